Context: an optimization exercise on an open-source flow, tuned for small area, a short achievable clock period and few clock cycles. The choices shown serve that exercise and are no tape-out recipe. In this exercise RTL edits were held to simulation tests only and were not proved equivalent to the original. Order is by start time. A run may have started before the one above it ended, and the first run may already hold edits. Not every run is shown, and edits may drop behaviour that the tests do not exercise. Power figures rest on the tool's default switching activity, not on a simulated workload.

--- flow/run.sh ---
#!/bin/bash
# synth_recipe.tcl (not shown) runs the flow's synth.tcl, then flattens the netlist and writes it again
# the make line also repeats each setting of config.mk as NAME=value (left out here)
make -C /OpenROAD-flow-scripts/flow DESIGN_CONFIG=/design/flow/config.mk WORK_HOME=/design/flow/orfs CLKGATE_MAP_FILE= SYNTH_SCRIPT=/design/flow/synth_recipe.tcl finish
--- flow/config.mk ---
export PLATFORM = sky130hd
export DESIGN_NAME = ed61_ladder
export DESIGN_NICKNAME = ed61_ladder
export VERILOG_FILES = /design/flow/design.v
export SDC_FILE = /design/flow/constraint.sdc
export NUM_CORES = 4
export LEC_CHECK = 0
export CAP_MARGIN = 20
export CORE_MARGIN = 2
export CORE_UTILIZATION = 40
export SLEW_MARGIN = 20
--- flow/constraint.sdc ---
create_clock -name core_clock -period 25.0 [get_ports {clk}]
set_input_delay 5.0000 -clock core_clock [delete_from_list [all_inputs] [get_ports {clk}]]
set_output_delay 5.0000 -clock core_clock [all_outputs]
set_load 0.01 [all_outputs]
--- flow/design.v ---
module ladder_rom (
    input  wire [6:0]  addr,
    output reg  [16:0] word
);
    always @(*) begin
        case (addr)
            7'd0  : word = {2'd2, 5'd21, 5'd 5, 5'd 8};  
            7'd1  : word = {2'd2, 5'd22, 5'd21, 5'd21};  
            7'd2  : word = {2'd2, 5'd23, 5'd 3, 5'd 6};  
            7'd3  : word = {2'd2, 5'd24, 5'd 4, 5'd 7};  
            7'd4  : word = {2'd2, 5'd25, 5'd23, 5'd24};  
            7'd5  : word = {2'd2, 5'd25, 5'd 2, 5'd25};  
            7'd6  : word = {2'd1, 5'd26, 5'd22, 5'd25};  
            7'd7  : word = {2'd0, 5'd27, 5'd22, 5'd25};  
            7'd8  : word = {2'd0, 5'd28, 5'd 3, 5'd 4};  
            7'd9  : word = {2'd0, 5'd22, 5'd 6, 5'd 7};  
            7'd10 : word = {2'd2, 5'd28, 5'd28, 5'd22};  
            7'd11 : word = {2'd1, 5'd28, 5'd28, 5'd23};  
            7'd12 : word = {2'd1, 5'd28, 5'd28, 5'd24};  
            7'd13 : word = {2'd2, 5'd22, 5'd21, 5'd26};  
            7'd14 : word = {2'd2, 5'd12, 5'd22, 5'd28};  
            7'd15 : word = {2'd2, 5'd22, 5'd21, 5'd27};  
            7'd16 : word = {2'd1, 5'd28, 5'd24, 5'd23};  
            7'd17 : word = {2'd2, 5'd13, 5'd22, 5'd28};  
            7'd18 : word = {2'd2, 5'd14, 5'd26, 5'd27};  
            7'd19 : word = {2'd2, 5'd21, 5'd 5, 5'd 5};  
            7'd20 : word = {2'd2, 5'd22, 5'd21, 5'd21};  
            7'd21 : word = {2'd2, 5'd23, 5'd 3, 5'd 3};  
            7'd22 : word = {2'd2, 5'd24, 5'd 4, 5'd 4};  
            7'd23 : word = {2'd2, 5'd25, 5'd23, 5'd24};  
            7'd24 : word = {2'd2, 5'd25, 5'd 2, 5'd25};  
            7'd25 : word = {2'd1, 5'd26, 5'd22, 5'd25};  
            7'd26 : word = {2'd0, 5'd27, 5'd22, 5'd25};  
            7'd27 : word = {2'd0, 5'd28, 5'd 3, 5'd 4};  
            7'd28 : word = {2'd0, 5'd22, 5'd 3, 5'd 4};  
            7'd29 : word = {2'd2, 5'd28, 5'd28, 5'd22};  
            7'd30 : word = {2'd1, 5'd28, 5'd28, 5'd23};  
            7'd31 : word = {2'd1, 5'd28, 5'd28, 5'd24};  
            7'd32 : word = {2'd2, 5'd22, 5'd21, 5'd26};  
            7'd33 : word = {2'd2, 5'd 9, 5'd22, 5'd28};  
            7'd34 : word = {2'd2, 5'd22, 5'd21, 5'd27};  
            7'd35 : word = {2'd1, 5'd28, 5'd24, 5'd23};  
            7'd36 : word = {2'd2, 5'd10, 5'd22, 5'd28};  
            7'd37 : word = {2'd2, 5'd11, 5'd26, 5'd27};  
            7'd38 : word = {2'd2, 5'd21, 5'd 5, 5'd 8};  
            7'd39 : word = {2'd2, 5'd22, 5'd21, 5'd21};  
            7'd40 : word = {2'd2, 5'd23, 5'd 3, 5'd 6};  
            7'd41 : word = {2'd2, 5'd24, 5'd 4, 5'd 7};  
            7'd42 : word = {2'd2, 5'd25, 5'd23, 5'd24};  
            7'd43 : word = {2'd2, 5'd25, 5'd 2, 5'd25};  
            7'd44 : word = {2'd1, 5'd26, 5'd22, 5'd25};  
            7'd45 : word = {2'd0, 5'd27, 5'd22, 5'd25};  
            7'd46 : word = {2'd0, 5'd28, 5'd 3, 5'd 4};  
            7'd47 : word = {2'd0, 5'd22, 5'd 6, 5'd 7};  
            7'd48 : word = {2'd2, 5'd28, 5'd28, 5'd22};  
            7'd49 : word = {2'd1, 5'd28, 5'd28, 5'd23};  
            7'd50 : word = {2'd1, 5'd28, 5'd28, 5'd24};  
            7'd51 : word = {2'd2, 5'd22, 5'd21, 5'd26};  
            7'd52 : word = {2'd2, 5'd15, 5'd22, 5'd28};  
            7'd53 : word = {2'd2, 5'd22, 5'd21, 5'd27};  
            7'd54 : word = {2'd1, 5'd28, 5'd24, 5'd23};  
            7'd55 : word = {2'd2, 5'd16, 5'd22, 5'd28};  
            7'd56 : word = {2'd2, 5'd17, 5'd26, 5'd27};  
            7'd57 : word = {2'd2, 5'd21, 5'd 8, 5'd 8};  
            7'd58 : word = {2'd2, 5'd22, 5'd21, 5'd21};  
            7'd59 : word = {2'd2, 5'd23, 5'd 6, 5'd 6};  
            7'd60 : word = {2'd2, 5'd24, 5'd 7, 5'd 7};  
            7'd61 : word = {2'd2, 5'd25, 5'd23, 5'd24};  
            7'd62 : word = {2'd2, 5'd25, 5'd 2, 5'd25};  
            7'd63 : word = {2'd1, 5'd26, 5'd22, 5'd25};  
            7'd64 : word = {2'd0, 5'd27, 5'd22, 5'd25};  
            7'd65 : word = {2'd0, 5'd28, 5'd 6, 5'd 7};  
            7'd66 : word = {2'd0, 5'd22, 5'd 6, 5'd 7};  
            7'd67 : word = {2'd2, 5'd28, 5'd28, 5'd22};  
            7'd68 : word = {2'd1, 5'd28, 5'd28, 5'd23};  
            7'd69 : word = {2'd1, 5'd28, 5'd28, 5'd24};  
            7'd70 : word = {2'd2, 5'd22, 5'd21, 5'd26};  
            7'd71 : word = {2'd2, 5'd18, 5'd22, 5'd28};  
            7'd72 : word = {2'd2, 5'd22, 5'd21, 5'd27};  
            7'd73 : word = {2'd1, 5'd28, 5'd24, 5'd23};  
            7'd74 : word = {2'd2, 5'd19, 5'd22, 5'd28};  
            7'd75 : word = {2'd2, 5'd20, 5'd26, 5'd27};  
            7'd76 : word = {2'd3, 5'd 9, 5'd 0, 5'd 1};  
            7'd77 : word = {2'd3, 5'd10, 5'd 1, 5'd 1};  
            7'd78 : word = {2'd3, 5'd11, 5'd 1, 5'd 1};  
            7'd79 : word = {2'd3, 5'd12, 5'd 0, 5'd 1};  
            7'd80 : word = {2'd3, 5'd13, 5'd 1, 5'd 1};  
            7'd81 : word = {2'd3, 5'd14, 5'd 1, 5'd 1};  
            7'd82 : word = {2'd3, 5'd15, 5'd 0, 5'd 0};  
            7'd83 : word = {2'd3, 5'd16, 5'd 1, 5'd 0};  
            7'd84 : word = {2'd3, 5'd17, 5'd 1, 5'd 0};  
            7'd85 : word = {2'd3, 5'd18, 5'd 0, 5'd 0};  
            7'd86 : word = {2'd3, 5'd19, 5'd 1, 5'd 0};  
            7'd87 : word = {2'd3, 5'd20, 5'd 1, 5'd 0};  
            7'd88 : word = {2'd2, 5'd21, 5'd11, 5'd17};  
            7'd89 : word = {2'd2, 5'd22, 5'd21, 5'd21};  
            7'd90 : word = {2'd2, 5'd23, 5'd 9, 5'd15};  
            7'd91 : word = {2'd2, 5'd24, 5'd10, 5'd16};  
            7'd92 : word = {2'd2, 5'd25, 5'd23, 5'd24};  
            7'd93 : word = {2'd2, 5'd25, 5'd 2, 5'd25};  
            7'd94 : word = {2'd1, 5'd26, 5'd22, 5'd25};  
            7'd95 : word = {2'd0, 5'd27, 5'd22, 5'd25};  
            7'd96 : word = {2'd0, 5'd28, 5'd 9, 5'd10};  
            7'd97 : word = {2'd0, 5'd22, 5'd15, 5'd16};  
            7'd98 : word = {2'd2, 5'd28, 5'd28, 5'd22};  
            7'd99 : word = {2'd1, 5'd28, 5'd28, 5'd23};  
            7'd100: word = {2'd1, 5'd28, 5'd28, 5'd24};  
            7'd101: word = {2'd2, 5'd22, 5'd21, 5'd26};  
            7'd102: word = {2'd2, 5'd 3, 5'd22, 5'd28};  
            7'd103: word = {2'd2, 5'd22, 5'd21, 5'd27};  
            7'd104: word = {2'd1, 5'd28, 5'd24, 5'd23};  
            7'd105: word = {2'd2, 5'd 4, 5'd22, 5'd28};  
            7'd106: word = {2'd2, 5'd 5, 5'd26, 5'd27};  
            7'd107: word = {2'd2, 5'd21, 5'd14, 5'd20};  
            7'd108: word = {2'd2, 5'd22, 5'd21, 5'd21};  
            7'd109: word = {2'd2, 5'd23, 5'd12, 5'd18};  
            7'd110: word = {2'd2, 5'd24, 5'd13, 5'd19};  
            7'd111: word = {2'd2, 5'd25, 5'd23, 5'd24};  
            7'd112: word = {2'd2, 5'd25, 5'd 2, 5'd25};  
            7'd113: word = {2'd1, 5'd26, 5'd22, 5'd25};  
            7'd114: word = {2'd0, 5'd27, 5'd22, 5'd25};  
            7'd115: word = {2'd0, 5'd28, 5'd12, 5'd13};  
            7'd116: word = {2'd0, 5'd22, 5'd18, 5'd19};  
            7'd117: word = {2'd2, 5'd28, 5'd28, 5'd22};  
            7'd118: word = {2'd1, 5'd28, 5'd28, 5'd23};  
            7'd119: word = {2'd1, 5'd28, 5'd28, 5'd24};  
            7'd120: word = {2'd2, 5'd22, 5'd21, 5'd26};  
            7'd121: word = {2'd2, 5'd 6, 5'd22, 5'd28};  
            7'd122: word = {2'd2, 5'd22, 5'd21, 5'd27};  
            7'd123: word = {2'd1, 5'd28, 5'd24, 5'd23};  
            7'd124: word = {2'd2, 5'd 7, 5'd22, 5'd28};  
            7'd125: word = {2'd2, 5'd 8, 5'd26, 5'd27};  
            default: word = 17'd0;
        endcase
    end
endmodule
module ed61_ladder (
    input  wire        clk,
    input  wire        rst,
    input  wire        start,
    input  wire [60:0] px,
    input  wire [60:0] py,
    input  wire [60:0] pz,
    input  wire [63:0] k,
    output wire        ready,
    output reg         done,
    output wire [60:0] qx,
    output wire [60:0] qy,
    output wire [60:0] qz
);
    localparam [60:0] P_MOD = 61'h1FFF_FFFF_FFFF_FFFF;
    localparam [60:0] CURVE_D = 61'h190d4e86c64ec401;
    localparam [6:0]  LAST_PC = 7'd125;
    localparam [1:0] OP_ADD = 2'd0, OP_SUB = 2'd1, OP_MUL = 2'd2, OP_CSET = 2'd3;
    reg [60:0] rf [0:31];
    reg        running;
    reg [6:0]  pc;
    reg [5:0]  step;
    reg [63:0] scalar;
    reg        mbusy;
    reg [3:0]  mcnt;
    reg [60:0] ma;
    reg [63:0] mb;
    reg [60:0] macc;
    wire [16:0] word;
    ladder_rom u_rom (.addr(pc), .word(word));
    wire [1:0] op  = word[16:15];
    wire [4:0] dst = word[14:10];
    wire [4:0] sa  = word[9:5];
    wire [4:0] sb  = word[4:0];
    function [60:0] rf_read(input [4:0] idx);
        case (idx)
            5'd0:    rf_read = 61'd0;
            5'd1:    rf_read = 61'd1;
            5'd2:    rf_read = CURVE_D;
            default: rf_read = rf[idx];
        endcase
    endfunction
    function [60:0] fadd(input [60:0] a, input [60:0] b);
        reg [61:0] s;
        begin
            s = {1'b0, a} + {1'b0, b};
            if (s >= {1'b0, P_MOD})
                s = s - {1'b0, P_MOD};
            fadd = s[60:0];
        end
    endfunction
    function [60:0] fsub(input [60:0] a, input [60:0] b);
        begin
            if (a >= b)
                fsub = a - b;
            else
                fsub = a - b + P_MOD;
        end
    endfunction
    wire [60:0] va = rf_read(sa);
    wire [60:0] vb = rf_read(sb);
    function [60:0] fold65(input [64:0] v);
        reg [61:0] s;
        begin
            s = {1'b0, v[60:0]} + {58'd0, v[64:61]};
            if (s >= {1'b0, P_MOD})
                s = s - {1'b0, P_MOD};
            fold65 = s[60:0];
        end
    endfunction
    wire [60:0] macc_x16  = {macc[56:0], macc[60:57]};
    wire [64:0] digit_pp  = ma * mb[63:60];
    wire [60:0] macc_next = fadd(macc_x16, fold65(digit_pp));
    wire bit_now = scalar[63];
    assign ready = !running;
    assign qx = rf[3];
    assign qy = rf[4];
    assign qz = rf[5];
    always @(posedge clk) begin
        if (rst) begin
            running <= 1'b0;
            done    <= 1'b0;
            mbusy   <= 1'b0;
            pc      <= 7'd0;
            step    <= 6'd0;
        end else begin
            done <= 1'b0;
            if (!running) begin
                if (start) begin
                    rf[3]   <= 61'd0;
                    rf[4]   <= 61'd1;
                    rf[5]   <= 61'd1;
                    rf[6]   <= px;
                    rf[7]   <= py;
                    rf[8]   <= pz;
                    scalar  <= k;
                    pc      <= 7'd0;
                    step    <= 6'd0;
                    running <= 1'b1;
                end
            end else begin : exec
                reg advance;
                advance = 1'b0;
                case (op)
                    OP_ADD: begin
                        rf[dst] <= fadd(va, vb);
                        advance = 1'b1;
                    end
                    OP_SUB: begin
                        rf[dst] <= fsub(va, vb);
                        advance = 1'b1;
                    end
                    OP_CSET: begin
                        if (bit_now == sb[0])
                            rf[dst] <= va;
                        advance = 1'b1;
                    end
                    default: begin  
                        if (!mbusy) begin
                            ma    <= va;
                            mb    <= {3'b000, vb};
                            macc  <= 61'd0;
                            mcnt  <= 4'd15;
                            mbusy <= 1'b1;
                        end else begin
                            macc <= macc_next;
                            mb   <= {mb[59:0], 4'b0000};
                            mcnt <= mcnt - 4'd1;
                            if (mcnt == 4'd0) begin
                                rf[dst] <= macc_next;
                                mbusy   <= 1'b0;
                                advance = 1'b1;
                            end
                        end
                    end
                endcase
                if (advance) begin
                    if (pc == LAST_PC) begin
                        pc     <= 7'd0;
                        scalar <= {scalar[62:0], 1'b0};
                        step   <= step + 6'd1;
                        if (step == 6'd63) begin
                            running <= 1'b0;
                            done    <= 1'b1;
                        end
                    end else begin
                        pc <= pc + 7'd1;
                    end
                end
            end
        end
    end
endmodule
==> qor.txt, run 1 <==
Worst-path clk slew: 0.06 ns
hold depth: 1
Ys Warns: 2
hpwl dp: 394000 um
Placer Congestion: 1.02
CP Launch Type: flop
min Tclk post-route: 18.69 ns
Cells after Synth: 10702
top post-synthesis cells by area: edfxtp_1, mux4_2, ha_1, nor2_1, nand2_1
overall global routing resource usage: 0.313
drt total wl: 561000 um
worst stage delay on the critical path: 1.00 ns
Cell Pwr Density: 115 nW/um2
postcts setup bufs: 0
Core ar.: 346000 um2
status: no timing/DRC/antenna violations
CP required: 25.48 ns
num rows: 216
Clock power frac: 0.211
Sw Share: 0.450
total CTS buffers: 245
net switching power: 8.15 mW
Top FF cell, synth: edfxtp_1
Starting Density: 0.401
Synth Net Count: 11356
Post-synth EDFFs: 2203
WL/cell: 35.7 um
Reg power frac: 0.298
Clock Latency Late Sink: 1.01 ns
GRT overflow: 0
f_max: 53.5 MHz
Routed Antenna Nets: 0
boundary pin count: 435
CTS tree: built
Setup Total Neg Slack: 0 ns
Internal: 9.94 mW
Setup Crit Path Kind: reg2reg
cell total after placement: 15221
mapped cell area: 139000 um2
unrepaired setup endpoints after global routing: no
CTS Sinks: 2236
Final Cycle Share: 0.748
nets: 11546
DIE AREA: 351000 um2
r2r setup slk: 6.31 ns
Comb pwr share: 0.491
Clock Path Buffers: 4
crit end category: flop
non-filler cells, final: 15706
Max rail drop VDD: 0.0000969 V
1st-iter DRT viols: 14724
critical path's slowest cell: a311oi_1
hold buffer count at cts: 0
Synth Area per Inst: 13.0 um2
endpoints failing setup: 0
total design power: 18.1 mW
via count of the routed design: 105572
Root Buffer: clkbuf_16
area leader, netlist: edfxtp_1
WP data arrival: 19.17 ns
R2R Path Start: mb[63]
Via density: 6.72
ys async rst share: 0
initial antenna violation count: 48
Hold Violations, Final: 0
synthesized flop and latch total: 2236
area grow syn2layout: 13.1%
router iterations before antenna repair: 6
vias in the first global route: 102347
Pins Over Slew Limit: 0
H-tree level count: 4
Remaining DRCs: 0
die height: 593 um
I/O Buffers: 434
top-area cell type share of the netlist area: 0.477
clk_skew: 0.134 ns
Hold EP: step[0]
relative slew slack: 0.100
register area share after synthesis: 0.482
Hold Startpoint: step[0]
worst reg2reg path endpoint: rf[16][51]
r2r worst-path depth: 49
final cell utilization of the core: 0.454
Die W: 593 um
Hold Path Class: reg2reg
# resized after CTS: 0
crit path max fanout: 61
Max Cap Viol: 0
Unique masters post-synth: 126
global-route wire length before repair: 783000 um
largest net degree at the start of global routing: 119
Worst-Margin Slew: 1.32 ns
Static Leakage: 52.1 nW
hold_ws: 0.516 ns
share of layout cells above drive strength 1: 0.196
-- power by group through the flow --
stage / clock network, mW / logic [mW] / registers [mW]
after global placement: 0 / 8.47 / 5.46
after floorplan: 0 / 5.12 / 5.40
after detailed placement: 0 / 8.57 / 5.46
after CTS: 3.86 / 8.60 / 5.38
final: 3.82 / 8.88 / 5.39
after global routing: 3.99 / 9.32 / 5.40
-- per-layer routing --
| metal | global-route usage | vias to the layer above | wire length (um) | part of all wire |
|---|---|---|---|---|
| met5 | 0 | - | 97 | 0.00017 |
| met4 | 0.161 | 14 | 34100 | 0.061 |
| met3 | 0.0727 | 1224 | 63600 | 0.11 |
| met2 | 0.478 | 7061 | 251000 | 0.45 |
| met1 | 0.417 | 54496 | 212000 | 0.38 |
| li1 | - | 42777 | - | - |
-- synth_stat cells (29+ instances only) --
cell type and n:
edfxtp_1 2203, mux4_2 1216, nor2_1 850, nand2_1 802, clkbuf_1 561, a21oi_1 543
inv_1 454, o21ai_0 403, and2_1 282, ha_1 282, xnor2_1 211, nor3_1 208
nand3_1 181, nand4_1 157, mux2_2 143, xor2_1 123, fa_1 122, buf_1 102
a211oi_1 96, a21o_1 91, nor4_1 91, o211ai_1 88, a31oi_1 79, a22o_1 75
a22oi_1 73, o21ai_1 71, o31ai_1 71, or3_1 64, and3_1 54, buf_2 53
or2_2 46, nand2b_1 45, nor2b_1 45, and4_1 44, o21bai_1 40, mux2i_1 38
or4_1 38, o21a_1 37, dfxtp_1 33, a221oi_1 31, a311oi_1 30, o221ai_1 30
o22ai_1 29
-- final cells by class --
cell class                 count  area, um2
antenna                       26       65.1
clock buffer                 291       6300
clock inverter               166       2060
fill                       30657     189000
inverter                     463       1750
multi-input combinational   7277      67800
sequential                  2236      66900
tap                         4578       5730
timing repair buffer         669       6270
-- registers in the layout, indices dropped and copies added (netlist names), 4 cells and up --
register,cells
rf,1949
mb,64
scalar,64
ma,61
macc,61
u_rom.word,12
pc,7
step,6
word,5
mcnt,4
-- through the flow --
stage	worst slack, ns	area (um2)
floorplan	11.73	139000
global placement	6.84	148000
detailed placement	6.55	148000
CTS	6.50	157000
global route	4.88	157000
finish	6.31	157000
-- cell families (layout without fill, tap and decap cells) --
group | after synthesis | after routing | share of synthesized area
AND/OR/NAND/NOR | 3040 | 3040 | 0.108
flip-flops | 2236 | 2236 | 0.482
AO/OA/AOI/OAI | 2099 | 2099 | 0.101
multiplexers | 1400 | 1400 | 0.212
buffers and inverters | 1189 | 1589 | 0.0330
adder cells (fa/ha/maj) | 404 | 404 | 0.0431
XOR/XNOR | 334 | 334 | 0.0211
other | 0 | 26 | 0
-- layout by cell type, fill, tap and decap left out, types with 121 or more instances in the layout --
| cell | Yosys | layout |
|---|---|---|
| a21oi_1 | 543 | 541 |
| and2_1 | 282 | 281 |
| buf_4 | 5 | 222 |
| clkbuf_16 | 0 | 245 |
| clkdlybuf4s50_1 | 0 | 434 |
| edfxtp_1 | 2203 | 2203 |
| fa_1 | 122 | 122 |
| ha_1 | 282 | 282 |
| inv_1 | 454 | 452 |
| mux2_2 | 143 | 143 |
| mux4_2 | 1216 | 1216 |
| nand2_1 | 802 | 795 |
| nand3_1 | 181 | 181 |
| nand4_1 | 157 | 157 |
| nor2_1 | 850 | 813 |
| nor3_1 | 208 | 207 |
| o21ai_0 | 403 | 403 |
| xnor2_1 | 211 | 211 |
| xor2_1 | 123 | 121 |
-- critical path: cells and delay by family, from the launching register on --
| kind | cells | cell delay, ns |
|---|---|---|
| buf+inv | 3 | 1.40 |
| simple gates | 20 | 6.22 |
| xor+xnor | 3 | 0.67 |
| fa+ha+maj | 5 | 2.39 |
| flops | 1 | 0.32 |
| compound gates | 18 | 7.13 |
-- how the worst max path moves through the flow --
| stage | endpoint | startpoint |
|---|---|---|
| floorplan | rf[0][57] | mb[63] |
| global placement | rf[21][51] | mb[63] |
| detailed placement | rf[13][51] | mb[63] |
| CTS | rf[16][51] | mb[63] |
| global route | rf[16][51] | mb[63] |
| finish | rf[16][51] | mb[63] |
Testbench counts, summed over its fixed seeds: cycles 1,308,692.
==> run 2, diff against run 1 <==
==> flow/design.v (replaced) <==
module ed61_mul (
    input  wire        clk,
    input  wire [60:0] a,
    input  wire [60:0] b,
    output wire [60:0] r
);
    wire [62:0] bx = {1'b0, b, 1'b0};
    wire [60:0] a2 = {a[59:0], a[60:60]};
    wire n0 = bx[2];
    wire o0 = bx[1] ^ bx[0];
    wire t0 = (bx[2] & ~bx[1] & ~bx[0]) | (~bx[2] & bx[1] & bx[0]);
    wire [60:0] u0 = (a & {61{o0}}) | (a2 & {61{t0}});
    wire [60:0] v0 = u0 ^ {61{n0}};
    wire [60:0] pp0 = v0;
    wire n1 = bx[4];
    wire o1 = bx[3] ^ bx[2];
    wire t1 = (bx[4] & ~bx[3] & ~bx[2]) | (~bx[4] & bx[3] & bx[2]);
    wire [60:0] u1 = (a & {61{o1}}) | (a2 & {61{t1}});
    wire [60:0] v1 = u1 ^ {61{n1}};
    wire [60:0] pp1 = {v1[58:0], v1[60:59]};
    wire n2 = bx[6];
    wire o2 = bx[5] ^ bx[4];
    wire t2 = (bx[6] & ~bx[5] & ~bx[4]) | (~bx[6] & bx[5] & bx[4]);
    wire [60:0] u2 = (a & {61{o2}}) | (a2 & {61{t2}});
    wire [60:0] v2 = u2 ^ {61{n2}};
    wire [60:0] pp2 = {v2[56:0], v2[60:57]};
    wire n3 = bx[8];
    wire o3 = bx[7] ^ bx[6];
    wire t3 = (bx[8] & ~bx[7] & ~bx[6]) | (~bx[8] & bx[7] & bx[6]);
    wire [60:0] u3 = (a & {61{o3}}) | (a2 & {61{t3}});
    wire [60:0] v3 = u3 ^ {61{n3}};
    wire [60:0] pp3 = {v3[54:0], v3[60:55]};
    wire n4 = bx[10];
    wire o4 = bx[9] ^ bx[8];
    wire t4 = (bx[10] & ~bx[9] & ~bx[8]) | (~bx[10] & bx[9] & bx[8]);
    wire [60:0] u4 = (a & {61{o4}}) | (a2 & {61{t4}});
    wire [60:0] v4 = u4 ^ {61{n4}};
    wire [60:0] pp4 = {v4[52:0], v4[60:53]};
    wire n5 = bx[12];
    wire o5 = bx[11] ^ bx[10];
    wire t5 = (bx[12] & ~bx[11] & ~bx[10]) | (~bx[12] & bx[11] & bx[10]);
    wire [60:0] u5 = (a & {61{o5}}) | (a2 & {61{t5}});
    wire [60:0] v5 = u5 ^ {61{n5}};
    wire [60:0] pp5 = {v5[50:0], v5[60:51]};
    wire n6 = bx[14];
    wire o6 = bx[13] ^ bx[12];
    wire t6 = (bx[14] & ~bx[13] & ~bx[12]) | (~bx[14] & bx[13] & bx[12]);
    wire [60:0] u6 = (a & {61{o6}}) | (a2 & {61{t6}});
    wire [60:0] v6 = u6 ^ {61{n6}};
    wire [60:0] pp6 = {v6[48:0], v6[60:49]};
    wire n7 = bx[16];
    wire o7 = bx[15] ^ bx[14];
    wire t7 = (bx[16] & ~bx[15] & ~bx[14]) | (~bx[16] & bx[15] & bx[14]);
    wire [60:0] u7 = (a & {61{o7}}) | (a2 & {61{t7}});
    wire [60:0] v7 = u7 ^ {61{n7}};
    wire [60:0] pp7 = {v7[46:0], v7[60:47]};
    wire n8 = bx[18];
    wire o8 = bx[17] ^ bx[16];
    wire t8 = (bx[18] & ~bx[17] & ~bx[16]) | (~bx[18] & bx[17] & bx[16]);
    wire [60:0] u8 = (a & {61{o8}}) | (a2 & {61{t8}});
    wire [60:0] v8 = u8 ^ {61{n8}};
    wire [60:0] pp8 = {v8[44:0], v8[60:45]};
    wire n9 = bx[20];
    wire o9 = bx[19] ^ bx[18];
    wire t9 = (bx[20] & ~bx[19] & ~bx[18]) | (~bx[20] & bx[19] & bx[18]);
    wire [60:0] u9 = (a & {61{o9}}) | (a2 & {61{t9}});
    wire [60:0] v9 = u9 ^ {61{n9}};
    wire [60:0] pp9 = {v9[42:0], v9[60:43]};
    wire n10 = bx[22];
    wire o10 = bx[21] ^ bx[20];
    wire t10 = (bx[22] & ~bx[21] & ~bx[20]) | (~bx[22] & bx[21] & bx[20]);
    wire [60:0] u10 = (a & {61{o10}}) | (a2 & {61{t10}});
    wire [60:0] v10 = u10 ^ {61{n10}};
    wire [60:0] pp10 = {v10[40:0], v10[60:41]};
    wire n11 = bx[24];
    wire o11 = bx[23] ^ bx[22];
    wire t11 = (bx[24] & ~bx[23] & ~bx[22]) | (~bx[24] & bx[23] & bx[22]);
    wire [60:0] u11 = (a & {61{o11}}) | (a2 & {61{t11}});
    wire [60:0] v11 = u11 ^ {61{n11}};
    wire [60:0] pp11 = {v11[38:0], v11[60:39]};
    wire n12 = bx[26];
    wire o12 = bx[25] ^ bx[24];
    wire t12 = (bx[26] & ~bx[25] & ~bx[24]) | (~bx[26] & bx[25] & bx[24]);
    wire [60:0] u12 = (a & {61{o12}}) | (a2 & {61{t12}});
    wire [60:0] v12 = u12 ^ {61{n12}};
    wire [60:0] pp12 = {v12[36:0], v12[60:37]};
    wire n13 = bx[28];
    wire o13 = bx[27] ^ bx[26];
    wire t13 = (bx[28] & ~bx[27] & ~bx[26]) | (~bx[28] & bx[27] & bx[26]);
    wire [60:0] u13 = (a & {61{o13}}) | (a2 & {61{t13}});
    wire [60:0] v13 = u13 ^ {61{n13}};
    wire [60:0] pp13 = {v13[34:0], v13[60:35]};
    wire n14 = bx[30];
    wire o14 = bx[29] ^ bx[28];
    wire t14 = (bx[30] & ~bx[29] & ~bx[28]) | (~bx[30] & bx[29] & bx[28]);
    wire [60:0] u14 = (a & {61{o14}}) | (a2 & {61{t14}});
    wire [60:0] v14 = u14 ^ {61{n14}};
    wire [60:0] pp14 = {v14[32:0], v14[60:33]};
    wire n15 = bx[32];
    wire o15 = bx[31] ^ bx[30];
    wire t15 = (bx[32] & ~bx[31] & ~bx[30]) | (~bx[32] & bx[31] & bx[30]);
    wire [60:0] u15 = (a & {61{o15}}) | (a2 & {61{t15}});
    wire [60:0] v15 = u15 ^ {61{n15}};
    wire [60:0] pp15 = {v15[30:0], v15[60:31]};
    wire n16 = bx[34];
    wire o16 = bx[33] ^ bx[32];
    wire t16 = (bx[34] & ~bx[33] & ~bx[32]) | (~bx[34] & bx[33] & bx[32]);
    wire [60:0] u16 = (a & {61{o16}}) | (a2 & {61{t16}});
    wire [60:0] v16 = u16 ^ {61{n16}};
    wire [60:0] pp16 = {v16[28:0], v16[60:29]};
    wire n17 = bx[36];
    wire o17 = bx[35] ^ bx[34];
    wire t17 = (bx[36] & ~bx[35] & ~bx[34]) | (~bx[36] & bx[35] & bx[34]);
    wire [60:0] u17 = (a & {61{o17}}) | (a2 & {61{t17}});
    wire [60:0] v17 = u17 ^ {61{n17}};
    wire [60:0] pp17 = {v17[26:0], v17[60:27]};
    wire n18 = bx[38];
    wire o18 = bx[37] ^ bx[36];
    wire t18 = (bx[38] & ~bx[37] & ~bx[36]) | (~bx[38] & bx[37] & bx[36]);
    wire [60:0] u18 = (a & {61{o18}}) | (a2 & {61{t18}});
    wire [60:0] v18 = u18 ^ {61{n18}};
    wire [60:0] pp18 = {v18[24:0], v18[60:25]};
    wire n19 = bx[40];
    wire o19 = bx[39] ^ bx[38];
    wire t19 = (bx[40] & ~bx[39] & ~bx[38]) | (~bx[40] & bx[39] & bx[38]);
    wire [60:0] u19 = (a & {61{o19}}) | (a2 & {61{t19}});
    wire [60:0] v19 = u19 ^ {61{n19}};
    wire [60:0] pp19 = {v19[22:0], v19[60:23]};
    wire n20 = bx[42];
    wire o20 = bx[41] ^ bx[40];
    wire t20 = (bx[42] & ~bx[41] & ~bx[40]) | (~bx[42] & bx[41] & bx[40]);
    wire [60:0] u20 = (a & {61{o20}}) | (a2 & {61{t20}});
    wire [60:0] v20 = u20 ^ {61{n20}};
    wire [60:0] pp20 = {v20[20:0], v20[60:21]};
    wire n21 = bx[44];
    wire o21 = bx[43] ^ bx[42];
    wire t21 = (bx[44] & ~bx[43] & ~bx[42]) | (~bx[44] & bx[43] & bx[42]);
    wire [60:0] u21 = (a & {61{o21}}) | (a2 & {61{t21}});
    wire [60:0] v21 = u21 ^ {61{n21}};
    wire [60:0] pp21 = {v21[18:0], v21[60:19]};
    wire n22 = bx[46];
    wire o22 = bx[45] ^ bx[44];
    wire t22 = (bx[46] & ~bx[45] & ~bx[44]) | (~bx[46] & bx[45] & bx[44]);
    wire [60:0] u22 = (a & {61{o22}}) | (a2 & {61{t22}});
    wire [60:0] v22 = u22 ^ {61{n22}};
    wire [60:0] pp22 = {v22[16:0], v22[60:17]};
    wire n23 = bx[48];
    wire o23 = bx[47] ^ bx[46];
    wire t23 = (bx[48] & ~bx[47] & ~bx[46]) | (~bx[48] & bx[47] & bx[46]);
    wire [60:0] u23 = (a & {61{o23}}) | (a2 & {61{t23}});
    wire [60:0] v23 = u23 ^ {61{n23}};
    wire [60:0] pp23 = {v23[14:0], v23[60:15]};
    wire n24 = bx[50];
    wire o24 = bx[49] ^ bx[48];
    wire t24 = (bx[50] & ~bx[49] & ~bx[48]) | (~bx[50] & bx[49] & bx[48]);
    wire [60:0] u24 = (a & {61{o24}}) | (a2 & {61{t24}});
    wire [60:0] v24 = u24 ^ {61{n24}};
    wire [60:0] pp24 = {v24[12:0], v24[60:13]};
    wire n25 = bx[52];
    wire o25 = bx[51] ^ bx[50];
    wire t25 = (bx[52] & ~bx[51] & ~bx[50]) | (~bx[52] & bx[51] & bx[50]);
    wire [60:0] u25 = (a & {61{o25}}) | (a2 & {61{t25}});
    wire [60:0] v25 = u25 ^ {61{n25}};
    wire [60:0] pp25 = {v25[10:0], v25[60:11]};
    wire n26 = bx[54];
    wire o26 = bx[53] ^ bx[52];
    wire t26 = (bx[54] & ~bx[53] & ~bx[52]) | (~bx[54] & bx[53] & bx[52]);
    wire [60:0] u26 = (a & {61{o26}}) | (a2 & {61{t26}});
    wire [60:0] v26 = u26 ^ {61{n26}};
    wire [60:0] pp26 = {v26[8:0], v26[60:9]};
    wire n27 = bx[56];
    wire o27 = bx[55] ^ bx[54];
    wire t27 = (bx[56] & ~bx[55] & ~bx[54]) | (~bx[56] & bx[55] & bx[54]);
    wire [60:0] u27 = (a & {61{o27}}) | (a2 & {61{t27}});
    wire [60:0] v27 = u27 ^ {61{n27}};
    wire [60:0] pp27 = {v27[6:0], v27[60:7]};
    wire n28 = bx[58];
    wire o28 = bx[57] ^ bx[56];
    wire t28 = (bx[58] & ~bx[57] & ~bx[56]) | (~bx[58] & bx[57] & bx[56]);
    wire [60:0] u28 = (a & {61{o28}}) | (a2 & {61{t28}});
    wire [60:0] v28 = u28 ^ {61{n28}};
    wire [60:0] pp28 = {v28[4:0], v28[60:5]};
    wire n29 = bx[60];
    wire o29 = bx[59] ^ bx[58];
    wire t29 = (bx[60] & ~bx[59] & ~bx[58]) | (~bx[60] & bx[59] & bx[58]);
    wire [60:0] u29 = (a & {61{o29}}) | (a2 & {61{t29}});
    wire [60:0] v29 = u29 ^ {61{n29}};
    wire [60:0] pp29 = {v29[2:0], v29[60:3]};
    wire n30 = bx[62];
    wire o30 = bx[61] ^ bx[60];
    wire t30 = (bx[62] & ~bx[61] & ~bx[60]) | (~bx[62] & bx[61] & bx[60]);
    wire [60:0] u30 = (a & {61{o30}}) | (a2 & {61{t30}});
    wire [60:0] v30 = u30 ^ {61{n30}};
    wire [60:0] pp30 = {v30[0:0], v30[60:1]};
    wire [60:0] xs0 = pp0 ^ pp1 ^ pp2;
    wire [60:0] xc0_ = (pp0 & pp1) | (pp0 & pp2) | (pp1 & pp2);
    wire [60:0] xc0 = {xc0_[59:0], xc0_[60:60]};
    wire [60:0] xs1 = pp3 ^ pp4 ^ pp5;
    wire [60:0] xc1_ = (pp3 & pp4) | (pp3 & pp5) | (pp4 & pp5);
    wire [60:0] xc1 = {xc1_[59:0], xc1_[60:60]};
    wire [60:0] xs2 = pp6 ^ pp7 ^ pp8;
    wire [60:0] xc2_ = (pp6 & pp7) | (pp6 & pp8) | (pp7 & pp8);
    wire [60:0] xc2 = {xc2_[59:0], xc2_[60:60]};
    wire [60:0] xs3 = pp9 ^ pp10 ^ pp11;
    wire [60:0] xc3_ = (pp9 & pp10) | (pp9 & pp11) | (pp10 & pp11);
    wire [60:0] xc3 = {xc3_[59:0], xc3_[60:60]};
    wire [60:0] xs4 = pp12 ^ pp13 ^ pp14;
    wire [60:0] xc4_ = (pp12 & pp13) | (pp12 & pp14) | (pp13 & pp14);
    wire [60:0] xc4 = {xc4_[59:0], xc4_[60:60]};
    wire [60:0] xs5 = pp15 ^ pp16 ^ pp17;
    wire [60:0] xc5_ = (pp15 & pp16) | (pp15 & pp17) | (pp16 & pp17);
    wire [60:0] xc5 = {xc5_[59:0], xc5_[60:60]};
    wire [60:0] xs6 = pp18 ^ pp19 ^ pp20;
    wire [60:0] xc6_ = (pp18 & pp19) | (pp18 & pp20) | (pp19 & pp20);
    wire [60:0] xc6 = {xc6_[59:0], xc6_[60:60]};
    wire [60:0] xs7 = pp21 ^ pp22 ^ pp23;
    wire [60:0] xc7_ = (pp21 & pp22) | (pp21 & pp23) | (pp22 & pp23);
    wire [60:0] xc7 = {xc7_[59:0], xc7_[60:60]};
    wire [60:0] xs8 = pp24 ^ pp25 ^ pp26;
    wire [60:0] xc8_ = (pp24 & pp25) | (pp24 & pp26) | (pp25 & pp26);
    wire [60:0] xc8 = {xc8_[59:0], xc8_[60:60]};
    wire [60:0] xs9 = pp27 ^ pp28 ^ pp29;
    wire [60:0] xc9_ = (pp27 & pp28) | (pp27 & pp29) | (pp28 & pp29);
    wire [60:0] xc9 = {xc9_[59:0], xc9_[60:60]};
    wire [60:0] xs10 = xs0 ^ xs1 ^ xs2;
    wire [60:0] xc10_ = (xs0 & xs1) | (xs0 & xs2) | (xs1 & xs2);
    wire [60:0] xc10 = {xc10_[59:0], xc10_[60:60]};
    wire [60:0] xs11 = xs3 ^ xs4 ^ xs5;
    wire [60:0] xc11_ = (xs3 & xs4) | (xs3 & xs5) | (xs4 & xs5);
    wire [60:0] xc11 = {xc11_[59:0], xc11_[60:60]};
    wire [60:0] xs12 = xs6 ^ xs7 ^ xs8;
    wire [60:0] xc12_ = (xs6 & xs7) | (xs6 & xs8) | (xs7 & xs8);
    wire [60:0] xc12 = {xc12_[59:0], xc12_[60:60]};
    wire [60:0] xs13 = xs9 ^ xc0 ^ xc1;
    wire [60:0] xc13_ = (xs9 & xc0) | (xs9 & xc1) | (xc0 & xc1);
    wire [60:0] xc13 = {xc13_[59:0], xc13_[60:60]};
    wire [60:0] xs14 = xc2 ^ xc3 ^ xc4;
    wire [60:0] xc14_ = (xc2 & xc3) | (xc2 & xc4) | (xc3 & xc4);
    wire [60:0] xc14 = {xc14_[59:0], xc14_[60:60]};
    wire [60:0] xs15 = xc5 ^ xc6 ^ xc7;
    wire [60:0] xc15_ = (xc5 & xc6) | (xc5 & xc7) | (xc6 & xc7);
    wire [60:0] xc15 = {xc15_[59:0], xc15_[60:60]};
    wire [60:0] xs16 = xc8 ^ xc9 ^ pp30;
    wire [60:0] xc16_ = (xc8 & xc9) | (xc8 & pp30) | (xc9 & pp30);
    wire [60:0] xc16 = {xc16_[59:0], xc16_[60:60]};
    wire [60:0] xs17 = xs10 ^ xs11 ^ xs12;
    wire [60:0] xc17_ = (xs10 & xs11) | (xs10 & xs12) | (xs11 & xs12);
    wire [60:0] xc17 = {xc17_[59:0], xc17_[60:60]};
    wire [60:0] xs18 = xs13 ^ xs14 ^ xs15;
    wire [60:0] xc18_ = (xs13 & xs14) | (xs13 & xs15) | (xs14 & xs15);
    wire [60:0] xc18 = {xc18_[59:0], xc18_[60:60]};
    wire [60:0] xs19 = xs16 ^ xc10 ^ xc11;
    wire [60:0] xc19_ = (xs16 & xc10) | (xs16 & xc11) | (xc10 & xc11);
    wire [60:0] xc19 = {xc19_[59:0], xc19_[60:60]};
    wire [60:0] xs20 = xc12 ^ xc13 ^ xc14;
    wire [60:0] xc20_ = (xc12 & xc13) | (xc12 & xc14) | (xc13 & xc14);
    wire [60:0] xc20 = {xc20_[59:0], xc20_[60:60]};
    wire [60:0] xs21 = xs17 ^ xs18 ^ xs19;
    wire [60:0] xc21_ = (xs17 & xs18) | (xs17 & xs19) | (xs18 & xs19);
    wire [60:0] xc21 = {xc21_[59:0], xc21_[60:60]};
    wire [60:0] xs22 = xs20 ^ xc17 ^ xc18;
    wire [60:0] xc22_ = (xs20 & xc17) | (xs20 & xc18) | (xc17 & xc18);
    wire [60:0] xc22 = {xc22_[59:0], xc22_[60:60]};
    wire [60:0] xs23 = xc19 ^ xc20 ^ xc15;
    wire [60:0] xc23_ = (xc19 & xc20) | (xc19 & xc15) | (xc20 & xc15);
    wire [60:0] xc23 = {xc23_[59:0], xc23_[60:60]};
    reg [60:0] pr [0:6];
    always @(posedge clk) begin
        pr[0] <= xs21;
        pr[1] <= xs22;
        pr[2] <= xs23;
        pr[3] <= xc21;
        pr[4] <= xc22;
        pr[5] <= xc23;
        pr[6] <= xc16;
    end
    wire [60:0] q0 = pr[0];
    wire [60:0] q1 = pr[1];
    wire [60:0] q2 = pr[2];
    wire [60:0] q3 = pr[3];
    wire [60:0] q4 = pr[4];
    wire [60:0] q5 = pr[5];
    wire [60:0] q6 = pr[6];
    wire [60:0] ys0 = q0 ^ q1 ^ q2;
    wire [60:0] yc0_ = (q0 & q1) | (q0 & q2) | (q1 & q2);
    wire [60:0] yc0 = {yc0_[59:0], yc0_[60:60]};
    wire [60:0] ys1 = q3 ^ q4 ^ q5;
    wire [60:0] yc1_ = (q3 & q4) | (q3 & q5) | (q4 & q5);
    wire [60:0] yc1 = {yc1_[59:0], yc1_[60:60]};
    wire [60:0] ys2 = ys0 ^ ys1 ^ yc0;
    wire [60:0] yc2_ = (ys0 & ys1) | (ys0 & yc0) | (ys1 & yc0);
    wire [60:0] yc2 = {yc2_[59:0], yc2_[60:60]};
    wire [60:0] ys3 = ys2 ^ yc2 ^ yc1;
    wire [60:0] yc3_ = (ys2 & yc2) | (ys2 & yc1) | (yc2 & yc1);
    wire [60:0] yc3 = {yc3_[59:0], yc3_[60:60]};
    wire [60:0] ys4 = ys3 ^ yc3 ^ q6;
    wire [60:0] yc4_ = (ys3 & yc3) | (ys3 & q6) | (yc3 & q6);
    wire [60:0] yc4 = {yc4_[59:0], yc4_[60:60]};
    wire [60:0] kg = ys4 & yc4;
    wire [60:0] kp = ys4 ^ yc4;
    wire kG0 = kg[1] | (kp[1] & kg[0]);
    wire kP0 = kp[1] & kp[0];
    wire kG1 = kg[3] | (kp[3] & kg[2]);
    wire kP1 = kp[3] & kp[2];
    wire kG2 = kg[5] | (kp[5] & kg[4]);
    wire kP2 = kp[5] & kp[4];
    wire kG3 = kg[7] | (kp[7] & kg[6]);
    wire kP3 = kp[7] & kp[6];
    wire kG4 = kg[9] | (kp[9] & kg[8]);
    wire kP4 = kp[9] & kp[8];
    wire kG5 = kg[11] | (kp[11] & kg[10]);
    wire kP5 = kp[11] & kp[10];
    wire kG6 = kg[13] | (kp[13] & kg[12]);
    wire kP6 = kp[13] & kp[12];
    wire kG7 = kg[15] | (kp[15] & kg[14]);
    wire kP7 = kp[15] & kp[14];
    wire kG8 = kg[17] | (kp[17] & kg[16]);
    wire kP8 = kp[17] & kp[16];
    wire kG9 = kg[19] | (kp[19] & kg[18]);
    wire kP9 = kp[19] & kp[18];
    wire kG10 = kg[21] | (kp[21] & kg[20]);
    wire kP10 = kp[21] & kp[20];
    wire kG11 = kg[23] | (kp[23] & kg[22]);
    wire kP11 = kp[23] & kp[22];
    wire kG12 = kg[25] | (kp[25] & kg[24]);
    wire kP12 = kp[25] & kp[24];
    wire kG13 = kg[27] | (kp[27] & kg[26]);
    wire kP13 = kp[27] & kp[26];
    wire kG14 = kg[29] | (kp[29] & kg[28]);
    wire kP14 = kp[29] & kp[28];
    wire kG15 = kg[31] | (kp[31] & kg[30]);
    wire kP15 = kp[31] & kp[30];
    wire kG16 = kg[33] | (kp[33] & kg[32]);
    wire kP16 = kp[33] & kp[32];
    wire kG17 = kg[35] | (kp[35] & kg[34]);
    wire kP17 = kp[35] & kp[34];
    wire kG18 = kg[37] | (kp[37] & kg[36]);
    wire kP18 = kp[37] & kp[36];
    wire kG19 = kg[39] | (kp[39] & kg[38]);
    wire kP19 = kp[39] & kp[38];
    wire kG20 = kg[41] | (kp[41] & kg[40]);
    wire kP20 = kp[41] & kp[40];
    wire kG21 = kg[43] | (kp[43] & kg[42]);
    wire kP21 = kp[43] & kp[42];
    wire kG22 = kg[45] | (kp[45] & kg[44]);
    wire kP22 = kp[45] & kp[44];
    wire kG23 = kg[47] | (kp[47] & kg[46]);
    wire kP23 = kp[47] & kp[46];
    wire kG24 = kg[49] | (kp[49] & kg[48]);
    wire kP24 = kp[49] & kp[48];
    wire kG25 = kg[51] | (kp[51] & kg[50]);
    wire kP25 = kp[51] & kp[50];
    wire kG26 = kg[53] | (kp[53] & kg[52]);
    wire kP26 = kp[53] & kp[52];
    wire kG27 = kg[55] | (kp[55] & kg[54]);
    wire kP27 = kp[55] & kp[54];
    wire kG28 = kg[57] | (kp[57] & kg[56]);
    wire kP28 = kp[57] & kp[56];
    wire kG29 = kg[59] | (kp[59] & kg[58]);
    wire kP29 = kp[59] & kp[58];
    wire kG30 = kG1 | (kP1 & kG0);
    wire kP30 = kP1 & kP0;
    wire kG31 = kG3 | (kP3 & kG2);
    wire kP31 = kP3 & kP2;
    wire kG32 = kG5 | (kP5 & kG4);
    wire kP32 = kP5 & kP4;
    wire kG33 = kG7 | (kP7 & kG6);
    wire kP33 = kP7 & kP6;
    wire kG34 = kG9 | (kP9 & kG8);
    wire kP34 = kP9 & kP8;
    wire kG35 = kG11 | (kP11 & kG10);
    wire kP35 = kP11 & kP10;
    wire kG36 = kG13 | (kP13 & kG12);
    wire kP36 = kP13 & kP12;
    wire kG37 = kG15 | (kP15 & kG14);
    wire kP37 = kP15 & kP14;
    wire kG38 = kG17 | (kP17 & kG16);
    wire kP38 = kP17 & kP16;
    wire kG39 = kG19 | (kP19 & kG18);
    wire kP39 = kP19 & kP18;
    wire kG40 = kG21 | (kP21 & kG20);
    wire kP40 = kP21 & kP20;
    wire kG41 = kG23 | (kP23 & kG22);
    wire kP41 = kP23 & kP22;
    wire kG42 = kG25 | (kP25 & kG24);
    wire kP42 = kP25 & kP24;
    wire kG43 = kG27 | (kP27 & kG26);
    wire kP43 = kP27 & kP26;
    wire kG44 = kG29 | (kP29 & kG28);
    wire kP44 = kP29 & kP28;
    wire kG45 = kG31 | (kP31 & kG30);
    wire kP45 = kP31 & kP30;
    wire kG46 = kG33 | (kP33 & kG32);
    wire kP46 = kP33 & kP32;
    wire kG47 = kG35 | (kP35 & kG34);
    wire kP47 = kP35 & kP34;
    wire kG48 = kG37 | (kP37 & kG36);
    wire kP48 = kP37 & kP36;
    wire kG49 = kG39 | (kP39 & kG38);
    wire kP49 = kP39 & kP38;
    wire kG50 = kG41 | (kP41 & kG40);
    wire kP50 = kP41 & kP40;
    wire kG51 = kG43 | (kP43 & kG42);
    wire kP51 = kP43 & kP42;
    wire kG52 = kG46 | (kP46 & kG45);
    wire kP52 = kP46 & kP45;
    wire kG53 = kG48 | (kP48 & kG47);
    wire kP53 = kP48 & kP47;
    wire kG54 = kG50 | (kP50 & kG49);
    wire kP54 = kP50 & kP49;
    wire kG55 = kG53 | (kP53 & kG52);
    wire kP55 = kP53 & kP52;
    wire kG56 = kg[2] | (kp[2] & kG0);
    wire kP56 = kp[2] & kP0;
    wire kG57 = kg[4] | (kp[4] & kG30);
    wire kP57 = kp[4] & kP30;
    wire kG58 = kG2 | (kP2 & kG30);
    wire kP58 = kP2 & kP30;
    wire kG59 = kg[6] | (kp[6] & kG58);
    wire kP59 = kp[6] & kP58;
    wire kG60 = kg[8] | (kp[8] & kG45);
    wire kP60 = kp[8] & kP45;
    wire kG61 = kG4 | (kP4 & kG45);
    wire kP61 = kP4 & kP45;
    wire kG62 = kg[10] | (kp[10] & kG61);
    wire kP62 = kp[10] & kP61;
    wire kG63 = kG32 | (kP32 & kG45);
    wire kP63 = kP32 & kP45;
    wire kG64 = kg[12] | (kp[12] & kG63);
    wire kP64 = kp[12] & kP63;
    wire kG65 = kG6 | (kP6 & kG63);
    wire kP65 = kP6 & kP63;
    wire kG66 = kg[14] | (kp[14] & kG65);
    wire kP66 = kp[14] & kP65;
    wire kG67 = kg[16] | (kp[16] & kG52);
    wire kP67 = kp[16] & kP52;
    wire kG68 = kG8 | (kP8 & kG52);
    wire kP68 = kP8 & kP52;
    wire kG69 = kg[18] | (kp[18] & kG68);
    wire kP69 = kp[18] & kP68;
    wire kG70 = kG34 | (kP34 & kG52);
    wire kP70 = kP34 & kP52;
    wire kG71 = kg[20] | (kp[20] & kG70);
    wire kP71 = kp[20] & kP70;
    wire kG72 = kG10 | (kP10 & kG70);
    wire kP72 = kP10 & kP70;
    wire kG73 = kg[22] | (kp[22] & kG72);
    wire kP73 = kp[22] & kP72;
    wire kG74 = kG47 | (kP47 & kG52);
    wire kP74 = kP47 & kP52;
    wire kG75 = kg[24] | (kp[24] & kG74);
    wire kP75 = kp[24] & kP74;
    wire kG76 = kG12 | (kP12 & kG74);
    wire kP76 = kP12 & kP74;
    wire kG77 = kg[26] | (kp[26] & kG76);
    wire kP77 = kp[26] & kP76;
    wire kG78 = kG36 | (kP36 & kG74);
    wire kP78 = kP36 & kP74;
    wire kG79 = kg[28] | (kp[28] & kG78);
    wire kP79 = kp[28] & kP78;
    wire kG80 = kG14 | (kP14 & kG78);
    wire kP80 = kP14 & kP78;
    wire kG81 = kg[30] | (kp[30] & kG80);
    wire kP81 = kp[30] & kP80;
    wire kG82 = kg[32] | (kp[32] & kG55);
    wire kP82 = kp[32] & kP55;
    wire kG83 = kG16 | (kP16 & kG55);
    wire kP83 = kP16 & kP55;
    wire kG84 = kg[34] | (kp[34] & kG83);
    wire kP84 = kp[34] & kP83;
    wire kG85 = kG38 | (kP38 & kG55);
    wire kP85 = kP38 & kP55;
    wire kG86 = kg[36] | (kp[36] & kG85);
    wire kP86 = kp[36] & kP85;
    wire kG87 = kG18 | (kP18 & kG85);
    wire kP87 = kP18 & kP85;
    wire kG88 = kg[38] | (kp[38] & kG87);
    wire kP88 = kp[38] & kP87;
    wire kG89 = kG49 | (kP49 & kG55);
    wire kP89 = kP49 & kP55;
    wire kG90 = kg[40] | (kp[40] & kG89);
    wire kP90 = kp[40] & kP89;
    wire kG91 = kG20 | (kP20 & kG89);
    wire kP91 = kP20 & kP89;
    wire kG92 = kg[42] | (kp[42] & kG91);
    wire kP92 = kp[42] & kP91;
    wire kG93 = kG40 | (kP40 & kG89);
    wire kP93 = kP40 & kP89;
    wire kG94 = kg[44] | (kp[44] & kG93);
    wire kP94 = kp[44] & kP93;
    wire kG95 = kG22 | (kP22 & kG93);
    wire kP95 = kP22 & kP93;
    wire kG96 = kg[46] | (kp[46] & kG95);
    wire kP96 = kp[46] & kP95;
    wire kG97 = kG54 | (kP54 & kG55);
    wire kP97 = kP54 & kP55;
    wire kG98 = kg[48] | (kp[48] & kG97);
    wire kP98 = kp[48] & kP97;
    wire kG99 = kG24 | (kP24 & kG97);
    wire kP99 = kP24 & kP97;
    wire kG100 = kg[50] | (kp[50] & kG99);
    wire kP100 = kp[50] & kP99;
    wire kG101 = kG42 | (kP42 & kG97);
    wire kP101 = kP42 & kP97;
    wire kG102 = kg[52] | (kp[52] & kG101);
    wire kP102 = kp[52] & kP101;
    wire kG103 = kG26 | (kP26 & kG101);
    wire kP103 = kP26 & kP101;
    wire kG104 = kg[54] | (kp[54] & kG103);
    wire kP104 = kp[54] & kP103;
    wire kG105 = kG51 | (kP51 & kG97);
    wire kP105 = kP51 & kP97;
    wire kG106 = kg[56] | (kp[56] & kG105);
    wire kP106 = kp[56] & kP105;
    wire kG107 = kG28 | (kP28 & kG105);
    wire kP107 = kP28 & kP105;
    wire kG108 = kg[58] | (kp[58] & kG107);
    wire kP108 = kp[58] & kP107;
    wire kG109 = kG44 | (kP44 & kG105);
    wire kP109 = kP44 & kP105;
    wire kG110 = kg[60] | (kp[60] & kG109);
    wire kP110 = kp[60] & kP109;
    wire [60:0] kc = {(kG109 | (kP109 & kG110)), (kG108 | (kP108 & kG110)), (kG107 | (kP107 & kG110)), (kG106 | (kP106 & kG110)), (kG105 | (kP105 & kG110)), (kG104 | (kP104 & kG110)), (kG103 | (kP103 & kG110)), (kG102 | (kP102 & kG110)), (kG101 | (kP101 & kG110)), (kG100 | (kP100 & kG110)), (kG99 | (kP99 & kG110)), (kG98 | (kP98 & kG110)), (kG97 | (kP97 & kG110)), (kG96 | (kP96 & kG110)), (kG95 | (kP95 & kG110)), (kG94 | (kP94 & kG110)), (kG93 | (kP93 & kG110)), (kG92 | (kP92 & kG110)), (kG91 | (kP91 & kG110)), (kG90 | (kP90 & kG110)), (kG89 | (kP89 & kG110)), (kG88 | (kP88 & kG110)), (kG87 | (kP87 & kG110)), (kG86 | (kP86 & kG110)), (kG85 | (kP85 & kG110)), (kG84 | (kP84 & kG110)), (kG83 | (kP83 & kG110)), (kG82 | (kP82 & kG110)), (kG55 | (kP55 & kG110)), (kG81 | (kP81 & kG110)), (kG80 | (kP80 & kG110)), (kG79 | (kP79 & kG110)), (kG78 | (kP78 & kG110)), (kG77 | (kP77 & kG110)), (kG76 | (kP76 & kG110)), (kG75 | (kP75 & kG110)), (kG74 | (kP74 & kG110)), (kG73 | (kP73 & kG110)), (kG72 | (kP72 & kG110)), (kG71 | (kP71 & kG110)), (kG70 | (kP70 & kG110)), (kG69 | (kP69 & kG110)), (kG68 | (kP68 & kG110)), (kG67 | (kP67 & kG110)), (kG52 | (kP52 & kG110)), (kG66 | (kP66 & kG110)), (kG65 | (kP65 & kG110)), (kG64 | (kP64 & kG110)), (kG63 | (kP63 & kG110)), (kG62 | (kP62 & kG110)), (kG61 | (kP61 & kG110)), (kG60 | (kP60 & kG110)), (kG45 | (kP45 & kG110)), (kG59 | (kP59 & kG110)), (kG58 | (kP58 & kG110)), (kG57 | (kP57 & kG110)), (kG30 | (kP30 & kG110)), (kG56 | (kP56 & kG110)), (kG0 | (kP0 & kG110)), (kg[0] | (kp[0] & kG110)), kG110};
    assign r = kp ^ kc;
endmodule
module ed61_add3 (
    input  wire [60:0] x,
    input  wire [60:0] y,
    input  wire [60:0] z,
    output wire [60:0] r
);
    wire [60:0] s = x ^ y ^ z;
    wire [60:0] c_ = (x & y) | (x & z) | (y & z);
    wire [60:0] c = {c_[59:0], c_[60:60]};
    wire [60:0] kg = s & c;
    wire [60:0] kp = s ^ c;
    wire kG0 = kg[1] | (kp[1] & kg[0]);
    wire kP0 = kp[1] & kp[0];
    wire kG1 = kg[3] | (kp[3] & kg[2]);
    wire kP1 = kp[3] & kp[2];
    wire kG2 = kg[5] | (kp[5] & kg[4]);
    wire kP2 = kp[5] & kp[4];
    wire kG3 = kg[7] | (kp[7] & kg[6]);
    wire kP3 = kp[7] & kp[6];
    wire kG4 = kg[9] | (kp[9] & kg[8]);
    wire kP4 = kp[9] & kp[8];
    wire kG5 = kg[11] | (kp[11] & kg[10]);
    wire kP5 = kp[11] & kp[10];
    wire kG6 = kg[13] | (kp[13] & kg[12]);
    wire kP6 = kp[13] & kp[12];
    wire kG7 = kg[15] | (kp[15] & kg[14]);
    wire kP7 = kp[15] & kp[14];
    wire kG8 = kg[17] | (kp[17] & kg[16]);
    wire kP8 = kp[17] & kp[16];
    wire kG9 = kg[19] | (kp[19] & kg[18]);
    wire kP9 = kp[19] & kp[18];
    wire kG10 = kg[21] | (kp[21] & kg[20]);
    wire kP10 = kp[21] & kp[20];
    wire kG11 = kg[23] | (kp[23] & kg[22]);
    wire kP11 = kp[23] & kp[22];
    wire kG12 = kg[25] | (kp[25] & kg[24]);
    wire kP12 = kp[25] & kp[24];
    wire kG13 = kg[27] | (kp[27] & kg[26]);
    wire kP13 = kp[27] & kp[26];
    wire kG14 = kg[29] | (kp[29] & kg[28]);
    wire kP14 = kp[29] & kp[28];
    wire kG15 = kg[31] | (kp[31] & kg[30]);
    wire kP15 = kp[31] & kp[30];
    wire kG16 = kg[33] | (kp[33] & kg[32]);
    wire kP16 = kp[33] & kp[32];
    wire kG17 = kg[35] | (kp[35] & kg[34]);
    wire kP17 = kp[35] & kp[34];
    wire kG18 = kg[37] | (kp[37] & kg[36]);
    wire kP18 = kp[37] & kp[36];
    wire kG19 = kg[39] | (kp[39] & kg[38]);
    wire kP19 = kp[39] & kp[38];
    wire kG20 = kg[41] | (kp[41] & kg[40]);
    wire kP20 = kp[41] & kp[40];
    wire kG21 = kg[43] | (kp[43] & kg[42]);
    wire kP21 = kp[43] & kp[42];
    wire kG22 = kg[45] | (kp[45] & kg[44]);
    wire kP22 = kp[45] & kp[44];
    wire kG23 = kg[47] | (kp[47] & kg[46]);
    wire kP23 = kp[47] & kp[46];
    wire kG24 = kg[49] | (kp[49] & kg[48]);
    wire kP24 = kp[49] & kp[48];
    wire kG25 = kg[51] | (kp[51] & kg[50]);
    wire kP25 = kp[51] & kp[50];
    wire kG26 = kg[53] | (kp[53] & kg[52]);
    wire kP26 = kp[53] & kp[52];
    wire kG27 = kg[55] | (kp[55] & kg[54]);
    wire kP27 = kp[55] & kp[54];
    wire kG28 = kg[57] | (kp[57] & kg[56]);
    wire kP28 = kp[57] & kp[56];
    wire kG29 = kg[59] | (kp[59] & kg[58]);
    wire kP29 = kp[59] & kp[58];
    wire kG30 = kG1 | (kP1 & kG0);
    wire kP30 = kP1 & kP0;
    wire kG31 = kG3 | (kP3 & kG2);
    wire kP31 = kP3 & kP2;
    wire kG32 = kG5 | (kP5 & kG4);
    wire kP32 = kP5 & kP4;
    wire kG33 = kG7 | (kP7 & kG6);
    wire kP33 = kP7 & kP6;
    wire kG34 = kG9 | (kP9 & kG8);
    wire kP34 = kP9 & kP8;
    wire kG35 = kG11 | (kP11 & kG10);
    wire kP35 = kP11 & kP10;
    wire kG36 = kG13 | (kP13 & kG12);
    wire kP36 = kP13 & kP12;
    wire kG37 = kG15 | (kP15 & kG14);
    wire kP37 = kP15 & kP14;
    wire kG38 = kG17 | (kP17 & kG16);
    wire kP38 = kP17 & kP16;
    wire kG39 = kG19 | (kP19 & kG18);
    wire kP39 = kP19 & kP18;
    wire kG40 = kG21 | (kP21 & kG20);
    wire kP40 = kP21 & kP20;
    wire kG41 = kG23 | (kP23 & kG22);
    wire kP41 = kP23 & kP22;
    wire kG42 = kG25 | (kP25 & kG24);
    wire kP42 = kP25 & kP24;
    wire kG43 = kG27 | (kP27 & kG26);
    wire kP43 = kP27 & kP26;
    wire kG44 = kG29 | (kP29 & kG28);
    wire kP44 = kP29 & kP28;
    wire kG45 = kG31 | (kP31 & kG30);
    wire kP45 = kP31 & kP30;
    wire kG46 = kG33 | (kP33 & kG32);
    wire kP46 = kP33 & kP32;
    wire kG47 = kG35 | (kP35 & kG34);
    wire kP47 = kP35 & kP34;
    wire kG48 = kG37 | (kP37 & kG36);
    wire kP48 = kP37 & kP36;
    wire kG49 = kG39 | (kP39 & kG38);
    wire kP49 = kP39 & kP38;
    wire kG50 = kG41 | (kP41 & kG40);
    wire kP50 = kP41 & kP40;
    wire kG51 = kG43 | (kP43 & kG42);
    wire kP51 = kP43 & kP42;
    wire kG52 = kG46 | (kP46 & kG45);
    wire kP52 = kP46 & kP45;
    wire kG53 = kG48 | (kP48 & kG47);
    wire kP53 = kP48 & kP47;
    wire kG54 = kG50 | (kP50 & kG49);
    wire kP54 = kP50 & kP49;
    wire kG55 = kG53 | (kP53 & kG52);
    wire kP55 = kP53 & kP52;
    wire kG56 = kg[2] | (kp[2] & kG0);
    wire kP56 = kp[2] & kP0;
    wire kG57 = kg[4] | (kp[4] & kG30);
    wire kP57 = kp[4] & kP30;
    wire kG58 = kG2 | (kP2 & kG30);
    wire kP58 = kP2 & kP30;
    wire kG59 = kg[6] | (kp[6] & kG58);
    wire kP59 = kp[6] & kP58;
    wire kG60 = kg[8] | (kp[8] & kG45);
    wire kP60 = kp[8] & kP45;
    wire kG61 = kG4 | (kP4 & kG45);
    wire kP61 = kP4 & kP45;
    wire kG62 = kg[10] | (kp[10] & kG61);
    wire kP62 = kp[10] & kP61;
    wire kG63 = kG32 | (kP32 & kG45);
    wire kP63 = kP32 & kP45;
    wire kG64 = kg[12] | (kp[12] & kG63);
    wire kP64 = kp[12] & kP63;
    wire kG65 = kG6 | (kP6 & kG63);
    wire kP65 = kP6 & kP63;
    wire kG66 = kg[14] | (kp[14] & kG65);
    wire kP66 = kp[14] & kP65;
    wire kG67 = kg[16] | (kp[16] & kG52);
    wire kP67 = kp[16] & kP52;
    wire kG68 = kG8 | (kP8 & kG52);
    wire kP68 = kP8 & kP52;
    wire kG69 = kg[18] | (kp[18] & kG68);
    wire kP69 = kp[18] & kP68;
    wire kG70 = kG34 | (kP34 & kG52);
    wire kP70 = kP34 & kP52;
    wire kG71 = kg[20] | (kp[20] & kG70);
    wire kP71 = kp[20] & kP70;
    wire kG72 = kG10 | (kP10 & kG70);
    wire kP72 = kP10 & kP70;
    wire kG73 = kg[22] | (kp[22] & kG72);
    wire kP73 = kp[22] & kP72;
    wire kG74 = kG47 | (kP47 & kG52);
    wire kP74 = kP47 & kP52;
    wire kG75 = kg[24] | (kp[24] & kG74);
    wire kP75 = kp[24] & kP74;
    wire kG76 = kG12 | (kP12 & kG74);
    wire kP76 = kP12 & kP74;
    wire kG77 = kg[26] | (kp[26] & kG76);
    wire kP77 = kp[26] & kP76;
    wire kG78 = kG36 | (kP36 & kG74);
    wire kP78 = kP36 & kP74;
    wire kG79 = kg[28] | (kp[28] & kG78);
    wire kP79 = kp[28] & kP78;
    wire kG80 = kG14 | (kP14 & kG78);
    wire kP80 = kP14 & kP78;
    wire kG81 = kg[30] | (kp[30] & kG80);
    wire kP81 = kp[30] & kP80;
    wire kG82 = kg[32] | (kp[32] & kG55);
    wire kP82 = kp[32] & kP55;
    wire kG83 = kG16 | (kP16 & kG55);
    wire kP83 = kP16 & kP55;
    wire kG84 = kg[34] | (kp[34] & kG83);
    wire kP84 = kp[34] & kP83;
    wire kG85 = kG38 | (kP38 & kG55);
    wire kP85 = kP38 & kP55;
    wire kG86 = kg[36] | (kp[36] & kG85);
    wire kP86 = kp[36] & kP85;
    wire kG87 = kG18 | (kP18 & kG85);
    wire kP87 = kP18 & kP85;
    wire kG88 = kg[38] | (kp[38] & kG87);
    wire kP88 = kp[38] & kP87;
    wire kG89 = kG49 | (kP49 & kG55);
    wire kP89 = kP49 & kP55;
    wire kG90 = kg[40] | (kp[40] & kG89);
    wire kP90 = kp[40] & kP89;
    wire kG91 = kG20 | (kP20 & kG89);
    wire kP91 = kP20 & kP89;
    wire kG92 = kg[42] | (kp[42] & kG91);
    wire kP92 = kp[42] & kP91;
    wire kG93 = kG40 | (kP40 & kG89);
    wire kP93 = kP40 & kP89;
    wire kG94 = kg[44] | (kp[44] & kG93);
    wire kP94 = kp[44] & kP93;
    wire kG95 = kG22 | (kP22 & kG93);
    wire kP95 = kP22 & kP93;
    wire kG96 = kg[46] | (kp[46] & kG95);
    wire kP96 = kp[46] & kP95;
    wire kG97 = kG54 | (kP54 & kG55);
    wire kP97 = kP54 & kP55;
    wire kG98 = kg[48] | (kp[48] & kG97);
    wire kP98 = kp[48] & kP97;
    wire kG99 = kG24 | (kP24 & kG97);
    wire kP99 = kP24 & kP97;
    wire kG100 = kg[50] | (kp[50] & kG99);
    wire kP100 = kp[50] & kP99;
    wire kG101 = kG42 | (kP42 & kG97);
    wire kP101 = kP42 & kP97;
    wire kG102 = kg[52] | (kp[52] & kG101);
    wire kP102 = kp[52] & kP101;
    wire kG103 = kG26 | (kP26 & kG101);
    wire kP103 = kP26 & kP101;
    wire kG104 = kg[54] | (kp[54] & kG103);
    wire kP104 = kp[54] & kP103;
    wire kG105 = kG51 | (kP51 & kG97);
    wire kP105 = kP51 & kP97;
    wire kG106 = kg[56] | (kp[56] & kG105);
    wire kP106 = kp[56] & kP105;
    wire kG107 = kG28 | (kP28 & kG105);
    wire kP107 = kP28 & kP105;
    wire kG108 = kg[58] | (kp[58] & kG107);
    wire kP108 = kp[58] & kP107;
    wire kG109 = kG44 | (kP44 & kG105);
    wire kP109 = kP44 & kP105;
    wire kG110 = kg[60] | (kp[60] & kG109);
    wire kP110 = kp[60] & kP109;
    wire [60:0] kc = {(kG109 | (kP109 & kG110)), (kG108 | (kP108 & kG110)), (kG107 | (kP107 & kG110)), (kG106 | (kP106 & kG110)), (kG105 | (kP105 & kG110)), (kG104 | (kP104 & kG110)), (kG103 | (kP103 & kG110)), (kG102 | (kP102 & kG110)), (kG101 | (kP101 & kG110)), (kG100 | (kP100 & kG110)), (kG99 | (kP99 & kG110)), (kG98 | (kP98 & kG110)), (kG97 | (kP97 & kG110)), (kG96 | (kP96 & kG110)), (kG95 | (kP95 & kG110)), (kG94 | (kP94 & kG110)), (kG93 | (kP93 & kG110)), (kG92 | (kP92 & kG110)), (kG91 | (kP91 & kG110)), (kG90 | (kP90 & kG110)), (kG89 | (kP89 & kG110)), (kG88 | (kP88 & kG110)), (kG87 | (kP87 & kG110)), (kG86 | (kP86 & kG110)), (kG85 | (kP85 & kG110)), (kG84 | (kP84 & kG110)), (kG83 | (kP83 & kG110)), (kG82 | (kP82 & kG110)), (kG55 | (kP55 & kG110)), (kG81 | (kP81 & kG110)), (kG80 | (kP80 & kG110)), (kG79 | (kP79 & kG110)), (kG78 | (kP78 & kG110)), (kG77 | (kP77 & kG110)), (kG76 | (kP76 & kG110)), (kG75 | (kP75 & kG110)), (kG74 | (kP74 & kG110)), (kG73 | (kP73 & kG110)), (kG72 | (kP72 & kG110)), (kG71 | (kP71 & kG110)), (kG70 | (kP70 & kG110)), (kG69 | (kP69 & kG110)), (kG68 | (kP68 & kG110)), (kG67 | (kP67 & kG110)), (kG52 | (kP52 & kG110)), (kG66 | (kP66 & kG110)), (kG65 | (kP65 & kG110)), (kG64 | (kP64 & kG110)), (kG63 | (kP63 & kG110)), (kG62 | (kP62 & kG110)), (kG61 | (kP61 & kG110)), (kG60 | (kP60 & kG110)), (kG45 | (kP45 & kG110)), (kG59 | (kP59 & kG110)), (kG58 | (kP58 & kG110)), (kG57 | (kP57 & kG110)), (kG30 | (kP30 & kG110)), (kG56 | (kP56 & kG110)), (kG0 | (kP0 & kG110)), (kg[0] | (kp[0] & kG110)), kG110};
    assign r = kp ^ kc;
endmodule
module ed61_ladder (
    input  wire        clk,
    input  wire        rst,
    input  wire        start,
    input  wire [60:0] px,
    input  wire [60:0] py,
    input  wire [60:0] pz,
    input  wire [63:0] k,
    output wire        ready,
    output reg         done,
    output wire [60:0] qx,
    output wire [60:0] qy,
    output wire [60:0] qz
);
    localparam [5:0] KSTART = 6'd38;
    localparam [5:0] KEND   = 6'd60;
    localparam [4:0] NREP1 = 5'd30;
    localparam [5:0] PARK   = 6'd62;
    localparam [60:0] CURVE_D = 61'h190d4e86c64ec401;
    reg [60:0] r_PeX;
    reg [60:0] r_PeY;
    reg [60:0] r_PeZ;
    reg [60:0] r_PeD;
    reg [60:0] r_QX;
    reg [60:0] r_QY;
    reg [60:0] r_QZ;
    reg [60:0] r_QD;
    reg [60:0] r_AX;
    reg [60:0] r_AY;
    reg [60:0] r_AZ;
    reg [60:0] r_T0;
    reg [60:0] r_T1;
    reg [60:0] r_T2;
    reg        running;
    reg        fin;
    reg        c_shift, c_last;
    reg        ready_r;
    reg [60:0] q_x, q_y, q_z;
    reg [5:0] pcn;
    reg [4:0]  wc;
    reg [66:0] sc;
    wire [5:0] ra = running ? pcn : 6'd1;
    wire [67:0] rw;
    function [22:0] rom0(input [5:0] a);
        case (a)
            6'd0: rom0 = 23'h0;
            6'd1: rom0 = 23'h0;
            6'd2: rom0 = 23'h81;
            6'd3: rom0 = 23'h101;
            6'd4: rom0 = 23'h82;
            6'd5: rom0 = 23'h204;
            6'd6: rom0 = 23'h410201;
            6'd7: rom0 = 23'h410108;
            6'd8: rom0 = 23'h202;
            6'd9: rom0 = 23'h408;
            6'd10: rom0 = 23'h110;
            6'd11: rom0 = 23'h20410;
            6'd12: rom0 = 23'h820;
            6'd13: rom0 = 23'h40220;
            6'd14: rom0 = 23'h0;
            6'd15: rom0 = 23'h82;
            6'd16: rom0 = 23'h101;
            6'd17: rom0 = 23'h204;
            6'd18: rom0 = 23'h81;
            6'd19: rom0 = 23'h80090;
            6'd20: rom0 = 23'h84;
            6'd21: rom0 = 23'h201;
            6'd22: rom0 = 23'h82;
            6'd23: rom0 = 23'h204;
            6'd24: rom0 = 23'h101;
            6'd25: rom0 = 23'h80084;
            6'd26: rom0 = 23'h80090;
            6'd27: rom0 = 23'h201;
            6'd28: rom0 = 23'h84;
            6'd29: rom0 = 23'h80840;
            6'd30: rom0 = 23'h110;
            6'd31: rom0 = 23'h1002;
            6'd32: rom0 = 23'h2002;
            6'd33: rom0 = 23'h4004;
            6'd34: rom0 = 23'h100808;
            6'd35: rom0 = 23'h300810;
            6'd36: rom0 = 23'h308010;
            6'd37: rom0 = 23'h802;
            6'd38: rom0 = 23'h82;
            6'd39: rom0 = 23'h101;
            6'd40: rom0 = 23'h204;
            6'd41: rom0 = 23'h80081;
            6'd42: rom0 = 23'h80090;
            6'd43: rom0 = 23'h84;
            6'd44: rom0 = 23'h201;
            6'd45: rom0 = 23'h82;
            6'd46: rom0 = 23'h204;
            6'd47: rom0 = 23'h101;
            6'd48: rom0 = 23'h80084;
            6'd49: rom0 = 23'h80090;
            6'd50: rom0 = 23'h201;
            6'd51: rom0 = 23'h84;
            6'd52: rom0 = 23'h80840;
            6'd53: rom0 = 23'h110;
            6'd54: rom0 = 23'h1002;
            6'd55: rom0 = 23'h2002;
            6'd56: rom0 = 23'h4004;
            6'd57: rom0 = 23'h100808;
            6'd58: rom0 = 23'h300810;
            6'd59: rom0 = 23'h308010;
            6'd60: rom0 = 23'h802;
            6'd61: rom0 = 23'h0;
            6'd62: rom0 = 23'h0;
            default: rom0 = 23'h0;
        endcase
    endfunction
    assign rw[22:0] = rom0(ra);
    function [22:0] rom1(input [5:0] a);
        case (a)
            6'd0: rom1 = 23'h0;
            6'd1: rom1 = 23'h0;
            6'd2: rom1 = 23'h0;
            6'd3: rom1 = 23'h0;
            6'd4: rom1 = 23'h400210;
            6'd5: rom1 = 23'h0;
            6'd6: rom1 = 23'h4408;
            6'd7: rom1 = 23'h400320;
            6'd8: rom1 = 23'h0;
            6'd9: rom1 = 23'h0;
            6'd10: rom1 = 23'h0;
            6'd11: rom1 = 23'h0;
            6'd12: rom1 = 23'h1;
            6'd13: rom1 = 23'h0;
            6'd14: rom1 = 23'h0;
            6'd15: rom1 = 23'h0;
            6'd16: rom1 = 23'h0;
            6'd17: rom1 = 23'h0;
            6'd18: rom1 = 23'h42812;
            6'd19: rom1 = 23'h342;
            6'd20: rom1 = 23'h0;
            6'd21: rom1 = 23'h0;
            6'd22: rom1 = 23'h0;
            6'd23: rom1 = 23'h0;
            6'd24: rom1 = 23'h0;
            6'd25: rom1 = 23'ha840;
            6'd26: rom1 = 23'h384;
            6'd27: rom1 = 23'h0;
            6'd28: rom1 = 23'h0;
            6'd29: rom1 = 23'h81002;
            6'd30: rom1 = 23'h0;
            6'd31: rom1 = 23'h0;
            6'd32: rom1 = 23'h0;
            6'd33: rom1 = 23'h0;
            6'd34: rom1 = 23'h5000a;
            6'd35: rom1 = 23'h4;
            6'd36: rom1 = 23'h142;
            6'd37: rom1 = 23'h0;
            6'd38: rom1 = 23'h0;
            6'd39: rom1 = 23'h0;
            6'd40: rom1 = 23'h0;
            6'd41: rom1 = 23'h42802;
            6'd42: rom1 = 23'h342;
            6'd43: rom1 = 23'h0;
            6'd44: rom1 = 23'h0;
            6'd45: rom1 = 23'h0;
            6'd46: rom1 = 23'h0;
            6'd47: rom1 = 23'h0;
            6'd48: rom1 = 23'ha804;
            6'd49: rom1 = 23'h384;
            6'd50: rom1 = 23'h0;
            6'd51: rom1 = 23'h0;
            6'd52: rom1 = 23'h81002;
            6'd53: rom1 = 23'h0;
            6'd54: rom1 = 23'h0;
            6'd55: rom1 = 23'h0;
            6'd56: rom1 = 23'h0;
            6'd57: rom1 = 23'h5000a;
            6'd58: rom1 = 23'h4;
            6'd59: rom1 = 23'h142;
            6'd60: rom1 = 23'h0;
            6'd61: rom1 = 23'h0;
            6'd62: rom1 = 23'h0;
            default: rom1 = 23'h0;
        endcase
    endfunction
    assign rw[45:23] = rom1(ra);
    function [21:0] rom2(input [5:0] a);
        case (a)
            6'd0: rom2 = 22'h0;
            6'd1: rom2 = 22'h0;
            6'd2: rom2 = 22'h0;
            6'd3: rom2 = 22'h8000;
            6'd4: rom2 = 22'h40000;
            6'd5: rom2 = 22'h1;
            6'd6: rom2 = 22'h20102;
            6'd7: rom2 = 22'h4;
            6'd8: rom2 = 22'h2000;
            6'd9: rom2 = 22'h1;
            6'd10: rom2 = 22'h10;
            6'd11: rom2 = 22'h120;
            6'd12: rom2 = 22'h840;
            6'd13: rom2 = 22'h4008;
            6'd14: rom2 = 22'h80;
            6'd15: rom2 = 22'h0;
            6'd16: rom2 = 22'h8000;
            6'd17: rom2 = 22'h2000;
            6'd18: rom2 = 22'h20a00;
            6'd19: rom2 = 22'h4400;
            6'd20: rom2 = 22'h1000;
            6'd21: rom2 = 22'h200;
            6'd22: rom2 = 22'h2000;
            6'd23: rom2 = 22'h8000;
            6'd24: rom2 = 22'h200;
            6'd25: rom2 = 22'h22800;
            6'd26: rom2 = 22'h4400;
            6'd27: rom2 = 22'h8000;
            6'd28: rom2 = 22'h102000;
            6'd29: rom2 = 22'h91000;
            6'd30: rom2 = 22'h200;
            6'd31: rom2 = 22'h1000;
            6'd32: rom2 = 22'h1000;
            6'd33: rom2 = 22'h2000;
            6'd34: rom2 = 22'h31000;
            6'd35: rom2 = 22'h42000;
            6'd36: rom2 = 22'h2800;
            6'd37: rom2 = 22'h1000;
            6'd38: rom2 = 22'h200;
            6'd39: rom2 = 22'h8000;
            6'd40: rom2 = 22'h2000;
            6'd41: rom2 = 22'h20a00;
            6'd42: rom2 = 22'h4400;
            6'd43: rom2 = 22'h1000;
            6'd44: rom2 = 22'h200;
            6'd45: rom2 = 22'h2000;
            6'd46: rom2 = 22'h8000;
            6'd47: rom2 = 22'h200;
            6'd48: rom2 = 22'h22800;
            6'd49: rom2 = 22'h4400;
            6'd50: rom2 = 22'h8000;
            6'd51: rom2 = 22'h102000;
            6'd52: rom2 = 22'h91000;
            6'd53: rom2 = 22'h200;
            6'd54: rom2 = 22'h1000;
            6'd55: rom2 = 22'h1000;
            6'd56: rom2 = 22'h2000;
            6'd57: rom2 = 22'h31000;
            6'd58: rom2 = 22'h42000;
            6'd59: rom2 = 22'h2800;
            6'd60: rom2 = 22'h1000;
            6'd61: rom2 = 22'h200200;
            6'd62: rom2 = 22'h0;
            default: rom2 = 22'h0;
        endcase
    endfunction
    assign rw[67:46] = rom2(ra);
    wire w_ma_AX = rw[0];
    wire w_ma_AY = rw[1];
    wire w_ma_AZ = rw[2];
    wire w_ma_T2 = rw[3];
    wire w_ma_T1 = rw[4];
    wire w_ma_KD = rw[5];
    wire w_ma_TY = rw[6];
    wire w_mb_AY = rw[7];
    wire w_mb_AX = rw[8];
    wire w_mb_AZ = rw[9];
    wire w_mb_PeD = rw[10];
    wire w_mb_T0 = rw[11];
    wire w_mb_TZ = rw[12];
    wire w_mb_TD = rw[13];
    wire w_mb_TX = rw[14];
    wire w_mb_T2 = rw[15];
    wire w_a0p0_PeX = rw[16];
    wire w_a0p0_TX = rw[17];
    wire w_a0p0_TZ = rw[18];
    wire w_a0p0_T0 = rw[19];
    wire w_a0p0_AY = rw[20];
    wire w_a0n0 = rw[21];
    wire w_a0p1_PeY = rw[22];
    wire w_a0p1_TY = rw[23];
    wire w_a0p1_AZ = rw[24];
    wire w_a0p1_AX = rw[25];
    wire w_a0n1 = rw[26];
    wire w_a0p2_T0 = rw[27];
    wire w_a0p2_PeZ = rw[28];
    wire w_a0p2_AX = rw[29];
    wire w_a0p2_AZ = rw[30];
    wire w_a0n2 = rw[31];
    wire w_a0r = rw[32];
    wire w_a1p0_PeX = rw[33];
    wire w_a1p0_T0 = rw[34];
    wire w_a1p0_TY = rw[35];
    wire w_a1n0 = rw[36];
    wire w_a1p1_PeY = rw[37];
    wire w_a1p1_AX = rw[38];
    wire w_a1p1_AY = rw[39];
    wire w_a1n1 = rw[40];
    wire w_a1p2_AZ = rw[41];
    wire w_a1p2_TX = rw[42];
    wire w_a1n2 = rw[43];
    wire w_a1r = rw[44];
    wire w_we_PeX_M = rw[45];
    wire w_we_PeY_M = rw[46];
    wire w_we_PeZ_M = rw[47];
    wire w_we_PeD_A0 = rw[48];
    wire w_we_PeD_M = rw[49];
    wire w_we_QX_M = rw[50];
    wire w_we_QY_M = rw[51];
    wire w_we_QZ_M = rw[52];
    wire w_we_QD_M = rw[53];
    wire w_we_AX_A0 = rw[54];
    wire w_we_AX_M = rw[55];
    wire w_we_AX_MR = rw[56];
    wire w_we_AY_A0 = rw[57];
    wire w_we_AY_M = rw[58];
    wire w_we_AZ_M = rw[59];
    wire w_we_AZ_A0 = rw[60];
    wire w_we_T0_M = rw[61];
    wire w_we_T0_A0 = rw[62];
    wire w_we_T1_A1 = rw[63];
    wire w_we_T2_A0 = rw[64];
    wire w_we_T2_A1 = rw[65];
    wire w_shift = rw[66];
    wire w_last = rw[67];
    wire [2:0] nd = c_shift ? sc[64:62] : sc[66:64];
    wire nd_neg = nd[2];
    wire nd_one = nd[1] ^ nd[0];
    wire nd_two = (nd[2] & ~nd[1] & ~nd[0]) | (~nd[2] & nd[1] & nd[0]);
    wire nd_zero = ~nd_one & ~nd_two;
    reg c_ma_AX;
    reg c_ma_AY;
    reg c_ma_AZ;
    reg c_ma_T2;
    reg c_ma_T1;
    reg c_ma_KD;
    reg c_ma_TY_PeY_t;
    reg c_ma_TY_QY_t;
    reg c_ma_TY_one_t;
    reg c_mb_AY;
    reg c_mb_AX;
    reg c_mb_AZ;
    reg c_mb_PeD;
    reg c_mb_T0;
    reg c_mb_TZ_PeZ_t;
    reg c_mb_TZ_QZ_t;
    reg c_mb_TZ_one_t;
    reg c_mb_TD_PeD_t;
    reg c_mb_TD_QD_t;
    reg c_mb_TX_PeX_t;
    reg c_mb_TX_QX_t;
    reg c_mb_T2;
    reg c_mb_neg;
    reg c_a0p0_PeX;
    reg c_a0p0_TX_PeX_t;
    reg c_a0p0_TX_QX_t;
    reg c_a0p0_TZ_PeZ_t;
    reg c_a0p0_TZ_QZ_t;
    reg c_a0p0_TZ_one_t;
    reg c_a0p0_T0;
    reg c_a0p0_AY;
    reg c_a0p0_neg;
    reg c_a0p1_PeY;
    reg c_a0p1_TY_PeY_t;
    reg c_a0p1_TY_QY_t;
    reg c_a0p1_TY_one_t;
    reg c_a0p1_AZ;
    reg c_a0p1_AX;
    reg c_a0p1_neg;
    reg c_a0p2_T0;
    reg c_a0p2_PeZ;
    reg c_a0p2_AX;
    reg c_a0p2_AZ;
    reg c_a0p2_neg;
    reg c_a0r;
    reg c_a1p0_PeX;
    reg c_a1p0_T0;
    reg c_a1p0_TY_PeY_t;
    reg c_a1p0_TY_QY_t;
    reg c_a1p0_TY_one_t;
    reg c_a1p0_neg;
    reg c_a1p1_PeY;
    reg c_a1p1_AX;
    reg c_a1p1_AY;
    reg c_a1p1_neg;
    reg c_a1p2_AZ;
    reg c_a1p2_TX_PeX_t;
    reg c_a1p2_TX_QX_t;
    reg c_a1p2_neg;
    reg c_a1r;
    reg c_we_PeX_M;
    reg c_we_PeY_M;
    reg c_we_PeZ_M;
    reg c_we_PeD_A0;
    reg c_we_PeD_M;
    reg c_we_QX_M;
    reg c_we_QY_M;
    reg c_we_QZ_M;
    reg c_we_QD_M;
    reg c_we_AX_A0;
    reg c_we_AX_M;
    reg c_we_AX_MR;
    reg c_we_AY_A0;
    reg c_we_AY_M;
    reg c_we_AZ_M;
    reg c_we_AZ_A0;
    reg c_we_T0_M;
    reg c_we_T0_A0;
    reg c_we_T1_A1;
    reg c_we_T2_A0;
    reg c_we_T2_A1;
    always @(posedge clk) begin
        c_shift <= w_shift;
        c_last  <= w_last;
        c_ma_AX <= w_ma_AX;
        c_ma_AY <= w_ma_AY;
        c_ma_AZ <= w_ma_AZ;
        c_ma_T2 <= w_ma_T2;
        c_ma_T1 <= w_ma_T1;
        c_ma_KD <= w_ma_KD;
        c_ma_TY_PeY_t <= w_ma_TY & nd_one;
        c_ma_TY_QY_t <= w_ma_TY & nd_two;
        c_ma_TY_one_t <= w_ma_TY & nd_zero;
        c_mb_AY <= w_mb_AY;
        c_mb_AX <= w_mb_AX;
        c_mb_AZ <= w_mb_AZ;
        c_mb_PeD <= w_mb_PeD;
        c_mb_T0 <= w_mb_T0;
        c_mb_TZ_PeZ_t <= w_mb_TZ & nd_one;
        c_mb_TZ_QZ_t <= w_mb_TZ & nd_two;
        c_mb_TZ_one_t <= w_mb_TZ & nd_zero;
        c_mb_TD_PeD_t <= w_mb_TD & nd_one;
        c_mb_TD_QD_t <= w_mb_TD & nd_two;
        c_mb_TX_PeX_t <= w_mb_TX & nd_one;
        c_mb_TX_QX_t <= w_mb_TX & nd_two;
        c_mb_T2 <= w_mb_T2;
        c_mb_neg <= (w_mb_TD & nd_neg) ^ (w_mb_TX & nd_neg);
        c_a0p0_PeX <= w_a0p0_PeX;
        c_a0p0_TX_PeX_t <= w_a0p0_TX & nd_one;
        c_a0p0_TX_QX_t <= w_a0p0_TX & nd_two;
        c_a0p0_TZ_PeZ_t <= w_a0p0_TZ & nd_one;
        c_a0p0_TZ_QZ_t <= w_a0p0_TZ & nd_two;
        c_a0p0_TZ_one_t <= w_a0p0_TZ & nd_zero;
        c_a0p0_T0 <= w_a0p0_T0;
        c_a0p0_AY <= w_a0p0_AY;
        c_a0p0_neg <= (w_a0p0_TX & nd_neg) ^ w_a0n0;
        c_a0p1_PeY <= w_a0p1_PeY;
        c_a0p1_TY_PeY_t <= w_a0p1_TY & nd_one;
        c_a0p1_TY_QY_t <= w_a0p1_TY & nd_two;
        c_a0p1_TY_one_t <= w_a0p1_TY & nd_zero;
        c_a0p1_AZ <= w_a0p1_AZ;
        c_a0p1_AX <= w_a0p1_AX;
        c_a0p1_neg <= w_a0n1;
        c_a0p2_T0 <= w_a0p2_T0;
        c_a0p2_PeZ <= w_a0p2_PeZ;
        c_a0p2_AX <= w_a0p2_AX;
        c_a0p2_AZ <= w_a0p2_AZ;
        c_a0p2_neg <= w_a0n2;
        c_a0r <= w_a0r;
        c_a1p0_PeX <= w_a1p0_PeX;
        c_a1p0_T0 <= w_a1p0_T0;
        c_a1p0_TY_PeY_t <= w_a1p0_TY & nd_one;
        c_a1p0_TY_QY_t <= w_a1p0_TY & nd_two;
        c_a1p0_TY_one_t <= w_a1p0_TY & nd_zero;
        c_a1p0_neg <= w_a1n0;
        c_a1p1_PeY <= w_a1p1_PeY;
        c_a1p1_AX <= w_a1p1_AX;
        c_a1p1_AY <= w_a1p1_AY;
        c_a1p1_neg <= w_a1n1;
        c_a1p2_AZ <= w_a1p2_AZ;
        c_a1p2_TX_PeX_t <= w_a1p2_TX & nd_one;
        c_a1p2_TX_QX_t <= w_a1p2_TX & nd_two;
        c_a1p2_neg <= (w_a1p2_TX & nd_neg) ^ w_a1n2;
        c_a1r <= w_a1r;
        c_we_PeX_M <= w_we_PeX_M;
        c_we_PeY_M <= w_we_PeY_M;
        c_we_PeZ_M <= w_we_PeZ_M;
        c_we_PeD_A0 <= w_we_PeD_A0;
        c_we_PeD_M <= w_we_PeD_M;
        c_we_QX_M <= w_we_QX_M;
        c_we_QY_M <= w_we_QY_M;
        c_we_QZ_M <= w_we_QZ_M;
        c_we_QD_M <= w_we_QD_M;
        c_we_AX_A0 <= w_we_AX_A0;
        c_we_AX_M <= w_we_AX_M;
        c_we_AX_MR <= w_we_AX_MR;
        c_we_AY_A0 <= w_we_AY_A0;
        c_we_AY_M <= w_we_AY_M;
        c_we_AZ_M <= w_we_AZ_M;
        c_we_AZ_A0 <= w_we_AZ_A0;
        c_we_T0_M <= w_we_T0_M;
        c_we_T0_A0 <= w_we_T0_A0;
        c_we_T1_A1 <= w_we_T1_A1;
        c_we_T2_A0 <= w_we_T2_A0;
        c_we_T2_A1 <= w_we_T2_A1;
    end
    wire [60:0] m_a = (r_AX & {61{c_ma_AX}}) | (r_AY & {61{c_ma_AY}}) | (r_AZ & {61{c_ma_AZ}}) | (r_T2 & {61{c_ma_T2}}) | (r_T1 & {61{c_ma_T1}}) | (CURVE_D & {61{c_ma_KD}}) | (r_PeY & {61{c_ma_TY_PeY_t}}) | (r_QY & {61{c_ma_TY_QY_t}}) | (61'd1 & {61{c_ma_TY_one_t}});
    wire [60:0] m_b = ((r_AY & {61{c_mb_AY}}) | (r_AX & {61{c_mb_AX}}) | (r_AZ & {61{c_mb_AZ}}) | (r_PeD & {61{c_mb_PeD | c_mb_TD_PeD_t}}) | (r_T0 & {61{c_mb_T0}}) | (r_PeZ & {61{c_mb_TZ_PeZ_t}}) | (r_QZ & {61{c_mb_TZ_QZ_t}}) | (61'd1 & {61{c_mb_TZ_one_t}}) | (r_QD & {61{c_mb_TD_QD_t}}) | (r_PeX & {61{c_mb_TX_PeX_t}}) | (r_QX & {61{c_mb_TX_QX_t}}) | (r_T2 & {61{c_mb_T2}})) ^ {61{c_mb_neg}};
    wire [60:0] m_r;
    ed61_mul u_mul (.clk(clk), .a(m_a), .b(m_b), .r(m_r));
    wire [60:0] m_r2 = {m_r[59:0], m_r[60]};
    wire [60:0] a0_0 = ((r_PeX & {61{c_a0p0_PeX | c_a0p0_TX_PeX_t}}) | (r_QX & {61{c_a0p0_TX_QX_t}}) | (r_PeZ & {61{c_a0p0_TZ_PeZ_t}}) | (r_QZ & {61{c_a0p0_TZ_QZ_t}}) | (61'd1 & {61{c_a0p0_TZ_one_t}}) | (r_T0 & {61{c_a0p0_T0}}) | (r_AY & {61{c_a0p0_AY}})) ^ {61{c_a0p0_neg}};
    wire [60:0] a0_1 = ((r_PeY & {61{c_a0p1_PeY | c_a0p1_TY_PeY_t}}) | (r_QY & {61{c_a0p1_TY_QY_t}}) | (61'd1 & {61{c_a0p1_TY_one_t}}) | (r_AZ & {61{c_a0p1_AZ}}) | (r_AX & {61{c_a0p1_AX}})) ^ {61{c_a0p1_neg}};
    wire [60:0] a0_2 = ((r_T0 & {61{c_a0p2_T0}}) | (r_PeZ & {61{c_a0p2_PeZ}}) | (r_AX & {61{c_a0p2_AX}}) | (r_AZ & {61{c_a0p2_AZ}})) ^ {61{c_a0p2_neg}};
    wire [60:0] a0_2r = c_a0r ? {a0_2[59:0], a0_2[60]} : a0_2;
    wire [60:0] a0_r;
    ed61_add3 u_add0 (.x(a0_0), .y(a0_1), .z(a0_2r), .r(a0_r));
    wire [60:0] a1_0 = ((r_PeX & {61{c_a1p0_PeX}}) | (r_T0 & {61{c_a1p0_T0}}) | (r_PeY & {61{c_a1p0_TY_PeY_t}}) | (r_QY & {61{c_a1p0_TY_QY_t}}) | (61'd1 & {61{c_a1p0_TY_one_t}})) ^ {61{c_a1p0_neg}};
    wire [60:0] a1_1 = ((r_PeY & {61{c_a1p1_PeY}}) | (r_AX & {61{c_a1p1_AX}}) | (r_AY & {61{c_a1p1_AY}})) ^ {61{c_a1p1_neg}};
    wire [60:0] a1_2 = ((r_AZ & {61{c_a1p2_AZ}}) | (r_PeX & {61{c_a1p2_TX_PeX_t}}) | (r_QX & {61{c_a1p2_TX_QX_t}})) ^ {61{c_a1p2_neg}};
    wire [60:0] a1_2r = c_a1r ? {a1_2[59:0], a1_2[60]} : a1_2;
    wire [60:0] a1_r;
    ed61_add3 u_add1 (.x(a1_0), .y(a1_1), .z(a1_2r), .r(a1_r));
    assign ready = ready_r;
    assign qx = q_x;
    assign qy = q_y;
    assign qz = q_z;
    always @(posedge clk) begin
        if (rst) begin
            running <= 1'b0;
            ready_r <= 1'b1;
            fin     <= 1'b0;
            done    <= 1'b0;
        end else begin
            done <= 1'b0;
            if (!running) begin
                if (start) begin
                    running <= 1'b1;
                    ready_r <= 1'b0;
                end
            end else if (fin) begin
                fin     <= 1'b0;
                running <= 1'b0;
                ready_r <= 1'b1;
                done    <= 1'b1;
            end else if (c_last) begin
                fin <= 1'b1;
            end
        end
    end
    always @(posedge clk) begin
        if (rst || !running) begin
            pcn <= 6'd1;
            wc  <= 5'd0;
        end else if (pcn == KEND) begin
            wc  <= wc + 5'd1;
            pcn <= (wc == NREP1) ? pcn + 6'd1 : KSTART;
        end else if (pcn != PARK) begin
            pcn <= pcn + 6'd1;
        end
    end
    always @(posedge clk) begin
        q_x <= r_AX;
        q_y <= r_AY;
        q_z <= r_AZ;
    end
    always @(posedge clk) begin
        if (!running)
            sc <= {2'b00, k, 1'b0};
        else if (c_shift)
            sc <= {sc[64:0], 2'b00};
    end
    always @(posedge clk) begin
        if (!running) begin
            r_AX <= px;
            r_AY <= py;
            r_AZ <= pz;
        end
        if (c_we_PeX_M)
            r_PeX <= m_r;
        if (c_we_PeY_M)
            r_PeY <= m_r;
        if (c_we_PeZ_M)
            r_PeZ <= m_r;
        if (c_we_PeD_A0)
            r_PeD <= a0_r;
        else if (c_we_PeD_M)
            r_PeD <= m_r;
        if (c_we_QX_M)
            r_QX <= m_r;
        if (c_we_QY_M)
            r_QY <= m_r;
        if (c_we_QZ_M)
            r_QZ <= m_r;
        if (c_we_QD_M)
            r_QD <= m_r;
        if (running && c_we_AX_A0)
            r_AX <= a0_r;
        else if (running && c_we_AX_M)
            r_AX <= m_r;
        else if (running && c_we_AX_MR)
            r_AX <= m_r2;
        if (running && c_we_AY_A0)
            r_AY <= a0_r;
        else if (running && c_we_AY_M)
            r_AY <= m_r;
        if (running && c_we_AZ_M)
            r_AZ <= m_r;
        else if (running && c_we_AZ_A0)
            r_AZ <= a0_r;
        if (c_we_T0_M)
            r_T0 <= m_r;
        else if (c_we_T0_A0)
            r_T0 <= a0_r;
        if (c_we_T1_A1)
            r_T1 <= a1_r;
        if (c_we_T2_A0)
            r_T2 <= a0_r;
        else if (c_we_T2_A1)
            r_T2 <= a1_r;
    end
endmodule
==> flow/flow/run.sh (new file) <==
#!/bin/bash
# Own flow: the standard layout (standard synthesis, floorplan, placement,
# CTS, routing) with the same constraint file and clock period, except that
# the flow's timing repair (floorplan, CTS and global-route stages) is asked
# for a setup margin of 19 ns, so it sizes and buffers the critical paths for
# speed instead of stopping once the 25 ns clock is met, and repairs only the
# worst path (TNS_END_PERCENT 0).  Make's full output goes to
# standard_flow.log; ORFS keeps each step's log under orfs/logs/.
set -euo pipefail
bash standard.sh "SETUP_SLACK_MARGIN=19" "TNS_END_PERCENT=0" finish > standard_flow.log 2>&1
==> flow/standard.sh (new file) <==
#!/bin/bash
# synth_recipe.tcl (not shown) runs the flow's synth.tcl, then flattens the netlist and writes it again
# the make line also repeats each setting of config.mk as NAME=value (left out here)
make -C /OpenROAD-flow-scripts/flow DESIGN_CONFIG=/design/flow/config.mk WORK_HOME=/design/flow/orfs CLKGATE_MAP_FILE= SYNTH_SCRIPT=/design/flow/synth_recipe.tcl "${@:-finish}"
--- a/flow/config.mk
+++ b/flow/config.mk
@@ -6,6 +6,11 @@
 export NUM_CORES = 4
 export LEC_CHECK = 0
+export ABC_AREA = 1
 export CAP_MARGIN = 20
+export CELL_PAD_IN_SITES_DETAIL_PLACEMENT = 1
+export CELL_PAD_IN_SITES_GLOBAL_PLACEMENT = 1
 export CORE_MARGIN = 2
-export CORE_UTILIZATION = 40
+export CORE_UTILIZATION = 35
+export PLACE_DENSITY = 0.5
 export SLEW_MARGIN = 20
+export SYNTH_HIERARCHICAL = 1
removed: flow/run.sh
==> run 2 against run 1 <==
  * Global-route usage rose by 12 points
  * Area after synthesis rose by 15%
  * Critical path depth fell by 36
  * Total power fell by 37%
  * Clock power fell by 8.6%
  * Critical endpoint is now u_mul.pr[0][47]
  * Largest power group unchanged
  * Combinational power fell by 51%
  * First-iteration DRC count rose by 37%
  * Non-clock buffer count rose by 340
  * Synthesized cell count rose by 79%
  * Final cell count rose by 60%
==> qor.txt, run 2 <==
Max rail drop VDD: 0.0000641 V (was 0.0000969 V)
worst reg2reg path endpoint: u_mul.pr[0][47] (was rf[16][51])
Static Leakage: 77.3 nW (was 52.1 nW)
Clock power frac: 0.306 (was 0.211)
Setup Total Neg Slack: 0 ns (unchanged)
register area share after synthesis: 0.261 (was 0.482)
mux cell area share after synthesis: 0.000212 (was 0.212)
router iterations before antenna repair: 8 (was 6)
Worst-Margin Slew: 1.33 ns (was 1.32 ns)
Unique masters post-synth: 53 (was 126)
global-route wire length before repair: 1370000 um (was 783000 um)
largest net degree at the start of global routing: 82 (was 119)
vias in the first global route: 157173 (was 102347)
compound-gate portion of the synthesized area: 0.121 (was 0.101)
synth cell count leaders: nand2_1, inv_1, xor2_1 (was edfxtp_1, mux4_2, nor2_1)
most common cell after layout, fill and taps aside: nand2_1 (was edfxtp_1)
DIE AREA: 461000 um2 (was 351000 um2)
Top FF cell, synth: edfxtp_1 (unchanged)
Reg power frac: 0.308 (was 0.298)
CTS tree: built (unchanged)
hpwl dp: 655000 um (was 394000 um)
f_max: 146 MHz (was 53.5 MHz)
max FFs per register: 427 (was 1949)
endpoints failing setup: 0 (unchanged)
drt total wl: 1020000 um (was 561000 um)
area leader, netlist: fa_1 (was edfxtp_1)
Clock Latency Late Sink: 1.03 ns (was 1.01 ns)
Sw Share: 0.422 (was 0.450)
Cells after Synth: 19165 (was 10702)
Simple-Gate Fraction of Synth Area: 0.161 (was 0.108)
CP Launch Type: flop (unchanged)
Comb pwr share: 0.386 (was 0.491)
most frequent cells in the layout: nand2_1, inv_1, xor2_1 (was edfxtp_1, mux4_2, nor2_1)
Synth Net Count: 21499 (was 11356)
XOR/XNOR Fraction of Synth Area: 0.113 (was 0.0211)
Synth Area per Inst: 8.33 um2 (was 13.0 um2)
Pins Over Slew Limit: 0 (unchanged)
GRT overflow: 0 (unchanged)
via count of the routed design: 155094 (was 105572)
mapped cell area: 160000 um2 (was 139000 um2)
I/O Buffers: 434 (unchanged)
die height: 679 um (was 593 um)
Hold Startpoint: ready_r (was step[0])
nets: 21289 (was 11546)
Cell Pwr Density: 62.9 nW/um2 (was 115 nW/um2)
ys async rst share: 0 (unchanged)
num rows: 247 (was 216)
Setup Crit Path Kind: reg2reg (unchanged)
overall global routing resource usage: 0.433 (was 0.313)
clk_skew: 0.0954 ns (was 0.134 ns)
synthesized flop and latch total: 1618 (was 2236)
cell with the most instances after synthesis: nand2_1 (was edfxtp_1)
Core ar.: 453000 um2 (was 346000 um2)
Worst-path clk slew: 0.06 ns (about the same)
status: no timing/DRC/antenna violations (unchanged)
H-tree level count: 4 (unchanged)
unrepaired setup endpoints after global routing: yes (was no)
FILL cells: 52753 (was 30657)
Max Cap Viol: 0 (unchanged)
Hold Path Class: reg2reg (unchanged)
r2r worst-path depth: 13 (was 49)
WL/cell: 40.7 um (was 35.7 um)
total design power: 11.4 mW (was 18.1 mW)
largest family of logic cells by synthesized area: adder cells (was multiplexers)
Via density: 6.17 (was 6.72)
Internal: 6.58 mW (was 9.94 mW)
CP required: 25.84 ns (was 25.48 ns)
net switching power: 4.80 mW (was 8.15 mW)
Placer Congestion: 0.940 (was 1.02)
top post-synthesis cells by area: fa_1, edfxtp_1, xor2_1, nand2_1, dfxtp_1 (was edfxtp_1, mux4_2, ha_1, nor2_1, nand2_1)
Hold Violations, Final: 0 (unchanged)
WP data arrival: 7.70 ns (was 19.17 ns)
Starting Density: 0.352 (was 0.401)
register with the most flip-flops: u_mul.pr (was rf)
crit end category: flop (unchanged)
Post-synth EDFFs: 918 (was 2203)
CTS Sinks: 1618 (was 2236)
adder-cell share of the synthesized area: 0.252 (was 0.0431)
min Tclk post-route: 6.86 ns (was 18.69 ns)
boundary pin count: 435 (unchanged)
r2r setup slk: 18.14 ns (was 6.31 ns)
R2R Path Start: c_ma_AY (was mb[63])
total CTS buffers: 219 (was 245)
share of layout cells above drive strength 1: 0.0883 (was 0.196)
Die W: 679 um (was 593 um)
crit path max fanout: 37 (was 61)
largest registers: u_mul.pr x427, sc x66 (was rf x1949, mb x64, scalar x64)
Hold EP: ready_r (was step[0])
top-area cell type share of the netlist area: 0.237 (was 0.477)
initial antenna violation count: 62 (was 48)
Routed Antenna Nets: 0 (unchanged)
area grow syn2layout: 13.4% (was 13.1%)
1st-iter DRT viols: 20179 (was 14724)
Root Buffer: clkbuf_16 (unchanged)
Ys Warns: 9 (was 2)
relative slew slack: 0.103 (was 0.100)
Final Cycle Share: 0.274 (was 0.748)
hold depth: 2 (was 1)
Remaining DRCs: 0 (unchanged)
Clock Path Buffers: 4 (unchanged)
## run 2: cell types whose count changed after synthesis, sizes merged, moves of 453 or more
cell	delta
o22ai	+1929
clkbuf	+685
dfxtp	+667
nand3	+453
inv	+1817
fa	+1769
mux4	-1216
nand2	+3762
xor2	+1942
edfxtp	-1285
## run 2: logic make-up after synthesis
kind of cell,after synthesis
muxes,3
DFF,1618
adders and majority gates,2084
AOI/OAI and AO/OA,3289
buffers and inverters,3815
and+or+nand+nor,6289
xor gates and xnor gates,2067
## run 2: how the worst max path moves through the flow
stage / to / cells after the start / startpoint
global placement: u_mul.pr[0][11] / 18 / c_mb_TX_QX_t
floorplan: pcn[4] / 3 / rst
detailed placement: u_mul.pr[0][9] / 18 / c_mb_TX_QX_t
finish: u_mul.pr[0][47] / 13 / c_ma_AY
global route: r_AX[36] / 35 / u_mul.pr[3][1]
CTS: qx[33] / 1 / q_x[33]
## run 2: final cells by class
type,count,area (um2),share of cell area
clock buffer,296,6340,0.0351
tap,5976,7480,0.0413
timing repair inverter,2,10.0,0.0000553
antenna,32,80.1,0.000443
multi-input combinational,13737,105000,0.579
inverter,2368,9160,0.0507
clock inverter,111,1320,0.00732
sequential,1618,41800,0.231
timing repair buffer,1009,9840,0.0544
## run 2: timing repair
action | 4_1_cts | 5_1_grt
pin swaps | 9 | 24
hold buffers | 0 | 0
gates resized for setup | 816 | 403
gates cloned | 7 | 3
endpoints found under the setup margin | 1466 | 1405
setup buffers | 39 | 47
## run 2: modules after synthesis, one instance, submodules excluded
module       area [um2]  cells inside  times used
ed61_add3          5220           810           2
ed61_ladder       63000          8090           1
ed61_mul          86100          9455           1
## run 2: metrics by stage
stage	hold slack (ns)	area (um2)	worst slack [ns]	utilization	instances
after floorplan	0.392	160000	19.49	-	19165
after global placement	0.451	170000	17.07	0.375	24614
after global routing	0.499	181000	18.41	0.399	25120
final	0.474	181000	18.14	0.399	25149
after CTS	0.478	180000	18.38	0.396	25067
after detailed placement	0.464	170000	16.96	0.375	24614
## run 2: power groups by stage
stage	Sequential [mW]	Clock [mW]	Combinational, mW
after floorplan	3.47	0	1.81
after global placement	3.56	0	3.87
after detailed placement	3.55	0	3.87
after CTS	3.50	3.52	4.01
after global routing	3.51	3.61	4.62
final	3.50	3.49	4.39
## run 2: critical path, cell delays in order (launching register included)
cell	delay, ns
dfxtp_4	0.49
inv_1	0.62
o22ai_1	0.14
a21oi_1	0.16
nand4_1	0.62
inv_2	0.97
buf_4	0.72
o22ai_1	0.22
xor2_1	0.22
fa_1	0.58
fa_1	0.62
inv_1	0.08
fa_1	0.58
fa_1	0.42
## run 2: metal layers
metal  up-vias  track usage  share of wire
li1      61289            -              -
met1     79720        0.557           0.39
met2     11006        0.645           0.42
met3      3065        0.131           0.11
met4        14        0.245          0.071
met5         -     0.000312        0.00020
Testbench counts for the RTL of run 2, summed over its fixed seeds: cycles 12,068.
==> run 3, diff against run 2 <==
==> flow/run.sh (new file) <==
#!/bin/bash
# synth_recipe.tcl (not shown) runs the flow's synth.tcl, then flattens the netlist and writes it again
# the make line also repeats each setting of config.mk as NAME=value (left out here)
make -C /OpenROAD-flow-scripts/flow DESIGN_CONFIG=/design/flow/config.mk WORK_HOME=/design/flow/orfs CLKGATE_MAP_FILE= SYNTH_SCRIPT=/design/flow/synth_recipe.tcl finish
removed: flow/flow/run.sh
removed: flow/standard.sh
==> run 3 against run 2 <==
  * Still clean on timing, DRC and antenna
  * First-iteration DRC count is 2.6% higher
  * Global-route usage decreased by 0.52 points
  * Wire length fell by 1.3%
  * Total power down 3.0%
  * Area after synthesis unchanged
  * Combinational power is 7.7% lower
  * Synthesized cell count is the same
  * Core utilization fell by 0.66 points
  * Flip-flop and latch count unchanged
  * Cell area shrank 1.7%
  * Maximum frequency decreased by 17%
==> qor.txt, run 3 <==
Worst Setup SP: c_mb_AZ (was c_ma_AY)
1st-iter DRT viols: 20698 (was 20179)
share of layout cells above drive strength 1: 0.0688 (was 0.0883)
Sw Share: 0.422 (about the same)
CP Launch Type: flop (unchanged)
global-route wire length before repair: 1360000 um (was 1370000 um)
ys async rst share: 0 (unchanged)
Cell Pwr Density: 62.1 nW/um2 (was 62.9 nW/um2)
cell with the most instances after synthesis: nand2_1 (unchanged)
crit end category: flop (unchanged)
Static Leakage: 75.8 nW (was 77.3 nW)
mapped cell area: 160000 um2 (unchanged)
endpoints failing setup: 0 (unchanged)
Remaining DRCs: 0 (unchanged)
hpwl dp: 655000 um (unchanged)
most common cell after layout, fill and taps aside: nand2_1 (unchanged)
boundary pin count: 435 (unchanged)
nets: 21196 (was 21289)
Reg power frac: 0.318 (was 0.308)
crit path buf inv count: 7 (was 4)
WP data arrival: 9.10 ns (was 7.70 ns)
net switching power: 4.66 mW (was 4.80 mW)
register area: 41800 um2 (about the same)
Hold Startpoint: ready_r (unchanged)
num rows: 247 (unchanged)
Hold Violations, Final: 0 (unchanged)
synthesized flop and latch total: 1618 (unchanged)
hold buffer count at cts: 0 (unchanged)
Ys Warns: 9 (unchanged)
worst stage delay on the critical path: 0.95 ns (was 0.97 ns)
Core ar.: 453000 um2 (unchanged)
top-area cell type share of the netlist area: 0.237 (unchanged)
relative slew slack: 0.131 (was 0.103)
Max rail drop VDD: 0.0000613 V (was 0.0000641 V)
drt total wl: 1010000 um (was 1020000 um)
unrepaired setup endpoints after global routing: no (was yes)
Clock Latency Late Sink: 1.05 ns (was 1.03 ns)
R2R Path Start: c_mb_AZ (was c_ma_AY)
f_max: 121 MHz (was 146 MHz)
footprint of the multi-input gates: 104000 um2 (was 105000 um2)
cell family with most CP delay: buffers and inverters (unchanged)
status: no timing/DRC/antenna violations (unchanged)
Placer Congestion: 0.940 (unchanged)
Comb pwr share: 0.367 (was 0.386)
clk_skew: 0.101 ns (was 0.0954 ns)
Cells after Synth: 19165 (unchanged)
Worst-Margin Slew: 1.30 ns (was 1.33 ns)
FILL cells: 52951 (was 52753)
Synth Area per Inst: 8.33 um2 (unchanged)
Synth Net Count: 21499 (unchanged)
vias in the first global route: 156468 (was 157173)
Max Cap Viol: 0 (unchanged)
most frequent cells in the layout: nand2_1, inv_1, xor2_1 (unchanged)
Clock Path Buffers: 4 (unchanged)
min Tclk post-route: 8.26 ns (was 6.86 ns)
via count of the routed design: 154240 (was 155094)
die height: 679 um (unchanged)
critical path's slowest cell: buf_4 (was inv_2)
overall global routing resource usage: 0.428 (was 0.433)
hold_ws: 0.472 ns (was 0.474 ns)
Starting Density: 0.352 (unchanged)
register area share after synthesis: 0.261 (unchanged)
Routed Antenna Nets: 0 (unchanged)
I/O Buffers: 434 (unchanged)
Root Buffer: clkbuf_16 (unchanged)
area leader, netlist: fa_1 (unchanged)
# resized after CTS: 0 (was 816)
Die W: 679 um (unchanged)
GRT overflow: 0 (unchanged)
crit path max fanout: 46 (was 37)
CP required: 25.84 ns (about the same)
router iterations before antenna repair: 8 (unchanged)
largest net degree at the start of global routing: 82 (unchanged)
synth cell count leaders: nand2_1, inv_1, xor2_1 (unchanged)
CTS Sinks: 1618 (unchanged)
total CTS buffers: 219 (unchanged)
Worst-path clk slew: 0.06 ns (about the same)
area grow syn2layout: 11.5% (was 13.4%)
Final Cycle Share: 0.330 (was 0.274)
Via density: 6.15 (was 6.17)
initial antenna violation count: 63 (was 62)
Top FF cell, synth: edfxtp_1 (unchanged)
Post-synth EDFFs: 918 (unchanged)
Hold Path Class: reg2reg (unchanged)
non-filler cells, final: 25068 (was 25149)
Setup Total Neg Slack: 0 ns (unchanged)
max FFs per register: 427 (unchanged)
top post-synthesis cells by area: fa_1, edfxtp_1, xor2_1, nand2_1, dfxtp_1 (unchanged)
WL/cell: 40.3 um (was 40.7 um)
critical path cell sequence: buf_12 > nand2_1 > nand2_1 > nor2_1 > nand3_1 > xor2_4 > buf_4 > buf_4 > nor2_1 > a21oi_4 > buf_4 > buf_4 > o22ai_1 > xor2_1 > fa_1 > fa_1 > inv_1 > fa_1 > inv_1 > fa_1 (was inv_1 > o22ai_1 > a21oi_1 > nand4_1 > inv_2 > buf_4 > o22ai_1 > xor2_1 > fa_1 > fa_1 > inv_1 > fa_1 > fa_1)
Unique masters post-synth: 53 (unchanged)
Internal: 6.38 mW (was 6.58 mW)
cell total after placement: 24614 (unchanged)
register with the most flip-flops: u_mul.pr (unchanged)
largest registers: u_mul.pr x427, sc x66 (unchanged)
CTS tree: built (unchanged)
Clock power frac: 0.316 (was 0.306)
Pins Over Slew Limit: 0 (unchanged)
H-tree level count: 4 (unchanged)
DIE AREA: 461000 um2 (unchanged)
Setup Crit Path Kind: reg2reg (unchanged)
postcts setup bufs: 0 (was 39)
run 3: cell counts after synthesis:
No cell type changed its count.
run 3: path summary, 6_finish.rpt:
path | end | cells after the start | slack [ns]
worst min-delay path | ready_r | 2 | 0.47
worst min register to register | ready_r | 2 | 0.47
worst max-delay path | u_mul.pr[0][47] | 20 | 16.74
worst max register to register | u_mul.pr[0][47] | 20 | 16.74
run 3: tightest hold or removal path, cell delays in order (launching register included):
cell     delay, ns
dfxtp_1       0.31
o21ai_0       0.07
nand2_1       0.05
run 3: metrics by stage:
stage                     area (um2)  power [mW]  setup slack, ns   util
after floorplan               160000        5.29            19.49      -
after global placement        170000        7.43            17.07  0.375
after detailed placement      170000        7.42            16.96  0.375
after CTS                     178000        10.9            16.90  0.392
after global routing          178000        11.4            16.65  0.392
final                         178000        11.0            16.74  0.392
run 3: cell type report:
cell class,count,share of cell area
Sequential cell,1618,0.235
Inverter,2368,0.0503
Tap cell,5976,0.0420
Clock inverter,111,0.00744
Clock buffer,296,0.0356
Multi-Input combinational cell,13732,0.583
Antenna cell,44,0.000619
Timing Repair Buffer,923,0.0458
run 3: power groups by stage:
| stage | Sequential [mW] | Clock, mW | Combinational, mW |
|---|---|---|---|
| after floorplan | 3.47 | 0 | 1.81 |
| after detailed placement | 3.55 | 0 | 3.87 |
| after global routing | 3.51 | 3.61 | 4.27 |
| after global placement | 3.56 | 0 | 3.87 |
| final | 3.51 | 3.49 | 4.05 |
| after CTS | 3.50 | 3.52 | 3.91 |
run 3: per-layer routing:
metal	wire (um)	track usage
met5	144	0.000417
met4	66900	0.227
met3	113000	0.122
met2	430000	0.643
met1	400000	0.556
run 3: per-module statistics from Yosys, one instance, submodules excluded:
module	flip-flops and latches	cells inside	times used
ed61_ladder	1191	8090	1
ed61_add3	0	810	2
ed61_mul	427	9455	1
run 3: cells by family (layout without fill, tap and decap cells):
kind of cell	after synthesis	in the layout	synth area share
multiplexers	3	3	0.000212
other	0	44	0
flip-flops	1618	1618	0.261
adder cells (fa/ha/maj)	2084	2084	0.252
AO/OA/AOI/OAI	3289	3289	0.121
XOR/XNOR	2067	2067	0.113
AND/OR/NAND/NOR	6289	6289	0.161
buffers and inverters	3815	3698	0.0917
==> run 4, diff against run 3 <==
--- a/flow/design.v
+++ b/flow/design.v
@@ -256,22 +256,16 @@
     wire [60:0] xc20_ = (xc12 & xc13) | (xc12 & xc14) | (xc13 & xc14);
     wire [60:0] xc20 = {xc20_[59:0], xc20_[60:60]};
-    wire [60:0] xs21 = xs17 ^ xs18 ^ xs19;
-    wire [60:0] xc21_ = (xs17 & xs18) | (xs17 & xs19) | (xs18 & xs19);
-    wire [60:0] xc21 = {xc21_[59:0], xc21_[60:60]};
-    wire [60:0] xs22 = xs20 ^ xc17 ^ xc18;
-    wire [60:0] xc22_ = (xs20 & xc17) | (xs20 & xc18) | (xc17 & xc18);
-    wire [60:0] xc22 = {xc22_[59:0], xc22_[60:60]};
-    wire [60:0] xs23 = xc19 ^ xc20 ^ xc15;
-    wire [60:0] xc23_ = (xc19 & xc20) | (xc19 & xc15) | (xc20 & xc15);
-    wire [60:0] xc23 = {xc23_[59:0], xc23_[60:60]};
-    reg [60:0] pr [0:6];
+    reg [60:0] pr [0:9];
     always @(posedge clk) begin
-        pr[0] <= xs21;
-        pr[1] <= xs22;
-        pr[2] <= xs23;
-        pr[3] <= xc21;
-        pr[4] <= xc22;
-        pr[5] <= xc23;
-        pr[6] <= xc16;
+        pr[0] <= xs17;
+        pr[1] <= xs18;
+        pr[2] <= xs19;
+        pr[3] <= xs20;
+        pr[4] <= xc17;
+        pr[5] <= xc18;
+        pr[6] <= xc19;
+        pr[7] <= xc20;
+        pr[8] <= xc15;
+        pr[9] <= xc16;
     end
     wire [60:0] q0 = pr[0];
@@ -282,4 +276,7 @@
     wire [60:0] q5 = pr[5];
     wire [60:0] q6 = pr[6];
+    wire [60:0] q7 = pr[7];
+    wire [60:0] q8 = pr[8];
+    wire [60:0] q9 = pr[9];
     wire [60:0] ys0 = q0 ^ q1 ^ q2;
     wire [60:0] yc0_ = (q0 & q1) | (q0 & q2) | (q1 & q2);
@@ -288,15 +285,24 @@
     wire [60:0] yc1_ = (q3 & q4) | (q3 & q5) | (q4 & q5);
     wire [60:0] yc1 = {yc1_[59:0], yc1_[60:60]};
-    wire [60:0] ys2 = ys0 ^ ys1 ^ yc0;
-    wire [60:0] yc2_ = (ys0 & ys1) | (ys0 & yc0) | (ys1 & yc0);
+    wire [60:0] ys2 = q6 ^ q7 ^ q8;
+    wire [60:0] yc2_ = (q6 & q7) | (q6 & q8) | (q7 & q8);
     wire [60:0] yc2 = {yc2_[59:0], yc2_[60:60]};
-    wire [60:0] ys3 = ys2 ^ yc2 ^ yc1;
-    wire [60:0] yc3_ = (ys2 & yc2) | (ys2 & yc1) | (yc2 & yc1);
+    wire [60:0] ys3 = ys0 ^ ys1 ^ ys2;
+    wire [60:0] yc3_ = (ys0 & ys1) | (ys0 & ys2) | (ys1 & ys2);
     wire [60:0] yc3 = {yc3_[59:0], yc3_[60:60]};
-    wire [60:0] ys4 = ys3 ^ yc3 ^ q6;
-    wire [60:0] yc4_ = (ys3 & yc3) | (ys3 & q6) | (yc3 & q6);
+    wire [60:0] ys4 = yc0 ^ yc1 ^ yc2;
+    wire [60:0] yc4_ = (yc0 & yc1) | (yc0 & yc2) | (yc1 & yc2);
     wire [60:0] yc4 = {yc4_[59:0], yc4_[60:60]};
-    wire [60:0] kg = ys4 & yc4;
-    wire [60:0] kp = ys4 ^ yc4;
+    wire [60:0] ys5 = ys3 ^ ys4 ^ yc3;
+    wire [60:0] yc5_ = (ys3 & ys4) | (ys3 & yc3) | (ys4 & yc3);
+    wire [60:0] yc5 = {yc5_[59:0], yc5_[60:60]};
+    wire [60:0] ys6 = ys5 ^ yc5 ^ yc4;
+    wire [60:0] yc6_ = (ys5 & yc5) | (ys5 & yc4) | (yc5 & yc4);
+    wire [60:0] yc6 = {yc6_[59:0], yc6_[60:60]};
+    wire [60:0] ys7 = ys6 ^ yc6 ^ q9;
+    wire [60:0] yc7_ = (ys6 & yc6) | (ys6 & q9) | (yc6 & q9);
+    wire [60:0] yc7 = {yc7_[59:0], yc7_[60:60]};
+    wire [60:0] kg = ys7 & yc7;
+    wire [60:0] kp = ys7 ^ yc7;
     wire kG0 = kg[1] | (kp[1] & kg[0]);
     wire kP0 = kp[1] & kp[0];
==> flow/flow/run.sh (new file) <==
#!/bin/bash
# Own flow: the standard layout (standard synthesis, floorplan, placement,
# CTS, routing) with the same constraint file and clock period, except that
# the flow's timing repair (floorplan, CTS and global-route stages) is asked
# for a setup margin of 19 ns, so it sizes and buffers the critical paths for
# speed instead of stopping once the 25 ns clock is met, and repairs only the
# worst path (TNS_END_PERCENT 0).  Make's full output goes to
# standard_flow.log; ORFS keeps each step's log under orfs/logs/.
set -euo pipefail
bash standard.sh "SETUP_SLACK_MARGIN=19" "TNS_END_PERCENT=0" finish > standard_flow.log 2>&1
==> flow/standard.sh (new file) <==
#!/bin/bash
# synth_recipe.tcl (not shown) runs the flow's synth.tcl, then flattens the netlist and writes it again
# the make line also repeats each setting of config.mk as NAME=value (left out here)
make -C /OpenROAD-flow-scripts/flow DESIGN_CONFIG=/design/flow/config.mk WORK_HOME=/design/flow/orfs CLKGATE_MAP_FILE= SYNTH_SCRIPT=/design/flow/synth_recipe.tcl "${@:-finish}"
removed: flow/run.sh
==> run 4 against run 3 <==
  * Still clean on timing, DRC and antenna
  * Via count rose by 0.68%
  * Final cell count increased by 2.0%
  * Critical path depth shrank 2
  * Global-route usage down 0.82 points
  * Clock skew is essentially flat
  * Critical path type unchanged
  * Highest routed layer unchanged
==> qor.txt, run 4 <==
endpoints failing setup: 0 (unchanged)
drt total wl: 1020000 um (was 1010000 um)
Die W: 687 um (was 679 um)
Static Leakage: 83.9 nW (was 75.8 nW)
worst stage delay on the critical path: 0.60 ns (was 0.95 ns)
relative slew slack: 0.137 (was 0.131)
cell with the most instances after synthesis: nand2_1 (unchanged)
vias in the first global route: 156913 (was 156468)
Hold Violations, Final: 0 (unchanged)
cell family with most CP delay: buffers and inverters (unchanged)
Setup Crit Path Kind: reg2reg (unchanged)
router iterations before antenna repair: 9 (was 8)
Worst-path clk slew: 0.06 ns (about the same)
most frequent cells in the layout: nand2_1, inv_1, xor2_1 (unchanged)
Remaining DRCs: 0 (unchanged)
CP Launch Type: flop (unchanged)
crit path buf inv count: 6 (was 7)
WP data arrival: 7.75 ns (was 9.10 ns)
initial antenna violation count: 75 (was 63)
total design power: 12.9 mW (was 11.0 mW)
Final Cycle Share: 0.278 (was 0.330)
Clock Path Buffers: 4 (unchanged)
top-area cell type share of the netlist area: 0.232 (was 0.237)
area leader, netlist: fa_1 (unchanged)
clk_skew: 0.101 ns (about the same)
min Tclk post-route: 6.94 ns (was 8.26 ns)
synth cell count leaders: nand2_1, inv_1, xor2_1 (unchanged)
Core ar.: 464000 um2 (was 453000 um2)
overall global routing resource usage: 0.419 (was 0.428)
boundary pin count: 435 (unchanged)
largest net degree at the start of global routing: 103 (was 82)
total CTS buffers: 237 (was 219)
Cells after Synth: 19353 (was 19165)
share of layout cells above drive strength 1: 0.0864 (was 0.0688)
Synth Net Count: 21687 (was 21499)
H-tree level count: 4 (unchanged)
DIE AREA: 472000 um2 (was 461000 um2)
Max rail drop VDD: 0.0000614 V (was 0.0000613 V)
Routed Antenna Nets: 0 (unchanged)
register area share after synthesis: 0.277 (was 0.261)
die height: 687 um (was 679 um)
Starting Density: 0.352 (about the same)
Worst-Margin Slew: 1.29 ns (was 1.30 ns)
Pins Over Slew Limit: 0 (unchanged)
unrepaired setup endpoints after global routing: yes (was no)
Ys Warns: 9 (unchanged)
critical path's slowest cell: dfxtp_4 (was buf_4)
Root Buffer: clkbuf_16 (unchanged)
max FFs per register: 610 (was 427)
Unique masters post-synth: 54 (was 53)
1st-iter DRT viols: 20227 (was 20698)
GRT overflow: 0 (unchanged)
final cell utilization of the core: 0.399 (was 0.392)
I/O Buffers: 434 (unchanged)
crit end category: flop (unchanged)
crit path max fanout: 40 (was 46)
via count of the routed design: 155285 (was 154240)
Top FF cell, synth: edfxtp_1 (unchanged)
Hold Path Class: reg2reg (unchanged)
register with the most flip-flops: u_mul.pr (unchanged)
critical path cell sequence: buf_6 > buf_6 > nand2_1 > nand2_1 > nor2_1 > nand3_1 > xor2_4 > buf_16 > nand2_1 > nand2_4 > buf_8 > o22ai_1 > xor2_1 > fa_1 > inv_1 > fa_1 > inv_1 > fa_1 (was buf_12 > nand2_1 > nand2_1 > nor2_1 > nand3_1 > xor2_4 > buf_4 > buf_4 > nor2_1 > a21oi_4 > buf_4 > buf_4 > o22ai_1 > xor2_1 > fa_1 > fa_1 > inv_1 > fa_1 > inv_1 > fa_1)
Max Cap Viol: 0 (unchanged)
WL/cell: 39.8 um (was 40.3 um)
largest registers: u_mul.pr x610, sc x66 (was u_mul.pr x427, sc x66)
Setup Total Neg Slack: 0 ns (unchanged)
CTS tree: built (unchanged)
ys async rst share: 0 (unchanged)
global-route wire length before repair: 1360000 um (about the same)
f_max: 144 MHz (was 121 MHz)
mapped cell area: 163000 um2 (was 160000 um2)
most common cell after layout, fill and taps aside: nand2_1 (unchanged)
Post-synth EDFFs: 918 (unchanged)
CTS Sinks: 1801 (was 1618)
Via density: 6.07 (was 6.15)
Clock Latency Late Sink: 1.04 ns (was 1.05 ns)
Cell Pwr Density: 69.6 nW/um2 (was 62.1 nW/um2)
synthesized flop and latch total: 1801 (was 1618)
hpwl dp: 663000 um (was 655000 um)
area grow syn2layout: 13.4% (was 11.5%)
Placer Congestion: 0.945 (was 0.940)
top post-synthesis cells by area: fa_1, edfxtp_1, xor2_1, dfxtp_1, nand2_1 (was fa_1, edfxtp_1, xor2_1, nand2_1, dfxtp_1)
CP required: 25.82 ns (was 25.84 ns)
Synth Area per Inst: 8.44 um2 (was 8.33 um2)
num rows: 250 (was 247)
status: no timing/DRC/antenna violations (unchanged)
nets: 21502 (was 21196)
## run 4: cell types whose count changed after synthesis, sizes merged, moves of 2 or more
cell / delta
dfxtp: +183
inv: +5
clkbuf: +4
clkinv: -3
nor3: -3
buf: -2
nor2: +2
o21bai: +2
or2: +2
## run 4: layer usage
layer / routed length, um / track usage / up-vias
met2: 436000 / 0.637 / 10278
met4: 68800 / 0.230 / 28
met1: 402000 / 0.544 / 80088
met5: 494 / 0 / -
met3: 109000 / 0.111 / 2977
li1: - / - / 61914
## run 4: what timing repair did
item                        CTS  global route
pin swaps                    36            84
hold buffers                  0             0
gates resized for setup     521           238
cloned                        7             8
setup endpoints to repair  1649          1579
setup buffers                52            79
## run 4: cell families after synthesis
family                   count (synthesis)  synth area share
AND/OR/NAND/NOR                       6288             0.158
buffers and inverters                 3819            0.0898
AO/OA/AOI/OAI                         3291             0.118
adder cells (fa/ha/maj)               2084             0.246
XOR/XNOR                              2067             0.111
flip-flops                            1801             0.277
multiplexers                             3          0.000207
## run 4: report_power, final
part | switching [mW] | internal [mW]
clock network | 1.60 | 2.10
registers | 0.152 | 3.68
logic | 3.72 | 1.65
## run 4: worst paths after layout
check | from | end | slack (ns) | cells past startpoint
max | c_mb_AZ | u_mul.pr[1][17] | 18.06 | 18
min | r_AX[47] | q_x[47] | 0.48 | 0
max reg2reg | c_mb_AZ | u_mul.pr[1][17] | 18.06 | 18
min reg2reg | r_AX[47] | q_x[47] | 0.48 | 0
## run 4: per-stage QoR
step	hold WS, ns	instances	cell area (um2)	setup slack [ns]
6_report	0.482	25579	185000	18.06
5_1_grt	0.512	25551	185000	18.12
4_1_cts	0.487	25458	184000	18.28
3_5_place_dp	0.475	24957	174000	16.91
3_3_place_gp	0.470	24956	174000	16.93
2_1_floorplan	0.392	19353	163000	19.40
## run 4: layout make-up
| class | count | area (um2) |
|---|---|---|
| Antenna cell | 34 | 85.1 |
| Clock buffer | 327 | 6760 |
| Clock inverter | 115 | 1280 |
| Fill cell | 53657 | 279000 |
| Inverter | 2370 | 9070 |
| Multi-Input combinational cell | 13739 | 105000 |
| Sequential cell | 1801 | 45500 |
| Tap cell | 6174 | 7720 |
| Timing Repair Buffer | 1017 | 9600 |
| Timing Repair inverter | 2 | 10.0 |
## run 4: modules after synthesis (local to each module, per instance)
module,area [um2],cells inside
ed61_ladder,63000,8090
ed61_add3,5220,810
ed61_mul,90000,9643
Testbench counts for the RTL of run 4, summed over its fixed seeds: cycles 12,068.

==> afterwards: timing with drivers on the ports <==
Ports are ideal in the flow. The routed layouts listed here were re-timed in OpenROAD.
Step 1 sets driving cells, clkbuf_16 on the clock port and buf_2 on the other inputs (assumed; they add their load-dependent delay and slew).
Step 2 adds t to the input delays and takes it off the output delays; t is the mean of the earliest and latest rising clock arrival at the registers after step 1. Input paths then give back, and output paths get back, about the clock's delay inside the block.
a / b / c = ideal / step 1 / step 2; a / b = the first two.
| run | shift t [ns] | setup WS [ns] | worst slew at a driven data input, ns | cell pins on the clock port's net |
|---|---|---|---|---|
| run 1 | 1.066 | 6.305 / 6.305 / 6.305 | 0.12 | 1 |
| run 2 | 1.119 | 18.144 / 18.144 / 18.025 | 0.12 | 1 |
| run 3 | 1.123 | 16.741 / 16.741 / 16.741 | 0.12 | 1 |
| run 4 | 1.121 | 18.062 / 18.062 / 18.062 | 0.10 | 1 |
After both steps every run listed still meets setup and hold. For run 2, which loses most, drivers alone change the setup slack by 0.000 ns; drivers and shift together by -0.119 ns.
